What follows belongs to an exercise in optimizing a design on an open flow for small area, a short achievable clock period and few clock cycles per item; a production flow would make more cautious choices.
The RTL was checked by simulation tests, not by an equivalence proof against the original design.
The runs stand in the order in which they began. Some may have run side by side, so a run need not build on the results above it, and the first need not be the original design.
Not every run is shown, and edits may drop behaviour that the tests do not exercise.
Power is estimated from default activity; no workload was simulated.

==> flow/design.v <==
module stack_vm #(
    parameter MEMMAX = 16
) (
    input  wire                 clk,
    input  wire                 rst,           
    input  wire [31:0]          prog_len,      
    output wire [30:0]          prog_addr,     
    input  wire [63:0]          prog_rdata,    
    input  wire                 cmd_valid,
    input  wire                 cmd_run,       
    output wire                 cmd_ready,
    output reg                  done,
    output reg  [32:0]          sp,
    output reg  [32:0]          ip,
    output wire [15:0]          status,
    output wire [32:0]          fault_ip,
    output wire [MEMMAX*32-1:0] stack_cells
);
    localparam [1:0] ST_RUNNING = 2'd0, ST_HALTED = 2'd1, ST_FAULTED = 2'd2;
    localparam [3:0] F_NONE = 4'd0, F_UNDERFLOW = 4'd1, F_ILL_STACK = 4'd2,
                     F_DIVZERO = 4'd3, F_OVERFLOW = 4'd4, F_ILL_INSTR = 4'd5,
                     F_UNSUPPORTED = 4'd6;
    localparam [4:0] OP_LOADC = 5'd0,  OP_ADD = 5'd1,   OP_SUB = 5'd2,   OP_MUL = 5'd3,
                     OP_DIV = 5'd4,    OP_MOD = 5'd5,   OP_AND = 5'd6,   OP_OR = 5'd7,
                     OP_XOR = 5'd8,    OP_EQ = 5'd9,    OP_NEQ = 5'd10,  OP_LE = 5'd11,
                     OP_LEQ = 5'd12,   OP_GR = 5'd13,   OP_GEQ = 5'd14,  OP_NOT = 5'd15,
                     OP_NEG = 5'd16,   OP_LOAD = 5'd17, OP_STORE = 5'd18, OP_LOADA = 5'd19,
                     OP_STOREA = 5'd20, OP_POP = 5'd21, OP_JUMP = 5'd22, OP_JUMPZ = 5'd23,
                     OP_JUMPI = 5'd24, OP_DUP = 5'd25,  OP_ALLOC = 5'd26;
    localparam [2:0] PH_FIRST = 3'd0, PH_MUL = 3'd1, PH_ALIGN = 3'd2, PH_DIV = 3'd3,
                     PH_NEG = 3'd4, PH_JI = 3'd5, PH_REF = 3'd6;
    reg         busy;           
    reg         run_mode;
    reg  [1:0]  st_state;
    reg  [3:0]  st_fcode;
    reg  [7:0]  st_fop;
    reg  [30:0] fip;
    reg  [31:0] len_r;          
    reg  [31:0] stack [0:15];
    reg  [31:0] tos;            
    reg  [31:0] nos;            
    reg         d_valid;
    reg         d_bad;
    reg  [7:0]  d_opc;          
    wire [4:0]  d_op = d_opc[4:0];
    reg  [31:0] d_arg;
    reg  [2:0]  ph;
    reg  [31:0] md_q;           
    reg         md_t33;         
    reg  [4:0]  md_cnt;
    reg         md_bp;          
    reg         md_sa, md_sb, md_mod;
    assign status    = {st_fop, st_fcode, 2'b00, st_state};
    assign fault_ip  = {2'b00, fip};
    assign cmd_ready = !busy;
    genvar g;
    generate
        for (g = 0; g < 16; g = g + 1) begin : g_cells
            assign stack_cells[g*32 +: 32] = stack[g];
        end
    endgenerate
    wire [7:0]  r_opc = prog_rdata[7:0];
    wire [31:0] r_arg = prog_rdata[63:32];
    reg r_has_arg;
    always @(*) begin
        case (r_opc)
            8'd0, 8'd19, 8'd20, 8'd22, 8'd23, 8'd24, 8'd26: r_has_arg = 1'b1;
            default: r_has_arg = 1'b0;
        endcase
    end
    wire r_bad = (r_opc > 8'd26) || (prog_rdata[31:8] != 24'd0) ||
                 (!r_has_arg && r_arg != 32'd0);
    wire signed [5:0] sp6 = sp[5:0];            
    wire [3:0]  spi   = sp[3:0];
    wire [3:0]  spm1  = spi - 4'd1;
    wire [3:0]  spm2  = spi - 4'd2;
    wire [3:0]  spp1  = spi + 4'd1;
    wire sp_ge0 = !sp6[5];
    wire sp_ge1 = !sp6[5] && (sp6 != 6'sd0);
    wire sp_ge2 = sp_ge1 && (sp6 != 6'sd1);
    wire sp_top = (sp6 == 6'sd15);              
    wire [32:0] sp_m1 = {{27{sp6[5]}}, sp6} - 33'd1;
    wire [32:0] sp_m2 = {{27{sp6[5]}}, sp6} - 33'd2;
    wire [32:0] sp_p1 = {{27{sp6[5]}}, sp6} + 33'd1;
    wire signed [32:0] sp_alloc = {{27{sp6[5]}}, sp6} + {d_arg[31], d_arg};
    wire [30:0] ip_inc  = ip[30:0] + 31'd1;
    wire [30:0] ip_inc2 = {ip[30:1] + 30'd1, ip[0]};
    wire        last    = ({1'b0, ip_inc} == len_r);    
    wire signed [32:0] arg_s = {d_arg[31], d_arg};
    wire signed [32:0] len_s = {1'b0, len_r};
    wire arg_ge_len = (arg_s >= len_s);
    wire arg_small  = (d_arg[31:4] == 28'd0);           
    wire tos_small  = (tos[31:4] == 28'd0);
    wire arga_bad   = !arg_small || !sp_ge0 || (d_arg[3:0] > spi);
    wire tosa_bad   = !tos_small || (tos[3:0] > spi);
    wire tosa1_bad  = !tos_small || (tos[3:0] > spm1);
    wire t_nz = (tos != 32'd0);
    wire n_nz = (nos != 32'd0);
    reg  [3:0] raddr;
    always @(*) begin
        if (ph == PH_REF) raddr = spm1;
        else if (ph != PH_FIRST) raddr = spm2;
        else begin
            case (d_op)
                OP_LOAD:  raddr = tos[3:0];
                OP_LOADA: raddr = d_arg[3:0];
                OP_ALLOC: raddr = sp_alloc[3:0];
                default:  raddr = spm2;
            endcase
        end
    end
    wire [31:0] rdat = stack[raddr];
    reg         a_zero;         
    reg         a_sub;
    wire [31:0] ax = a_zero ? 32'd0 : nos;
    wire [32:0] a_sum = {1'b0, ax} + {1'b0, tos ^ {32{a_sub}}} + {32'd0, a_sub};
    wire [31:0] alu_sum = a_sum[31:0];
    wire        a_cout  = a_sum[32];
    wire        lt  = (nos[31] ^ tos[31]) ? nos[31] : alu_sum[31];   
    wire        eq  = (nos == tos);
    reg         m_acc;          
    reg  [2:0]  m_dig;          
    wire        pp_neg = m_dig[2] && !(m_dig[1] && m_dig[0]);
    wire        pp_one = m_dig[1] ^ m_dig[0];
    wire        pp_two = (m_dig == 3'b100) || (m_dig == 3'b011);
    wire [31:0] pp_mag = pp_one ? nos : pp_two ? {nos[30:0], 1'b0} : 32'd0;
    wire [31:0] m_sum  = (m_acc ? md_q : 32'd0) + (pp_mag ^ {32{pp_neg}}) + {31'd0, pp_neg};
    wire        mul_last = (tos[31:1] == 31'd0) || (tos[31:1] == {31{1'b1}});
    function [5:0] bitlen;
        input [31:0] v;
        integer k;
        begin
            bitlen = 6'd0;
            for (k = 0; k < 32; k = k + 1)
                if (v[k]) bitlen = k[5:0] + 6'd1;
        end
    endfunction
    wire [5:0]  la = bitlen(nos);
    wire [5:0]  lb = bitlen(tos);
    wire [5:0]  dk = la - lb;
    wire        div_small = (la < lb);         
    wire [31:0] tos_shl = tos << dk[4:0];
    wire        dv_ge  = a_cout;               
    wire [31:0] dv_rem = dv_ge ? alu_sum : nos;
    wire [31:0] dv_quo = {md_q[30:0], dv_ge};
    wire        dv_neg = md_mod ? md_sa : (md_sa ^ md_sb);
    reg         e_done;         
    reg  [3:0]  e_fault;        
    reg         e_redir;        
    reg  [32:0] e_tgt;
    reg         e_seq;          
    reg         e_we;
    reg  [3:0]  e_widx;
    reg  [31:0] e_wdata;
    reg  [32:0] e_sp;
    reg  [31:0] e_tos, e_nos;
    reg  [2:0]  e_ph;
    reg         e_halt;
    always @(*) begin
        e_done  = 1'b0;
        e_fault = F_NONE;
        e_redir = 1'b0;
        e_tgt   = {arg_s};
        e_seq   = 1'b1;
        e_we    = 1'b0;
        e_widx  = spi;
        e_wdata = 32'd0;
        e_sp    = sp;
        e_tos   = tos;
        e_nos   = nos;
        e_ph    = ph;
        a_zero  = 1'b0;
        a_sub   = 1'b1;
        m_acc   = 1'b0;
        m_dig   = {tos[1:0], 1'b0};
        case (ph)
        PH_FIRST: begin
            e_done = 1'b1;
            if (d_bad) e_fault = F_UNSUPPORTED;
            else begin
                case (d_op)
                OP_LOADC, OP_LOADA, OP_DUP: begin
                    if (d_op == OP_LOADA && arga_bad) e_fault = F_ILL_STACK;
                    else if (d_op == OP_DUP && !sp_ge0) e_fault = F_UNDERFLOW;
                    else begin
                        e_sp    = sp_p1;
                        e_widx  = spp1;
                        e_wdata = (d_op == OP_LOADC) ? d_arg : (d_op == OP_LOADA) ? rdat : tos;
                        e_we    = !sp_top;
                        e_tos   = e_wdata;
                        e_nos   = tos;
                        if (sp_top) e_fault = F_OVERFLOW;
                    end
                end
                OP_ADD, OP_SUB, OP_AND, OP_OR, OP_XOR, OP_EQ, OP_NEQ,
                OP_LE, OP_LEQ, OP_GR, OP_GEQ: begin
                    a_sub = (d_op != OP_ADD);
                    if (d_op == OP_XOR ? !sp_ge2 : !sp_ge1) e_fault = F_UNDERFLOW;
                    else begin
                        e_sp   = sp_m1;
                        e_widx = spm1;
                        e_we   = 1'b1;
                        case (d_op)
                            OP_ADD, OP_SUB: e_wdata = alu_sum;
                            OP_AND: e_wdata = {31'd0, n_nz & t_nz};
                            OP_OR:  e_wdata = {31'd0, n_nz | t_nz};
                            OP_XOR: e_wdata = {31'd0, n_nz ^ t_nz};
                            OP_EQ:  e_wdata = {31'd0, eq};
                            OP_NEQ: e_wdata = {31'd0, !eq};
                            OP_LE:  e_wdata = {31'd0, lt};
                            OP_LEQ: e_wdata = {31'd0, lt | eq};
                            OP_GR:  e_wdata = {31'd0, !(lt | eq)};
                            default: e_wdata = {31'd0, !lt};    
                        endcase
                        e_tos = e_wdata;
                        e_nos = rdat;
                    end
                end
                OP_MUL: begin
                    m_dig = {tos[1:0], 1'b0};
                    if (!sp_ge1) e_fault = F_UNDERFLOW;
                    else if (mul_last) begin
                        e_sp    = sp_m1;
                        e_widx  = spm1;
                        e_we    = 1'b1;
                        e_wdata = m_sum;
                        e_tos   = m_sum;
                        e_nos   = rdat;
                    end else begin
                        e_done = 1'b0;
                        e_ph   = PH_MUL;
                        e_tos  = {{2{tos[31]}}, tos[31:2]};
                        e_nos  = {nos[29:0], 2'b00};
                    end
                end
                OP_DIV, OP_MOD: begin
                    a_zero = 1'b1;
                    m_dig  = 3'b110;                     
                    if (!sp_ge1) e_fault = F_UNDERFLOW;
                    else if (!t_nz) e_fault = F_DIVZERO;
                    else begin
                        e_done = 1'b0;
                        e_ph   = PH_ALIGN;
                        e_tos  = tos[31] ? alu_sum : tos;
                        e_nos  = nos[31] ? m_sum : nos;
                    end
                end
                OP_NOT, OP_NEG: begin
                    a_zero = 1'b1;
                    if (!sp_ge0) e_fault = F_UNDERFLOW;
                    else begin
                        e_we    = 1'b1;
                        e_wdata = (d_op == OP_NOT) ? {31'd0, !t_nz} : alu_sum;
                        e_tos   = e_wdata;
                    end
                end
                OP_LOAD: begin
                    if (!sp_ge0) e_fault = F_UNDERFLOW;
                    else if (tosa_bad) e_fault = F_ILL_STACK;
                    else begin
                        e_we    = 1'b1;
                        e_wdata = rdat;
                        e_tos   = rdat;
                    end
                end
                OP_STORE: begin
                    if (!sp_ge1) e_fault = F_UNDERFLOW;
                    else if (tosa1_bad) e_fault = F_ILL_STACK;
                    else begin
                        e_done  = 1'b0;
                        e_ph    = PH_REF;
                        e_we    = 1'b1;
                        e_widx  = tos[3:0];
                        e_wdata = nos;
                        e_sp    = sp_m2;
                        e_tos   = (tos[3:0] == spm2) ? nos : rdat;
                    end
                end
                OP_STOREA: begin
                    if (!sp_ge0) e_fault = F_UNDERFLOW;
                    else if (arga_bad) e_fault = F_ILL_STACK;
                    else begin
                        e_we    = 1'b1;
                        e_widx  = d_arg[3:0];
                        e_wdata = tos;
                        if (d_arg[3:0] == spm1) e_nos = tos;
                    end
                end
                OP_POP: begin
                    if (!sp_ge0) e_fault = F_UNDERFLOW;
                    else begin
                        e_sp  = sp_m1;
                        e_tos = nos;
                        e_nos = rdat;
                    end
                end
                OP_JUMP: begin
                    if (arg_ge_len) e_fault = F_ILL_INSTR;
                    else begin
                        e_seq   = 1'b0;
                        e_redir = 1'b1;
                        if (d_arg[31]) e_fault = F_ILL_INSTR;
                    end
                end
                OP_JUMPZ: begin
                    if (arg_ge_len) e_fault = F_ILL_INSTR;
                    else if (!sp_ge0) e_fault = F_UNDERFLOW;
                    else begin
                        e_sp  = sp_m1;
                        e_tos = nos;
                        e_nos = rdat;
                        if (!t_nz) begin
                            e_seq   = 1'b0;
                            e_redir = 1'b1;
                            if (d_arg[31]) e_fault = F_ILL_INSTR;
                        end
                    end
                end
                OP_JUMPI: begin
                    if (arg_ge_len) e_fault = F_ILL_INSTR;
                    else if (!sp_ge0) e_fault = F_UNDERFLOW;
                    else begin
                        e_done = 1'b0;
                        e_ph   = PH_JI;
                        e_sp   = sp_m1;
                        e_tos  = nos;
                        e_nos  = rdat;
                    end
                end
                OP_ALLOC: begin
                    if (sp_alloc < -33'sd1) e_fault = F_UNDERFLOW;
                    else begin
                        e_sp = sp_alloc;
                        e_tos = rdat;
                        if (sp_alloc >= 33'sd16) e_fault = F_OVERFLOW;
                        else begin
                            e_done = 1'b0;
                            e_ph   = PH_REF;
                        end
                    end
                end
                default: e_fault = F_UNSUPPORTED;
                endcase
            end
        end
        PH_MUL: begin
            m_acc = 1'b1;
            m_dig = {tos[1:0], md_bp};
            if (mul_last) begin
                e_done  = 1'b1;
                e_sp    = sp_m1;
                e_widx  = spm1;
                e_we    = 1'b1;
                e_wdata = m_sum;
                e_tos   = m_sum;
                e_nos   = rdat;
            end else begin
                e_tos = {{2{tos[31]}}, tos[31:2]};
                e_nos = {nos[29:0], 2'b00};
            end
        end
        PH_ALIGN: begin
            m_dig = 3'b110;                          
            if (div_small) begin
                e_done  = 1'b1;
                e_sp    = sp_m1;
                e_widx  = spm1;
                e_we    = 1'b1;
                e_wdata = !md_mod ? 32'd0 : md_sa ? m_sum : nos;
                e_tos   = e_wdata;
                e_nos   = rdat;
            end else begin
                e_tos = tos_shl;
                e_ph  = PH_DIV;
            end
        end
        PH_DIV: begin
            e_tos = {1'b0, tos[31:1]};
            e_nos = dv_rem;
            if (md_cnt == 5'd0) begin
                if (dv_neg) begin
                    e_nos = md_mod ? dv_rem : dv_quo;
                    e_ph  = PH_NEG;
                end else begin
                    e_done  = 1'b1;
                    e_sp    = sp_m1;
                    e_widx  = spm1;
                    e_we    = 1'b1;
                    e_wdata = md_mod ? dv_rem : dv_quo;
                    e_tos   = e_wdata;
                    e_nos   = rdat;
                end
            end
        end
        PH_NEG: begin
            m_dig   = 3'b110;                        
            e_done  = 1'b1;
            e_sp    = sp_m1;
            e_widx  = spm1;
            e_we    = 1'b1;
            e_wdata = m_sum;
            e_tos   = m_sum;
            e_nos   = rdat;
        end
        PH_JI: begin
            e_done  = 1'b1;
            e_seq   = 1'b0;
            e_redir = 1'b1;
            e_tgt   = {md_t33, md_q};
            if (md_t33 || ({1'b0, md_q} > {1'b0, len_r})) e_fault = F_ILL_INSTR;
        end
        default: begin  
            e_done = 1'b1;
            e_nos  = rdat;
        end
        endcase
        if (e_done) e_ph = PH_FIRST;
        e_halt = e_seq ? last : (e_tgt == {1'b0, len_r});
    end
    wire e_go = busy && d_valid;
    assign prog_addr = !busy            ? ip[30:0] :
                       !d_valid         ? ip_inc :
                       !e_done          ? ip_inc :
                       e_redir          ? e_tgt[30:0] : ip_inc2;
    wire [32:0] ji_sum = arg_s + {tos[31], tos};
    always @(posedge clk) begin
        len_r <= prog_len;
        if (e_go && e_we) stack[e_widx] <= e_wdata;
        if (rst) begin
            busy     <= 1'b0;
            run_mode <= 1'b0;
            done     <= 1'b0;
            d_valid  <= 1'b0;
            ph       <= PH_FIRST;
            sp       <= {33{1'b1}};
            ip       <= 33'd0;
            fip      <= 31'd0;
            st_state <= (prog_len == 32'd0) ? ST_HALTED : ST_RUNNING;
            st_fcode <= F_NONE;
            st_fop   <= 8'd0;
        end else begin
            done <= 1'b0;
            if (!busy) begin
                d_valid <= 1'b0;
                ph      <= PH_FIRST;
                if (cmd_valid) begin
                    run_mode <= cmd_run;
                    if (st_state == ST_RUNNING) busy <= 1'b1;
                    else                        done <= 1'b1;
                end
            end else if (!d_valid) begin
                d_valid <= 1'b1;
            end else begin
                ph  <= e_ph;
                sp  <= e_sp;
                tos <= e_tos;
                nos <= e_nos;
                if (e_done) begin
                    ip <= e_seq ? {2'b00, ip_inc} : e_tgt;
                    if (e_fault != F_NONE) begin
                        st_state <= ST_FAULTED;
                        st_fcode <= e_fault;
                        st_fop   <= d_opc;
                        fip      <= ip[30:0];
                        busy     <= 1'b0;
                        done     <= 1'b1;
                    end else if (e_halt) begin
                        st_state <= ST_HALTED;
                        busy     <= 1'b0;
                        done     <= 1'b1;
                    end else if (!run_mode) begin
                        busy     <= 1'b0;
                        done     <= 1'b1;
                    end else begin
                        d_valid  <= !e_redir;
                    end
                end
            end
        end
    end
    wire d_load = busy && (!d_valid || e_done);
    always @(posedge clk) begin
        if (d_load) begin
            d_bad <= r_bad;
            d_opc <= r_opc;
            d_arg <= r_arg;
        end
        if (e_go) begin
            case (ph)
            PH_FIRST: begin
                md_q   <= m_sum;                     
                md_bp  <= tos[1];
                md_sa  <= nos[31];
                md_sb  <= tos[31];
                md_mod <= (d_op == OP_MOD);
                if (d_op == OP_JUMPI) begin
                    md_q   <= ji_sum[31:0];
                    md_t33 <= ji_sum[32];
                end
            end
            PH_MUL: begin
                md_q  <= m_sum;
                md_bp <= tos[1];
            end
            PH_ALIGN: begin
                md_q   <= 32'd0;
                md_cnt <= dk[4:0];
            end
            PH_DIV: begin
                md_q   <= dv_quo;
                md_cnt <= md_cnt - 5'd1;
            end
            default: ;
            endcase
        end
    end
endmodule
==> flow/run.sh <==
#!/bin/bash
# synth_recipe.tcl (not shown) runs the flow's synth.tcl, then flattens the netlist and writes it again
# the make line also repeats each setting of config.mk as NAME=value (left out here)
make -C /OpenROAD-flow-scripts/flow DESIGN_CONFIG=/design/flow/config.mk WORK_HOME=/design/flow/orfs CLKGATE_MAP_FILE= SYNTH_SCRIPT=/design/flow/synth_recipe.tcl finish
==> flow/config.mk <==
export PLATFORM = sky130hd
export DESIGN_NAME = stack_vm
export DESIGN_NICKNAME = stack_vm
export VERILOG_FILES = /design/flow/design.v
export SDC_FILE = /design/flow/constraint.sdc
export NUM_CORES = 4
export LEC_CHECK = 0
export CAP_MARGIN = 20
export CORE_MARGIN = 2
export CORE_UTILIZATION = 30
export SLEW_MARGIN = 20
==> flow/constraint.sdc <==
create_clock -name core_clock -period 13.0 [get_ports {clk}]
set_input_delay 2.6000 -clock core_clock [delete_from_list [all_inputs] [get_ports {clk}]]
set_output_delay 2.6000 -clock core_clock [all_outputs]
set_load 0.01 [all_outputs]
==> results of run 1 <==
## tightest hold or removal path, cell delays in order, from the launching register on
cell and delay, ns:
dfxtp_1 0.31, nand2_1 0.05, a21oi_1 0.05
## kinds of logic after synthesis
family / Yosys count / synth area share (%)
flops: 808 / 39.2
fa+ha+maj: 229 / 4.99
simple gates: 2103 / 16.9
compound gates: 2104 / 23.8
other cells: 1 / 0.00645
buf+inv: 668 / 4.66
mux: 314 / 5.87
xor+xnor: 311 / 4.68
## metal layers
layer	vias up	GRT usage [%]	wire length [um]	part of all wire [%]
met5	-	0	131	0.038
met1	30200	40.2	127000	37
met2	4581	49.2	144000	42
met4	20	19.0	24000	7.0
met3	1101	13.5	47100	14
li1	25900	-	-	-
## through the flow
stage / power, W / area, um2 / hold slack (ns) / setup slack [ns]
final: 0.00621 / 72400 / 0.460 / 2.06
after global routing: 0.00634 / 72300 / 0.473 / 1.69
after CTS: 0.00621 / 72300 / 0.460 / 2.29
after detailed placement: 0.00337 / 69100 / 0.452 / 3.17
after global placement: 0.00337 / 69100 / 0.450 / 3.22
after floorplan: 0.00316 / 58200 / 0.452 / 5.58
## cell type report
type	instances	area share, %
flip-flops and latches	808	31.5
diodes	6	0.0208
well taps	2526	4.37
inverters	141	0.731
multi-input cells	5066	45.8
clock inverters	53	0.963
repair buffers	1008	13.1
clock buffers	119	3.51
## flip-flops by register name (all words and copies together), names as in the netlist, 31 cells and up
| name | flops |
|---|---|
| nos | 32 |
| len_r | 32 |
| stack | 512 |
| md_q | 32 |
| ip | 33 |
| fip | 31 |
| d_arg | 32 |
| tos | 32 |
| sp | 33 |
## layout by cell type (no fill, tap or decap), types with 100 or more instances in the layout
master	count
nand3_1	176
nand2_1	771
dfxtp_1	145
inv_1	137
nor3_1	123
ha_1	224
o211ai_1	100
buf_4	250
mux2i_1	262
xnor2_1	186
o21ai_0	459
and2_1	102
clkdlybuf4s50_1	753
nor2_1	430
edfxtp_1	661
a211oi_1	171
a21oi_1	499
xor2_1	121
## power groups by stage
stage          registers, W  logic [W]  clock network (W)
6_report            0.00281   0.000532            0.00287
2_1_floorplan       0.00285   0.000304                  0
3_3_place_gp        0.00286   0.000509                  0
4_1_cts             0.00281   0.000513            0.00289
5_1_grt             0.00281   0.000561            0.00297
3_5_place_dp        0.00286   0.000510                  0
## worst max-delay path by stage
| stage | startpoint | endpoint | slack, ns | depth (start not counted) |
|---|---|---|---|---|
| floorplan | tos[2]$_DFFE_PP_ | prog_addr[19] | 5.58 | 30 |
| global placement | tos[3]$_DFFE_PP_ | prog_addr[7] | 3.22 | 29 |
| detailed placement | tos[3]$_DFFE_PP_ | prog_addr[7] | 3.17 | 30 |
| CTS | tos[3]$_DFFE_PP_ | prog_addr[7] | 2.29 | 30 |
| global route | nos[2]$_DFFE_PP_ | prog_addr[7] | 1.69 | 29 |
| finish | tos[3]$_DFFE_PP_ | prog_addr[7] | 2.06 | 30 |
## Yosys cell counts (71+ instances only)
| library cell | instances | share of area, % |
|---|---|---|
| nand2_1 | 774 | 5.0 |
| edfxtp_1 | 661 | 34 |
| a21oi_1 | 502 | 4.3 |
| o21ai_0 | 474 | 4.1 |
| nor2_1 | 465 | 3.0 |
| clkbuf_1 | 386 | 2.5 |
| mux2i_1 | 262 | 4.5 |
| ha_1 | 224 | 4.8 |
| xnor2_1 | 189 | 2.8 |
| nand3_1 | 176 | 1.5 |
| a211oi_1 | 173 | 2.2 |
| dfxtp_1 | 147 | 5.1 |
| inv_1 | 137 | 0.88 |
| nor3_1 | 131 | 1.1 |
| xor2_1 | 122 | 1.8 |
| and2_1 | 105 | 1.1 |
| o211ai_1 | 100 | 1.3 |
| buf_2 | 96 | 0.83 |
| a21o_1 | 91 | 1.2 |
| a22oi_1 | 89 | 1.1 |
| a221oi_1 | 85 | 1.3 |
| and3_1 | 85 | 0.91 |
| a31oi_1 | 77 | 0.83 |
| o22ai_1 | 75 | 0.81 |
| nor4_1 | 74 | 0.80 |
| nor2b_1 | 72 | 0.77 |
| nand4_1 | 71 | 0.76 |
==> qor.yml, run 1 <==
status:
  status: "timing/DRC/antenna clean"
clock_network:
  cts_sinks: 808
  numCtsBuffers: 95
  cts_setup_buffers: 0
  worst_skew_pair.late_latency_ns: 0.81
  clk_pin_slew_ns: 0.06
  cts_tree: "built"
  cts_hold_buf: 0
  htree_levels: 3
  clockBufferDepth: 3
  cts.root.buffer_cell: "clkbuf_16"
  post_cts_resize_count: 0
finish:
  area_delta_synth_final_pct: 24.4
  drive_gt1_share_pct: 7.95
  stdcell_count: 9727
  final_core_util_pct: 37.6
  ff_latch_area_mm2: 0.0228
  nNetsFinal: 7449
  nFillCells: 19400
  multi_input_area_mm2: 0.0331
global_routing:
  antenna_found_initial: 20
  grt_first_pass_wirelength_um: 467000
  grt_remaining_overflow: 0
  grt_pass1_vias: 58400
  track_usage_pct: 33.1
  grt_start_max_net_pins: 170
sta:
  max_freq_ghz: 0.0914
  fin_tns_setup_ns: 0
  worst_pin_slew_ns: 1.40
  maxSlewViolCount: 0
  rsz0062_at_grt: "false"
  slew_headroom_pct: 6.05
  min_period_over_period_pct: 84.2
  hold_viol_final: 0
  setup_viol: 0
  finalWorstPathRequiredPeriod_ns: 10.94
  fin_skew_ns: 0.0867
power:
  pwr-share-comb_pct: 8.6
  seqPwrFrac_pct: 45.2
  ir_drop_uv: 119
  p_sw_share_pct: 26.2
  clockPowerShare_pct: 46.2
  intPower_w: 0.00458
  powerDensity_mw_per_mm2: 85.9
  power.leakage_nw: 26.2
  p_sw_w: 0.00163
drt:
  vias: 61800
  drc: 0
  drt_iter0_markers: 8519
  wire_per_inst_um: 35.2
  antenna_left: 0
  routed_via_density: 6.35
  first_pass_iters: 10
  drt_wl_total_um: 343000
worst_hold_path:
  hp-class: "register to register"
  hold_path.startpoint: "st_fcode[2]$_SDFFE_PP0P_"
  hold_depth: 2
  holdPathEnd: "st_fcode[2]$_SDFFE_PP0P_"
critical_path:
  slowest_delay_ns: 0.69
  crit_family: "simple AND/OR/NAND/NOR gates"
  worst_path_most_repeated_cell: "nor3_1"
  end_kind: "primary output"
  reg2reg_to: "stack[11][31]$_DFFE_PP_"
  arrival_ns: 8.34
  critPathRequiredTime_ns: 10.40
  reg2reg_depth: 24
  path_buf_inv: 3
  reg2reg_slack_ns: 4.38
  path_max_fanout: 57
  cp_slowest_cell: "nor3_1"
  critPathLaunchType: "register"
  path_class: "register to primary output"
  r2r-start: "d_opc[4]$_DFFE_PP_"
floorplan:
  ios: 760
  dieArea_mm2: 0.197
  dieHeight_um: 444
  rows: 161
  placeableCoreArea_mm2: 0.193
  start_util_pct: 30.2
  fp.dieW_um: 444
yosys:
  synth-seq-area-share_pct: 39.2
  ys_ff_latch: 808
  syn_area_mm2: 0.0582
  synth_edf_count: 661
  ys_warn_count: 1
  syn_avg_cell_area_um2: 8.90
  ys.flop_type: "edfxtp_1"
  synthCells: 6538
  ys_types: 97
  synth-async-reset-ratio_pct: 0
placement:
  portBuffers: 754
  place_inst: 9548
  place_congestion: 1.04
  hpwl_um: 249000
flow_run:
  cap_violations: 0
Testbench counts, summed over its fixed seeds: cycles 59,728, instructions 41,447.
==> run 2, diff against run 1 <==
==> flow/design.v (replaced) <==
module stack_vm #(
    parameter MEMMAX = 16
) (
    input  wire                 clk,
    input  wire                 rst,           
    input  wire [31:0]          prog_len,      
    output wire [30:0]          prog_addr,     
    input  wire [63:0]          prog_rdata,    
    input  wire                 cmd_valid,
    input  wire                 cmd_run,       
    output wire                 cmd_ready,
    output reg                  done,
    output wire [32:0]          sp,
    output reg  [32:0]          ip,
    output wire [15:0]          status,
    output wire [32:0]          fault_ip,
    output wire [MEMMAX*32-1:0] stack_cells
);
    localparam [1:0] ST_RUNNING = 2'd0, ST_HALTED = 2'd1, ST_FAULTED = 2'd2;
    localparam [3:0] PH_FIRST = 4'd0, PH_MUL = 4'd1, PH_ALIGN = 4'd2, PH_DIV = 4'd3,
                     PH_NEG = 4'd4, PH_JI = 4'd5, PH_REF = 4'd6, PH_AOV = 4'd7,
                     PH_REFT = 4'd8;
    reg         busy;           
    reg         run_mode;
    reg  [1:0]  st_state;
    reg  [3:0]  st_fcode;
    reg  [7:0]  st_fop;
    reg  [30:0] fip;
    reg  [31:0] len_r;          
    reg  [31:0] stack [0:15];
    reg  [31:0] tos;            
    reg  [31:0] nos;            
    reg  [5:0]  sp6;            
    reg         sp_big;         
    reg         d_valid;
    reg         d_bad;
    reg  [7:0]  d_opc;
    reg  [31:0] d_arg;          
    reg  [8:0]  ph_oh;          
    reg  [31:0] md_q;           
    reg         md_t33;         
    reg  [4:0]  md_cnt;
    reg         md_bp;          
    reg         md_sa, md_sb, md_mod;
    assign status    = {st_fop, st_fcode, 2'b00, st_state};
    assign fault_ip  = {2'b00, fip};
    assign cmd_ready = !busy;
    assign sp        = sp_big ? {md_t33, md_q} : {{27{sp6[5]}}, sp6};
    genvar g;
    generate
        for (g = 0; g < 16; g = g + 1) begin : g_cells
            assign stack_cells[g*32 +: 32] = stack[g];
        end
    endgenerate
    wire [7:0]  r_opc = prog_rdata[7:0];
    wire [31:0] r_arg = prog_rdata[63:32];
    reg r_has_arg;
    always @(*) begin
        case (r_opc)
            8'd0, 8'd19, 8'd20, 8'd22, 8'd23, 8'd24, 8'd26: r_has_arg = 1'b1;
            default: r_has_arg = 1'b0;
        endcase
    end
    wire r_bad = (r_opc > 8'd26) || (prog_rdata[31:8] != 24'd0) ||
                 (!r_has_arg && r_arg != 32'd0);
    wire [26:0] d_oh;
    genvar gi;
    generate
        for (gi = 0; gi < 27; gi = gi + 1) begin : g_dec
            assign d_oh[gi] = (d_opc[4:0] == gi);
        end
    endgenerate
    wire o_loadc  = d_oh[0],  o_add   = d_oh[1],  o_sub    = d_oh[2];
    wire o_mul    = d_oh[3],  o_div   = d_oh[4],  o_mod    = d_oh[5];
    wire o_and    = d_oh[6],  o_or    = d_oh[7],  o_xor    = d_oh[8];
    wire o_eq     = d_oh[9],  o_neq   = d_oh[10], o_le     = d_oh[11];
    wire o_leq    = d_oh[12], o_gr    = d_oh[13], o_geq    = d_oh[14];
    wire o_not    = d_oh[15], o_neg   = d_oh[16], o_load   = d_oh[17];
    wire o_store  = d_oh[18], o_loada = d_oh[19], o_storea = d_oh[20];
    wire o_pop    = d_oh[21], o_jump  = d_oh[22], o_jumpz  = d_oh[23];
    wire o_jumpi  = d_oh[24], o_dup   = d_oh[25], o_alloc  = d_oh[26];
    reg  [26:0] r_oh;
    integer oi;
    always @(*) begin
        for (oi = 0; oi < 27; oi = oi + 1) r_oh[oi] = (r_opc == oi);
    end
    wire c_push  = o_loadc | o_loada | o_dup;
    wire c_logic = o_and | o_or | o_xor | o_eq | o_neq | o_le | o_leq | o_gr | o_geq;
    wire c_bin   = o_add | o_sub | c_logic;                  
    wire c_divm  = o_div | o_mod;
    wire c_pop   = o_pop | o_jumpz | o_jumpi;
    wire e_go     = busy && d_valid;
    wire ph_first = ph_oh[PH_FIRST];
    wire ph_mul   = ph_oh[PH_MUL];
    wire ph_align = ph_oh[PH_ALIGN];
    wire ph_div   = ph_oh[PH_DIV];
    wire ph_neg   = ph_oh[PH_NEG];
    wire ph_ji    = ph_oh[PH_JI];
    wire ph_ref   = ph_oh[PH_REF];
    wire ph_aov   = ph_oh[PH_AOV];
    wire ph_reft  = ph_oh[PH_REFT];
    reg  [3:0]  spm1, spm2, spp1;
    wire [3:0]  spi   = sp6[3:0];
    wire sp_ge0 = !sp6[5];
    wire sp_ge1 = sp_ge0 && (sp6 != 6'd0);
    wire sp_ge2 = sp_ge1 && (sp6 != 6'd1);
    wire sp_top = (sp6 == 6'd15);               
    wire       k_small  = (d_arg[31:5] == 27'd0) || (d_arg[31:5] == {27{1'b1}});
    wire [6:0] s7       = {sp6[5], sp6} + d_arg[6:0];
    wire       a_under  = k_small ? (s7[6] && (s7 != 7'h7f)) : d_arg[31];    
    wire       a_over   = k_small ? (!s7[6] && (s7[5:4] != 2'b00)) : !d_arg[31];  
    reg  [30:0] ipn1, ipn2;
    wire [30:0] ip_inc  = ipn1;
    wire [30:0] ip_inc2 = ipn2;
    wire [30:0] tgt_p1  = d_arg[30:0] + 31'd1;
    wire [30:0] tgt_p2  = {d_arg[30:1] + 30'd1, d_arg[0]};
    wire [30:0] ipn_p3  = ipn2 + 31'd1;
    wire        last    = ({1'b0, ip_inc} == len_r);        
    wire cmp_ge     = (d_arg >= len_r);                      
    wire cmp_eq     = (d_arg == len_r);
    wire arg_ge_len = !d_arg[31] && cmp_ge;                  
    wire arg_small  = (d_arg[31:4] == 28'd0);                
    wire tos_small  = (tos[31:4] == 28'd0);
    wire arga_bad   = !arg_small || !sp_ge0 || (d_arg[3:0] > spi);
    wire tosa_bad   = !tos_small || (tos[3:0] > spi);
    wire tosa1_bad  = !tos_small || (tos[3:0] > spm1);
    wire t_nz = (tos != 32'd0);
    wire n_nz = (nos != 32'd0);
    wire ok_push   = (o_loadc | (o_loada & !arga_bad) | (o_dup & sp_ge0));
    wire ok_bin    = c_bin & (o_xor ? sp_ge2 : sp_ge1);
    wire ok_un     = (o_not | o_neg) & sp_ge0;
    wire ok_load   = o_load & sp_ge0 & !tosa_bad;
    wire ok_store  = o_store & sp_ge1 & !tosa1_bad;
    wire ok_storea = o_storea & sp_ge0 & !arga_bad;
    wire ok_mul    = o_mul & sp_ge1;
    wire ok_div    = c_divm & sp_ge1 & t_nz;
    wire ok_pop    = c_pop & sp_ge0 & !(!o_pop & arg_ge_len);
    wire ok_jump   = o_jump & !arg_ge_len;
    wire ok_alloc  = o_alloc & !a_under;
    wire ok_any    = !d_bad & (ok_push | ok_bin | ok_un | ok_load | ok_store | ok_storea |
                               ok_mul | ok_div | ok_pop | ok_jump | ok_alloc);
    wire first_ok  = ph_first & ok_any;
    wire f_jmp   = (o_jump | o_jumpz | o_jumpi) & arg_ge_len;
    wire f_depth = ((o_not | o_neg | o_load | o_storea | c_pop | o_dup) & !sp_ge0) |
                   ((o_add | o_sub | o_mul | c_divm | o_and | o_or | o_eq | o_neq |
                     o_le | o_leq | o_gr | o_geq | o_store) & !sp_ge1) |
                   (o_xor & !sp_ge2) | (o_alloc & a_under);
    wire f_addr  = (o_load & tosa_bad) | (o_store & tosa1_bad) |
                   ((o_loada | o_storea) & arga_bad);
    wire [3:0] pre_code = d_bad ? 4'd6 : f_jmp ? 4'd5 : f_depth ? 4'd1 : f_addr ? 4'd2 : 4'd3;
    wire f_ovf   = c_push & sp_top;
    wire f_ipneg = (o_jump | (o_jumpz & !t_nz)) & d_arg[31];
    reg  a_xarg, a_xnos, a_sub;
    wire [31:0] ax = ({32{a_xnos}} & nos) | ({32{a_xarg}} & d_arg);
    wire [32:0] a_sum = {1'b0, ax} + {1'b0, tos ^ {32{a_sub}}} + {32'd0, a_sub};
    wire [31:0] alu_sum = a_sum[31:0];
    wire        a_cout  = a_sum[32];
    wire        a_s33   = d_arg[31] ^ tos[31] ^ a_cout;       
    wire        lt  = (nos[31] ^ tos[31]) ? nos[31] : alu_sum[31];   
    wire        eq  = (nos == tos);
    reg         pp_one, pp_two, pp_neg;
    wire        t_s6   = (tos[31:5] == 27'd0) || (tos[31:5] == {27{1'b1}});
    wire        n_s6   = (nos[31:5] == 27'd0) || (nos[31:5] == {27{1'b1}});
    wire        m_swap = !t_s6 && n_s6;
    wire [2:0]  nd     = ph_first ? {m_swap ? nos[1:0] : tos[1:0], 1'b0} : tos[3:1];
    wire        nb_one = nd[1] ^ nd[0];
    wire        nb_two = (nd[2] & !nd[1] & !nd[0]) | (!nd[2] & nd[1] & nd[0]);
    wire        nb_neg = nd[2] & !(nd[1] & nd[0]);
    wire [31:0] pp_mag = ({32{pp_one}} & nos) | ({32{pp_two}} & {nos[30:0], 1'b0});
    wire [31:0] m_sum  = ({32{ph_mul}} & md_q) + (pp_mag ^ {32{pp_neg}}) + {31'd0, pp_neg};
    reg         ml_r;
    wire        ml_nx = ph_first ? (m_swap ? ((nos[31:1] == 31'd0) || (nos[31:1] == {31{1'b1}})) :
                                             ((tos[31:1] == 31'd0) || (tos[31:1] == {31{1'b1}}))) :
                                   ((tos[31:3] == 29'd0) || (tos[31:3] == {29{1'b1}}));
    wire        mul_last = ml_r;
    function [5:0] lzc32;
        input [31:0] v;
        reg [15:0] v16;
        reg [7:0]  v8;
        reg [3:0]  v4;
        reg [1:0]  v2;
        reg z16, z8, z4, z2, z1;
        begin
            z16 = (v[31:16] == 16'd0);  v16 = z16 ? v[15:0]  : v[31:16];
            z8  = (v16[15:8] == 8'd0);  v8  = z8  ? v16[7:0] : v16[15:8];
            z4  = (v8[7:4] == 4'd0);    v4  = z4  ? v8[3:0]  : v8[7:4];
            z2  = (v4[3:2] == 2'd0);    v2  = z2  ? v4[1:0]  : v4[3:2];
            z1  = !v2[1];
            lzc32 = (v == 32'd0) ? 6'd32 : {1'b0, z16, z8, z4, z2, z1};
        end
    endfunction
    function allones_low;                     
        input [31:0] v;
        begin
            allones_low = ((v[31:1] & ~v[30:0]) == 31'd0);
        end
    endfunction
    wire [31:0] nx = nos ^ {32{nos[31]}};
    wire [31:0] tx = tos ^ {32{tos[31]}};
    wire        adja = nos[31] & allones_low(nx);
    wire        adjb = tos[31] & allones_low(tx);
    wire [5:0]  la = 6'd32 - lzc32(nx) + {5'd0, adja};
    wire [5:0]  lb = 6'd32 - lzc32(tx) + {5'd0, adjb};
    function [15:0] smear16;                  
        input [15:0] v;
        reg [15:0] t;
        begin
            t = v | (v >> 1);
            t = t | (t >> 2);
            t = t | (t >> 4);
            smear16 = t | (t >> 8);
        end
    endfunction
    function [15:0] pairs;
        input [31:0] v;
        integer k;
        begin
            for (k = 0; k < 16; k = k + 1) pairs[k] = v[2*k] | v[2*k+1];
        end
    endfunction
    wire [15:0] sn = smear16(pairs(nx));
    wire [15:0] st = smear16(pairs(tx));
    wire        small_nx = !adja && ((st & ~sn) != 16'd0);
    reg  [5:0]  la_r, lb_r;                    
    wire [5:0]  dk = la_r - lb_r;
    reg         div_small;                     
    wire        small_ex = (la_r < lb_r);      
    wire [4:0]  shamt = small_ex ? 5'd0 : dk[4:0];
    wire [31:0] tos_shl = tos << shamt;
    wire        dv_ge  = a_cout;               
    wire [31:0] dv_quo = {md_q[30:0], dv_ge};
    reg         dv_neg;                        
    reg         cnt0;                          
    reg  d_ms, d_jmp;
    wire ms    = d_ms;
    wire fin   = (ph_mul & mul_last) | (ph_align & div_small) | (ph_div & cnt0 & !dv_neg) | ph_neg;
    wire e_done = ph_first ? !ms : (fin | ph_ji | ph_ref);
    wire redir  = (ph_first & (o_jump | (o_jumpz & !t_nz))) | ph_ji;
    wire redir_pa = (ph_first & d_jmp) | ph_ji;
    wire jz_taken = ph_first & o_jumpz & !t_nz;
    reg  rf;
    wire [32:0] tgt = {ph_ji ? md_t33 : d_arg[31], d_arg};
    wire ji_bad = md_t33 || (cmp_ge && !cmp_eq);
    wire ji_eq  = !md_t33 && cmp_eq;
    wire e_fault  = ph_first ? (!ok_any | f_ovf | f_ipneg) : ((ph_ji & ji_bad) | ph_aov);
    wire [3:0] e_code = (ph_first & !ok_any) ? pre_code :
                        ((ph_first & f_ovf) | ph_aov) ? 4'd4 : 4'd5;
    wire ip_redir = redir & !(ph_first & !ok_any);
    wire e_halt   = ip_redir ? (ph_ji & ji_eq) : last;
    wire e_we = (ph_first & !d_bad & ((ok_push & !sp_top) | ok_bin | ok_un | ok_load |
                                      ok_store | ok_storea)) | fin;
    wire [3:0] e_widx = !ph_first ? spm1 :
                        c_push    ? spp1 :
                        o_store   ? tos[3:0] :
                        o_storea  ? d_arg[3:0] :
                        (o_not | o_neg | o_load) ? spi : spm1;
    wire rs_arg = ph_first & o_loadc;
    wire r_rdat = ph_first & (o_loada | o_load);
    wire r_tos  = ph_first & (o_dup | o_storea);
    wire r_nos  = (ph_first & o_store) | (ph_div & md_mod & !dv_ge) |
                  (ph_align & md_mod & !md_sa);
    wire r_alu  = (ph_first & (o_add | o_sub | o_neg)) | (ph_div & md_mod & dv_ge);
    wire r_msum = ph_mul | ph_neg | (ph_align & md_mod & md_sa);
    wire r_bool = ph_first & (c_logic | o_not);
    wire r_quo  = ph_div & !md_mod;
    wire boolv  = (o_and & n_nz & t_nz) | (o_or & (n_nz | t_nz)) | (o_xor & (n_nz ^ t_nz)) |
                  (o_eq & eq) | (o_neq & !eq) | (o_le & lt) | (o_leq & (lt | eq)) |
                  (o_gr & !(lt | eq)) | (o_geq & !lt) | (o_not & !t_nz);
    wire [3:0] raddr = ph_ref ? spm1 :
                       ph_reft ? spi :
                       !ph_first ? spm2 :
                       o_load  ? tos[3:0] :
                       o_loada ? d_arg[3:0] :
                       spm2;
    wire [31:0] rdat = stack[raddr];
    wire [31:0] rbus = ({32{rs_arg}} & d_arg)   | ({32{r_rdat}} & rdat)  |
                       ({32{r_tos}}  & tos)     | ({32{r_nos}}  & nos)   |
                       ({32{r_alu}}  & alu_sum) | ({32{r_msum}} & m_sum) |
                       ({32{r_quo}}  & dv_quo)  | {31'd0, r_bool & boolv};
    wire st_fwd  = (tos[3:0] == spm2);            
    wire sa_fwd  = (d_arg[3:0] == spm1);          
    wire mul_go  = ph_mul & !mul_last;
    wire t_r     = (ph_first & (c_push | c_bin | o_not | o_neg | o_load)) | fin;
    wire t_nos   = ph_first & (c_pop | (o_store & st_fwd) | (o_mul & m_swap));
    wire t_rdat  = (ph_first & o_store & !st_fwd) | ph_reft;
    wire t_sp    = ph_first & o_alloc & a_over;
    wire t_abs   = ph_first & c_divm & tos[31];
    wire t_shl   = ph_align & !div_small;
    wire t_srl1  = ph_div & !(cnt0 & !dv_neg);
    wire tos_en  = t_r | t_nos | t_rdat | t_sp | mul_go | t_abs | t_shl | t_srl1;
    wire [31:0] tos_nx = ({32{t_r}}    & rbus)    | ({32{t_nos}}  & nos) |
                         ({32{t_rdat}} & rdat)    | ({32{mul_go}} & {{2{tos[31]}}, tos[31:2]}) |
                         ({32{t_sp}}   & {{26{sp6[5]}}, sp6}) |
                         ({32{t_abs}}  & alu_sum) | ({32{t_shl}}  & tos_shl) |
                         ({32{t_srl1}} & {1'b0, tos[31:1]});
    wire n_tos   = ph_first & (c_push | (o_storea & sa_fwd) | (o_mul & m_swap));
    wire n_rdat  = (ph_first & (c_bin | c_pop)) | fin | ph_ref;
    wire n_abs   = ph_first & c_divm & nos[31];
    wire n_quo   = ph_div & cnt0 & dv_neg & !md_mod;
    wire n_rem   = ph_div & !(cnt0 & !dv_neg) & !n_quo;
    wire nos_en  = n_tos | n_rdat | n_abs | mul_go | n_quo | n_rem;
    wire [31:0] nos_nx = ({32{n_tos}}  & tos)   | ({32{n_rdat}} & rdat) |
                         ({32{n_abs}}  & m_sum) | ({32{mul_go}} & {nos[29:0], 2'b00}) |
                         ({32{n_quo}}  & dv_quo) |
                         ({32{n_rem}}  & (dv_ge ? alu_sum : nos));
    wire s_inc  = ph_first & c_push;
    wire s_dec  = (ph_first & (c_bin | c_pop)) | fin;
    wire s_dec2 = ph_first & o_store;
    wire s_all  = ph_first & o_alloc & !a_over;
    wire sp_en  = (first_ok & (s_inc | s_dec | s_dec2 | s_all)) | fin;
    wire [5:0] sp_nx = s_inc ? sp6 + 6'd1 : s_dec ? sp6 - 6'd1 :
                       s_dec2 ? sp6 - 6'd2 : s7[5:0];
    wire [3:0] ph_nx = ph_first ? (!ok_any ? PH_FIRST :
                                   o_mul ? PH_MUL :
                                   c_divm ? PH_ALIGN :
                                   o_jumpi ? PH_JI :
                                   o_alloc && a_over ? PH_AOV :
                                   o_alloc ? PH_REFT :
                                   o_store ? PH_REF : PH_FIRST) :
                       ph_reft  ? PH_REF :
                       ph_mul   ? (mul_last ? PH_FIRST : PH_MUL) :
                       ph_align ? (div_small ? PH_FIRST : PH_DIV) :
                       ph_div   ? (cnt0 ? (dv_neg ? PH_NEG : PH_FIRST) : PH_DIV) :
                       PH_FIRST;
    assign prog_addr = (!busy || (!d_valid && rf)) ? ip[30:0] :
                       (!d_valid || !e_done) ? ip_inc :
                       redir_pa           ? d_arg[30:0] : ip_inc2;
    always @(posedge clk) begin
        len_r <= prog_len;
        if (e_go && e_we) stack[e_widx] <= rbus;
        if (rst) begin
            busy     <= 1'b0;
            run_mode <= 1'b0;
            done     <= 1'b0;
            d_valid  <= 1'b0;
            rf       <= 1'b0;
            ph_oh    <= 9'd1;
            sp6      <= 6'h3f;
            spm1     <= 4'd14;
            spm2     <= 4'd13;
            spp1     <= 4'd0;
            sp_big   <= 1'b0;
            ip       <= 33'd0;
            ipn1     <= 31'd1;
            ipn2     <= 31'd2;
            fip      <= 31'd0;
            st_state <= (prog_len == 32'd0) ? ST_HALTED : ST_RUNNING;
            st_fcode <= 4'd0;
            st_fop   <= 8'd0;
        end else begin
            done <= 1'b0;
            if (!busy) begin
                d_valid <= 1'b0;
                rf      <= 1'b0;
                ph_oh   <= 9'd1;
                if (cmd_valid) begin
                    run_mode <= cmd_run;
                    if (st_state == ST_RUNNING) busy <= 1'b1;
                    else                        done <= 1'b1;
                end
            end else if (!d_valid) begin
                if (rf) rf <= 1'b0;
                else    d_valid <= 1'b1;
            end else begin
                ph_oh <= 9'd1 << ph_nx;
                if (sp_en) begin
                    sp6  <= sp_nx;
                    spm1 <= sp_nx[3:0] - 4'd1;
                    spm2 <= sp_nx[3:0] - 4'd2;
                    spp1 <= sp_nx[3:0] + 4'd1;
                end
                if (ph_aov) sp_big <= 1'b1;
                if (e_fault) begin
                    ip       <= ip_redir ? tgt : {2'b00, ip_inc};
                    st_state <= ST_FAULTED;
                    st_fcode <= e_code;
                    st_fop   <= d_opc;
                    fip      <= ip[30:0];
                    busy     <= 1'b0;
                    done     <= 1'b1;
                end else if (e_done) begin
                    ip   <= ip_redir ? tgt : {2'b00, ip_inc};
                    ipn1 <= ip_redir ? tgt_p1 : ipn2;
                    ipn2 <= ip_redir ? tgt_p2 : ipn_p3;
                    if (e_halt) begin
                        st_state <= ST_HALTED;
                        busy     <= 1'b0;
                        done     <= 1'b1;
                    end else if (!run_mode) begin
                        busy     <= 1'b0;
                        done     <= 1'b1;
                    end else begin
                        d_valid  <= !redir;
                        rf       <= jz_taken;
                    end
                end
            end
        end
    end
    wire d_load = busy && (!d_valid || e_done);
    always @(posedge clk) begin
        if (d_load) begin
            d_bad <= r_bad;
            d_opc <= r_opc;
            d_ms  <= r_oh[3] | r_oh[4] | r_oh[5] | r_oh[24] | r_oh[18] | r_oh[26];
            d_jmp <= r_oh[22];
            d_arg <= r_arg;
        end else if (e_go && ph_first && o_jumpi) begin
            d_arg <= alu_sum;                        
        end
        if (d_load) begin
            a_xarg <= r_oh[24];
            a_xnos <= !(r_oh[16] | r_oh[4] | r_oh[5] | r_oh[24]);
            a_sub  <= !(r_oh[1] | r_oh[24]);
        end else begin
            a_xarg <= (ph_nx == PH_AOV);
            a_xnos <= (ph_nx != PH_AOV);
            a_sub  <= (ph_nx != PH_AOV);
        end
        if (e_go && (ph_nx == PH_MUL) && !d_load) begin
            pp_one <= nb_one;
            pp_two <= nb_two;
            pp_neg <= nb_neg;
        end else begin
            pp_one <= 1'b1;
            pp_two <= 1'b0;
            pp_neg <= 1'b1;
        end
        if (e_go && tos_en) tos <= tos_nx;
        if (e_go && nos_en) nos <= nos_nx;
        if (e_go) begin
            if (ph_first) begin
                md_q   <= 32'd0;
                md_t33 <= a_s33;
                md_bp  <= tos[1];
                ml_r   <= ml_nx;
                md_sa  <= nos[31];
                md_sb  <= tos[31];
                md_mod <= o_mod;
                dv_neg <= o_mod ? nos[31] : (nos[31] ^ tos[31]);
                la_r   <= la;
                lb_r   <= lb;
                div_small <= small_nx;
            end else if (ph_mul) begin
                md_q   <= m_sum;
                md_bp  <= tos[1];
                ml_r   <= ml_nx;
            end else if (ph_align) begin
                md_cnt <= shamt;
                cnt0   <= (shamt == 5'd0);
                md_q   <= 32'd0;
            end else if (ph_div) begin
                md_q   <= dv_quo;
                md_cnt <= md_cnt - 5'd1;
                cnt0   <= (md_cnt == 5'd1);
            end else if (ph_aov) begin
                md_q   <= alu_sum;                   
                md_t33 <= a_s33;
            end
        end
    end
endmodule
--- a/flow/config.mk
+++ b/flow/config.mk
@@ -6,4 +6,5 @@
 export NUM_CORES = 4
 export LEC_CHECK = 0
+export ABC_AREA = 1
 export CAP_MARGIN = 20
 export CORE_MARGIN = 2
==> run 2 against run 1 <==
  * Via count decreased by 3.4%
  * Routed wire length fell by 3.0%
  * Critical path depth decreased by 18
  * Critical path type unchanged
  * Largest power group unchanged
  * Register-to-register slack improved by 1.9 ns
  * Still clean on timing, DRC and antenna
  * Clock power increased by 14%
==> qor.yml, run 2 <==
clock_network:
  clockBufferDepth: 3
  cts_hold_buf: 0
  htree_levels: 3
  post_cts_resize_count: 0
  cts_sinks: 883
  clk_pin_slew_ns: 0.06
  worst_skew_pair.late_latency_ns: 0.83
  cts.root.buffer_cell: "clkbuf_16"
  cts_tree: "built"
  cts_setup_buffers: 0
  numCtsBuffers: 104
yosys:
  synth.top_cell.area_share_pct: 36.2
  yosys-top-cells-count: "nand2_1 (1635), nor2_1 (742), edfxtp_1 (677)"
  ys.flop_type: "edfxtp_1"
  syn_avg_cell_area_um2: 7.88
  synthSimpleGateAreaFrac_pct: 24.3
  synth_comb_area_leader: "simple AND/OR/NAND/NOR gates"
  synth-async-reset-ratio_pct: 0
  ys_ff_latch: 883
  synth-seq-area-share_pct: 43.5
  synth_area_leaders: "edfxtp_1 (36%), nand2_1 (11%), dfxtp_1 (7.3%)"
  syn_area_mm2: 0.0562
  yosysTopAreaCell: "edfxtp_1"
  synthMostInstantiatedCell: "nand2_1"
  synth_compound_area_share_pct: 16.5
  synthAdderAreaFrac_pct: 3.28
  ys_warn_count: 1
  ys_types: 81
  synthCells: 7133
  synth_xor_area_share_pct: 4.87
  synthMuxAreaShare_pct: 0.0178
  synth_edf_count: 677
placement:
  portBuffers: 754
  hpwl_um: 247000
  place_congestion: 1.10
  dpl-instance-area_mm2: 0.0664
finish:
  nFillCells: 19200
  final_common_cell: "nand2_1"
  final_core_util_pct: 37.8
  nNetsFinal: 7982
  finish.instance_area_mm2: 0.0702
  top_register: "stack"
  ff_latch_area_mm2: 0.0245
  final_cell_mix: "nand2_1 (1633), clkdlybuf4s50_1 (753), nor2_1 (728)"
  largestRegisters: "stack x512, ip x33"
  largest_reg_flops: 512
  multi_input_area_mm2: 0.0279
  area_delta_synth_final_pct: 24.9
  drive_gt1_share_pct: 7.03
power:
  intPower_w: 0.00523
  seqPwrFrac_pct: 42.0
  p_sw_share_pct: 29.6
  clockPowerShare_pct: 43.9
  ir_drop_uv: 120
  p_sw_w: 0.00220
  pwr-share-comb_pct: 14.1
  powerDensity_mw_per_mm2: 106
  power.leakage_nw: 26.5
worst_hold_path:
  hp-class: "register to register"
floorplan:
  ios: 760
  dieArea_mm2: 0.191
  placeableCoreArea_mm2: 0.186
  fp.dieW_um: 437
  rows: 158
  dieHeight_um: 437
  start_util_pct: 30.2
sta:
  max_freq_ghz: 0.138
  min_period_over_period_pct: 55.9
  finalWorstPathRequiredPeriod_ns: 7.26
  fin_skew_ns: 0.113
  slew_headroom_pct: 5.68
  worst_pin_slew_ns: 1.41
  hold_viol_final: 0
  rsz0062_at_grt: "false"
  setup_viol: 0
  fin_tns_setup_ns: 0
  maxSlewViolCount: 0
critical_path:
  arrival_ns: 4.66
  critPathRequiredTime_ns: 10.40
  critPathLaunchType: "register"
  end_kind: "primary output"
  path_class: "register to primary output"
  path_max_fanout: 72
drt:
  drt_iter0_markers: 7811
  first_pass_iters: 10
  wire_per_inst_um: 32.2
  antenna_left: 0
  routed_via_density: 5.78
  vias: 59600
  drc: 0
  drt_wl_total_um: 332000
global_routing:
  grt_pass1_vias: 57300
  grt_remaining_overflow: 0
  antenna_found_initial: 23
  grt_first_pass_wirelength_um: 456000
  grt_start_max_net_pins: 153
  track_usage_pct: 33.5
status:
  status: "timing/DRC/antenna clean"
flow_run:
  cap_violations: 0
[run 2: changes by cell type after synthesis, moves of 83 or more]
cell | previous run | this run
inv_1 | 137 | 541
nand2_1 | 774 | 1635
o211ai_1 | 100 | 214
clkbuf_1 | 386 | 227
xor2_1 | 122 | 225
mux2i_1 | 262 | 1
ha_1 | 224 | 141
nand3_1 | 176 | 413
nor2_1 | 465 | 742
xnor2_1 | 189 | 75
a21o_1 | 91 | 8
a211oi_1 | 173 | 21
and2_1 | 105 | 14
[run 2: cell families (layout without fill, tap and decap cells)]
family / count (synthesis) / count (layout)
AO/OA/AOI/OAI: 1570 / 1570
adder cells (fa/ha/maj): 145 / 145
multiplexers: 1 / 1
AND/OR/NAND/NOR: 3212 / 3212
XOR/XNOR: 306 / 306
flip-flops: 883 / 883
buffers and inverters: 1015 / 1701
other: 1 / 17
[run 2: power by group through the flow]
| stage | Clock [W] | Sequential [W] | Combinational (W) |
|---|---|---|---|
| 2_1_floorplan | 0 | 0.00316 | 0.000492 |
| 3_3_place_gp | 0 | 0.00318 | 0.000986 |
| 3_5_place_dp | 0 | 0.00318 | 0.000984 |
| 4_1_cts | 0.00328 | 0.00312 | 0.000988 |
| 5_1_grt | 0.00338 | 0.00312 | 0.00108 |
| 6_report | 0.00326 | 0.00312 | 0.00105 |
[run 2: final timing paths]
| kind | start | end | slack, ns | depth (start not counted) |
|---|---|---|---|---|
| hold / removal | fip[4]$_SDFFE_PP0P_ | fip[4]$_SDFFE_PP0P_ | 0.46 | 2 |
| hold reg to reg | fip[4]$_SDFFE_PP0P_ | fip[4]$_SDFFE_PP0P_ | 0.46 | 2 |
| setup / recovery | ph_oh[1]$_SDFFE_PP0P_ | prog_addr[2] | 5.74 | 12 |
| setup reg to reg | d_arg[0]$_DFFE_PP_ | stack[14][14]$_DFFE_PP_ | 6.24 | 14 |
[run 2: metrics by stage]
step                      std cells  total power, W  worst slack, ns  hold WS, ns
after CTS                     10300         0.00739             5.70        0.466
after floorplan                7137         0.00365             7.33        0.445
after global placement        10100         0.00416             6.64        0.452
after detailed placement      10100         0.00416             6.56        0.457
after global routing          10300         0.00758             5.50        0.487
final                         10300         0.00743             5.74        0.463
[run 2: final cells by class]
cell class	count	share of cell area, %
Inverter	589	3.16
Clock buffer	120	3.85
Clock inverter	72	1.46
Sequential cell	883	34.8
Antenna cell	12	0.0428
Tap cell	2480	4.42
Timing Repair Buffer	920	12.5
Multi-Input combinational cell	5239	39.7
[run 2: worst max-delay path, cell delays in order (launching register included)]
cell             delay (ns)
dfxtp_2                0.31
buf_4                  0.34
nand2_1                0.16
nand3_1                0.08
a31oi_1                0.47
nand4_1                0.17
nand2_1                0.27
nor2_1                 0.07
buf_4                  0.24
inv_2                  0.58
a211oi_1               0.11
o22ai_1                0.39
clkdlybuf4s50_1        0.63
[run 2: per-layer routing]
metal	wire length [um]	global-route usage (%)
met3	37200	10.1
met5	181	0.328
met4	23700	20.4
met2	146000	51.8
met1	125000	40.7
Testbench counts for the RTL of run 2, summed over its fixed seeds: cycles 60,697, instructions 41,447.
==> run 3, diff against run 2 <==
--- a/flow/design.v
+++ b/flow/design.v
@@ -235,5 +235,7 @@
     wire ms    = d_ms;
     wire fin   = (ph_mul & mul_last) | (ph_align & div_small) | (ph_div & cnt0 & !dv_neg) | ph_neg;
-    wire e_done = ph_first ? !ms : (fin | ph_ji | ph_ref);
+    reg  e_done;
+    wire ms_new  = r_oh[3] | r_oh[4] | r_oh[5] | r_oh[24] | r_oh[18] | r_oh[26];
+    wire cnt0_nx = ph_align ? (shamt == 5'd0) : (md_cnt == 5'd1);
     wire redir  = (ph_first & (o_jump | (o_jumpz & !t_nz))) | ph_ji;
     wire redir_pa = (ph_first & d_jmp) | ph_ji;
@@ -399,9 +401,13 @@
     end
     wire d_load = busy && (!d_valid || e_done);
+    wire e_done_nx = (ph_nx == PH_MUL)   ? ml_nx :
+                     (ph_nx == PH_ALIGN) ? small_nx :
+                     (ph_nx == PH_DIV)   ? (cnt0_nx & !dv_neg) :
+                     ((ph_nx == PH_NEG) || (ph_nx == PH_JI) || (ph_nx == PH_REF));
     always @(posedge clk) begin
         if (d_load) begin
             d_bad <= r_bad;
             d_opc <= r_opc;
-            d_ms  <= r_oh[3] | r_oh[4] | r_oh[5] | r_oh[24] | r_oh[18] | r_oh[26];
+            d_ms  <= ms_new;
             d_jmp <= r_oh[22];
             d_arg <= r_arg;
@@ -427,4 +433,5 @@
             pp_neg <= 1'b1;
         end
+        e_done <= d_load ? !ms_new : e_done_nx;
         if (e_go && tos_en) tos <= tos_nx;
         if (e_go && nos_en) nos <= nos_nx;
==> run 3 against run 2 <==
  * Routed wire length barely moved
  * Largest power group unchanged
  * Clock power fell by 3%
  * Final area fell by 0.30%
  * Critical path type unchanged
==> qor.yml, run 3 <==
global_routing:
  grt.busiest_layer: "met2"
  grt_remaining_overflow: 0
  grt_first_pass_wirelength_um: 454000
  grt_pass1_vias: 56700
  grt_start_max_net_pins: 161
  grtUsageMet1_pct: 40.2
  antenna_found_initial: 14
  track_usage_pct: 33.5
  grtUsageMet3_pct: 11.0
  use_met2_pct: 50.8
flow_run:
  cap_violations: 0
power:
  pwr-share-comb_pct: 14.1
  power.leakage_nw: 26.8
  powerDensity_mw_per_mm2: 105
  intPower_w: 0.00512
  ir_drop_uv: 128
  clockPowerShare_pct: 43.1
  p_sw_share_pct: 30.0
  seqPwrFrac_pct: 42.8
  p_sw_w: 0.00220
placement:
  dp_slack_ns: 7.10
  hpwl_um: 250000
  dpl-instance-area_mm2: 0.0663
  place_congestion: 1.04
  portBuffers: 754
finish:
  final_common_cell: "nand2_1"
  top_register: "stack"
  nNetsFinal: 7993
  final_cell_mix: "nand2_1 (1447), clkdlybuf4s50_1 (753), nor2_1 (737)"
  area_delta_synth_final_pct: 24.8
  finish.instance_area_mm2: 0.0700
  drive_gt1_share_pct: 6.81
  largestRegisters: "stack x512, ip x33"
  largest_reg_flops: 512
yosys:
  ys_ff_latch: 883
  synth_area_leaders: "edfxtp_1 (36%), nand2_1 (9.7%), dfxtp_1 (7.4%)"
  ys_warn_count: 1
  syn_avg_cell_area_um2: 7.87
  yosysTopAreaCell: "edfxtp_1"
  synthMostInstantiatedCell: "nand2_1"
  ys.flop_type: "edfxtp_1"
  synth-async-reset-ratio_pct: 0
  synthCells: 7126
  syn_area_mm2: 0.0561
  synth_edf_count: 676
  synth.top_cell.area_share_pct: 36.2
  synth-seq-area-share_pct: 43.6
  yosys-top-cells-count: "nand2_1 (1453), nor2_1 (742), edfxtp_1 (676)"
  ys_types: 71
clock_network:
  worst_skew_pair.late_latency_ns: 0.84
  cts_tree: "built"
  numCtsBuffers: 106
  cts_sinks: 883
  htree_levels: 3
  cts_setup_buffers: 0
  cts.root.buffer_cell: "clkbuf_16"
  clockBufferDepth: 3
  clk_pin_slew_ns: 0.06
  cts_hold_buf: 0
  post_cts_resize_count: 0
sta:
  maxSlewViolCount: 0
  fin_skew_ns: 0.134
  max_freq_ghz: 0.154
  min_period_over_period_pct: 49.8
  finalWorstPathRequiredPeriod_ns: 6.48
  worst_pin_slew_ns: 1.34
  whs_ns: 0.476
  slew_headroom_pct: 9.60
  setup_viol: 0
  rsz0062_at_grt: "false"
  fin_tns_setup_ns: 0
  hold_viol_final: 0
  worst_slack_ns: 6.52
critical_path:
  slowest_delay_ns: 0.74
  path_class: "register to primary output"
  reg2reg_depth: 16
  crit_family: "buffers and inverters"
  cp.depth: 6
  critPathRequiredTime_ns: 10.40
  reg2reg_to: "stack[6][15]$_DFFE_PP_"
  path_buf_inv: 2
  end_kind: "primary output"
  cp_slowest_cell: "nand2_2"
  path_cells: "buf_4 > nand2_1 > nand2_2 > o21ai_0 > a22oi_1 > clkdlybuf4s50_1"
  critPathLaunchType: "register"
  reg2reg_slack_ns: 6.97
  path_max_fanout: 62
  r2r-start: "ph_oh[0]$_SDFFE_PP1P_"
  arrival_ns: 3.88
drt:
  routed_via_density: 5.75
  drt_wl_total_um: 332000
  wire_per_inst_um: 32.2
  antenna_left: 0
  vias: 59400
  first_pass_iters: 7
  drc: 0
  drt_iter0_markers: 7158
worst_hold_path:
  holdPathEnd: "st_fop[7]$_SDFFE_PP0P_"
  hold_depth: 2
  hp-class: "register to register"
  hold_path.startpoint: "d_opc[7]$_DFFE_PP_"
floorplan:
  dieHeight_um: 436
  placeableCoreArea_mm2: 0.186
  start_util_pct: 30.2
  rows: 158
  fp.dieW_um: 436
  dieArea_mm2: 0.190
  ios: 760
status:
  status: "timing/DRC/antenna clean"
run 3: per-layer routing:
layer  part of all wire, %  routed length [um]
met4                   8.2               27200
met3                    11               38100
met2                    43              143000
met1                    37              124000
met5                 0.073                 242
run 3: logic make-up (layout without fill, tap and decap cells):
group / count (synthesis) / count (layout) / share of synthesized area, %
buf+inv: 1068 / 1777 / 7.84
xor+xnor: 297 / 297 / 4.68
other cells: 1 / 19 / 0.00669
flops: 883 / 883 / 43.6
simple gates: 3024 / 3024 / 23.1
fa+ha+maj: 144 / 144 / 3.27
mux: 3 / 3 / 0.0535
compound gates: 1706 / 1706 / 17.5
run 3: worst register-to-register path: stages, from the launching register on:
cell      delay [ns]
dfxtp_2         0.32
inv_1           0.29
buf_4           0.46
a21oi_4         0.05
buf_4           0.33
o211ai_1        0.26
nand2_1         0.31
nand2_4         0.19
buf_4           0.71
buf_4           0.87
nor2_1          0.15
o21ai_1         0.11
o211ai_1        0.11
nand3_1         0.14
nand2_1         0.17
nand2_1         0.12
nand4_1         0.86
run 3: layout make-up:
class                      instances  area [um2]
fill                           19200      116000
antenna                           14        35.0
multi-input combinational       5179       27500
sequential                       883       24400
clock inverter                    73         878
timing repair buffer             917        8790
tap                             2480        3100
clock buffer                     125        2740
inverter                         662        2500
run 3: power groups by stage:
stage | logic (W) | clock network [W] | registers (W)
after floorplan | 0.000489 | 0 | 0.00317
after global placement | 0.000976 | 0 | 0.00319
after detailed placement | 0.000976 | 0 | 0.00319
after CTS | 0.000981 | 0.00318 | 0.00313
after global routing | 0.00107 | 0.00327 | 0.00313
final | 0.00103 | 0.00315 | 0.00313
run 3: worst max path at each step:
stage                               start                       to  slack, ns
floorplan             sp6[3]$_SDFFE_PP1P_   stack[12][0]$_DFFE_PP_       8.14
global placement       d_opc[4]$_DFFE_PP_        tos[12]$_DFFE_PP_       6.82
detailed placement     d_opc[4]$_DFFE_PP_  stack[15][22]$_DFFE_PP_       7.10
CTS                 ph_oh[0]$_SDFFE_PP1P_             prog_addr[1]       6.46
global route        ph_oh[0]$_SDFFE_PP1P_             prog_addr[1]       6.21
finish              ph_oh[0]$_SDFFE_PP1P_             prog_addr[1]       6.52
run 3: per-stage QoR:
| stage | std cells | util (%) | power (W) |
|---|---|---|---|
| 2_1_floorplan | 7130 | - | 0.00366 |
| 3_3_place_gp | 10100 | 35.7 | 0.00417 |
| 3_5_place_dp | 10100 | 35.7 | 0.00417 |
| 4_1_cts | 10300 | 37.7 | 0.00729 |
| 5_1_grt | 10300 | 37.7 | 0.00747 |
| 6_report | 10300 | 37.7 | 0.00732 |
Testbench counts for the RTL of run 3, summed over its fixed seeds: cycles 60,697, instructions 41,447.
==> run 4, diff against run 3 <==
--- a/flow/design.v
+++ b/flow/design.v
@@ -325,7 +325,6 @@
                        ph_div   ? (cnt0 ? (dv_neg ? PH_NEG : PH_FIRST) : PH_DIV) :
                        PH_FIRST;
-    assign prog_addr = (!busy || (!d_valid && rf)) ? ip[30:0] :
-                       (!d_valid || !e_done) ? ip_inc :
-                       redir_pa           ? d_arg[30:0] : ip_inc2;
+    reg  [30:0] pa_r;
+    assign prog_addr = pa_r;
     always @(posedge clk) begin
         len_r <= prog_len;
@@ -405,4 +404,24 @@
                      (ph_nx == PH_DIV)   ? (cnt0_nx & !dv_neg) :
                      ((ph_nx == PH_NEG) || (ph_nx == PH_JI) || (ph_nx == PH_REF));
+    wire e_done_d = d_load ? !ms_new : e_done_nx;
+    wire        upd      = e_go && (e_fault || e_done);
+    wire        adv      = e_go && !e_fault && e_done;
+    wire        cont     = adv && !e_halt && run_mode;
+    wire [30:0] ip_nxv   = upd ? (ip_redir ? d_arg[30:0] : ip_inc) : ip[30:0];
+    wire [30:0] ipn1_nxv = adv ? (ip_redir ? tgt_p1 : ipn2) : ipn1;
+    wire [30:0] ipn2_nxv = adv ? (ip_redir ? tgt_p2 : ipn_p3) : ipn2;
+    wire        busy_nxv = !busy ? (cmd_valid && (st_state == ST_RUNNING)) :
+                           !d_valid ? 1'b1 :
+                           e_fault ? 1'b0 : (e_done ? cont : 1'b1);
+    wire        dv_nxv   = !busy ? 1'b0 : !d_valid ? !rf : (cont ? !redir : 1'b1);
+    wire        rf_nxv   = !busy ? 1'b0 : !d_valid ? 1'b0 : (cont ? jz_taken : rf);
+    wire        phf_nxv  = !e_go || (ph_nx == PH_FIRST);
+    wire        phji_nxv = e_go && (ph_nx == PH_JI);
+    wire        djmp_nxv = d_load ? r_oh[22] : d_jmp;
+    wire [30:0] darg_nxv = d_load ? r_arg[30:0] : (e_go && ph_first && o_jumpi) ? alu_sum[30:0] : d_arg[30:0];
+    wire        rdpa_nxv = (phf_nxv && djmp_nxv) || phji_nxv;
+    wire [30:0] pa_nx    = (!busy_nxv || (!dv_nxv && rf_nxv)) ? ip_nxv :
+                           (!dv_nxv || !e_done_d) ? ipn1_nxv :
+                           rdpa_nxv ? darg_nxv : ipn2_nxv;
     always @(posedge clk) begin
         if (d_load) begin
@@ -433,5 +452,6 @@
             pp_neg <= 1'b1;
         end
-        e_done <= d_load ? !ms_new : e_done_nx;
+        e_done <= e_done_d;
+        pa_r   <= rst ? 31'd0 : pa_nx;
         if (e_go && tos_en) tos <= tos_nx;
         if (e_go && nos_en) nos <= nos_nx;
==> run 4 against run 3 <==
  * Fmax down 15%
  * Hold slack worse by 0.013 ns
  * First-iteration DRC count increased by 19%
  * Synthesized area up 1.8%
  * Final cell count grew 1.9%
  * Clock power rose by 5%
==> qor.yml, run 4 <==
global_routing:
  antenna_found_initial: 19
  grt_pass1_vias: 57000
  grt_remaining_overflow: 0
  grt_first_pass_wirelength_um: 468000
  track_usage_pct: 34.4
  grt_start_max_net_pins: 116
worst_hold_path:
  hold_depth: 2
  hp-class: "register to register"
sta:
  finalWorstPathRequiredPeriod_ns: 7.59
  hold_viol_final: 0
  worst_pin_slew_ns: 1.33
  max_freq_ghz: 0.132
  fin_tns_setup_ns: 0
  setup_viol: 0
  min_period_over_period_pct: 58.4
  rsz0062_at_grt: "false"
  fin_skew_ns: 0.131
  maxSlewViolCount: 0
  slew_headroom_pct: 10.7
power:
  ir_drop_uv: 133
  seqPwrFrac_pct: 43.5
  intPower_w: 0.00530
  clockPowerShare_pct: 44.7
  pwr-share-comb_pct: 11.8
  p_sw_w: 0.00209
  powerDensity_mw_per_mm2: 104
  p_sw_share_pct: 28.3
  power.leakage_nw: 27.9
drt:
  vias: 61100
  drc: 0
  drt_wl_total_um: 347000
  antenna_left: 0
  wire_per_inst_um: 32.9
  first_pass_iters: 6
  drt_iter0_markers: 8484
  routed_via_density: 5.80
floorplan:
  ios: 760
  rows: 160
  fp.dieW_um: 440
  start_util_pct: 30.1
  dieArea_mm2: 0.194
  placeableCoreArea_mm2: 0.190
  dieHeight_um: 440
critical_path:
  arrival_ns: 8.23
  critPathRequiredTime_ns: 13.63
  path_max_fanout: 57
  reg2reg_to: "tos[5]$_DFFE_PP_"
  reg2reg_depth: 24
  crit_end: "tos[5]$_DFFE_PP_"
  critPathLaunchType: "register"
  end_kind: "register"
  path_class: "register to register"
  startpoint: "d_arg[0]$_DFFE_PP_"
  reg2reg_slack_ns: 5.41
  r2r-start: "d_arg[0]$_DFFE_PP_"
yosys:
  synth-async-reset-ratio_pct: 0
  ys.flop_type: "edfxtp_1"
  synthMuxAreaShare_pct: 0.145
  syn_avg_cell_area_um2: 7.84
  yosysTopAreaCell: "edfxtp_1"
  ys_ff_latch: 914
  synth_compound_area_share_pct: 17.1
  ys_types: 77
  synthCells: 7279
  synth_xor_area_share_pct: 4.40
  synthAdderAreaFrac_pct: 3.23
  synthMostInstantiatedCell: "nand2_1"
  synth.top_cell.area_share_pct: 35.5
  yosys-top-cells-count: "nand2_1 (1486), nor2_1 (954), o21ai_0 (681)"
  synthSimpleGateAreaFrac_pct: 23.5
  ys_warn_count: 1
  synth_edf_count: 675
  synth-seq-area-share_pct: 43.9
  syn_area_mm2: 0.0571
  synth_comb_area_leader: "simple AND/OR/NAND/NOR gates"
  synth_area_leaders: "edfxtp_1 (36%), nand2_1 (9.8%), dfxtp_1 (8.4%)"
clock_network:
  cts_sinks: 914
  numCtsBuffers: 108
  post_cts_resize_count: 0
  htree_levels: 3
  clockBufferDepth: 3
  cts_setup_buffers: 0
  cts_hold_buf: 0
  cts.root.buffer_cell: "clkbuf_16"
  clk_pin_slew_ns: 0.07
  cts_tree: "built"
  worst_skew_pair.late_latency_ns: 0.84
flow_run:
  cap_violations: 0
finish:
  top_register: "stack"
  nNetsFinal: 8155
  nFillCells: 19700
  largest_reg_flops: 512
  final_cell_mix: "nand2_1 (1482), nor2_1 (931), clkdlybuf4s50_1 (753)"
  drive_gt1_share_pct: 6.72
  largestRegisters: "stack x512, ip x33"
  ff_latch_area_mm2: 0.0251
  final_core_util_pct: 37.7
  area_delta_synth_final_pct: 25.1
  final_common_cell: "nand2_1"
  multi_input_area_mm2: 0.0279
placement:
  place_congestion: 1.05
  portBuffers: 754
  hpwl_um: 262000
status:
  status: "timing/DRC/antenna clean"
[run 4: cell count changes in the layout (fill, tap and decap cells not counted), moves of 25 or more]
cell	change
a21oi_1	-131
buf_4	+25
dfxtp_1	+32
inv_1	+25
nand2_1	+35
nor2_1	+194
o211ai_1	+37
o21ai_0	+64
o21ai_1	-43
o221ai_1	+41
[run 4: area by class of cell]
class	instances	share of cell area, %
diodes	11	0.0385
clock buffers	131	4.00
clock inverters	72	1.35
inverters	668	3.53
multi-input cells	5280	39.1
flip-flops and latches	914	35.1
well taps	2511	4.40
repair buffers	938	12.5
[run 4: cells by family (layout without fill, tap and decap cells)]
| logic type | after synthesis | after routing |
|---|---|---|
| adders and majority gates | 145 | 145 |
| AOI/OAI and AO/OA | 1649 | 1649 |
| and+or+nand+nor | 3189 | 3189 |
| other | 1 | 16 |
| xor gates and xnor gates | 284 | 284 |
| DFF | 914 | 914 |
| buffers and inverters | 1089 | 1809 |
| muxes | 8 | 8 |
[run 4: layer usage]
metal  part of all wire [%]  GRT usage, %  vias to the layer above
met2                     43          52.5                     4159
li1                       -             -                    26300
met3                     11          9.56                      965
met1                     37          42.0                    29600
met5                  0.028             0                        -
met4                    8.2          23.4                       16
[run 4: metrics by stage]
stage / hold slack [ns] / area (um2) / total power, W / worst slack [ns] / std cells
floorplan: 0.423 / 57100 / 0.00368 / 8.86 / 7283
global placement: 0.435 / 67600 / 0.00411 / 5.88 / 10300
detailed placement: 0.445 / 67600 / 0.00411 / 5.65 / 10300
CTS: 0.462 / 71400 / 0.00737 / 5.67 / 10500
finish: 0.463 / 71400 / 0.00739 / 5.41 / 10500
global route: 0.492 / 71400 / 0.00755 / 5.23 / 10500
[run 4: worst max-delay path, stage by stage, from the launching register on]
cell and delay, ns:
edfxtp_1 0.93, inv_1 0.59, o22ai_1 0.39, nand2_1 0.10, nand2_1 0.11, inv_1 0.08, fa_1 0.46, nand3b_1 0.21
nand2_1 0.13, nand2_1 0.08, nand2_1 0.18, a21oi_1 0.17, o21ai_1 0.41, inv_1 0.10, o21ai_1 0.22, nand3_1 0.12
nand2_2 0.16, buf_4 0.59, a32oi_2 0.47, inv_1 0.28, buf_4 0.37, a21oi_1 0.14, nand3_1 0.88, nand2_1 0.11
nand2_1 0.12
[run 4: how the worst min path moves through the flow]
stage / start / end / slack, ns
after floorplan: d_jmp$_DFF_P_ / d_jmp$_DFF_P_ / 0.42
after global placement: d_jmp$_DFF_P_ / d_jmp$_DFF_P_ / 0.43
after detailed placement: d_jmp$_DFF_P_ / d_jmp$_DFF_P_ / 0.44
after CTS: d_jmp$_DFF_P_ / d_jmp$_DFF_P_ / 0.46
after global routing: d_opc[7]$_DFFE_PP_ / st_fop[7]$_SDFFE_PP0P_ / 0.49
final: d_jmp$_DFF_P_ / d_jmp$_DFF_P_ / 0.46
[run 4: power groups by stage]
stage,clock (W),sequential (W),combinational (W)
after detailed placement,0,0.00328,0.000835
after CTS,0.00332,0.00321,0.000838
final,0.00330,0.00322,0.000873
after global placement,0,0.00328,0.000832
after global routing,0.00343,0.00322,0.000904
after floorplan,0,0.00325,0.000428
Testbench counts for the RTL of run 4, summed over its fixed seeds: cycles 60,697, instructions 41,447.
==> run 5, diff against run 4 <==
--- a/flow/design.v
+++ b/flow/design.v
@@ -32,5 +32,5 @@
     reg  [31:0] nos;            
     reg  [5:0]  sp6;            
-    reg         sp_big;         
+    reg  [32:0] sp_q;           
     reg         d_valid;
     reg         d_bad;
@@ -46,5 +46,5 @@
     assign fault_ip  = {2'b00, fip};
     assign cmd_ready = !busy;
-    assign sp        = sp_big ? {md_t33, md_q} : {{27{sp6[5]}}, sp6};
+    assign sp        = sp_q;
     genvar g;
     generate
@@ -341,5 +341,5 @@
             spm2     <= 4'd13;
             spp1     <= 4'd0;
-            sp_big   <= 1'b0;
+            sp_q     <= {33{1'b1}};
             ip       <= 33'd0;
             ipn1     <= 31'd1;
@@ -371,5 +371,6 @@
                     spp1 <= sp_nx[3:0] + 4'd1;
                 end
-                if (ph_aov) sp_big <= 1'b1;
+                if (ph_aov) sp_q <= {a_s33, alu_sum};
+                else if (sp_en) sp_q <= {{27{sp_nx[5]}}, sp_nx};
                 if (e_fault) begin
                     ip       <= ip_redir ? tgt : {2'b00, ip_inc};
==> run 5 against run 4 <==
  * Critical endpoint is now tos[29]$_DFFE_PP_
  * Synthesized cell count grew 0.88%
  * Routed wire length shrank 3.8%
  * Non-clock buffer count shrank 25
  * Worst setup slack gained 0.96 ns
  * Die area grew 2.5%
  * Largest cell class unchanged
==> qor.yml, run 5 <==
status:
  status: "timing/DRC/antenna clean"
finish:
  nFillCells: 20000
  nNetsFinal: 8192
  final_common_cell: "nand2_1"
  largestRegisters: "stack x512, ip x33, sp_q x33"
  largest_reg_flops: 512
  area_delta_synth_final_pct: 24.2
  top_register: "stack"
  stdcell_count: 10600
  final_cell_mix: "nand2_1 (1665), inv_1 (843), clkdlybuf4s50_1 (753)"
  final_core_util_pct: 37.4
  drive_gt1_share_pct: 6.45
yosys:
  synth_area_leaders: "edfxtp_1 (35%), nand2_1 (11%), dfxtp_1 (9.3%)"
  ys_types: 78
  synth_comb_area_leader: "simple AND/OR/NAND/NOR gates"
  syn_area_mm2: 0.0585
  synth_compound_area_share_pct: 16.9
  synthMuxAreaShare_pct: 0.120
  synthAdderAreaFrac_pct: 3.15
  synthMostInstantiatedCell: "nand2_1"
  synthCells: 7343
  synthSimpleGateAreaFrac_pct: 22.3
  synth-async-reset-ratio_pct: 0
  synth_xor_area_share_pct: 4.42
  synth.top_cell.area_share_pct: 34.6
  ys_ff_latch: 946
  ys_warn_count: 1
  syn_avg_cell_area_um2: 7.97
  synth_edf_count: 675
  yosys-top-cells-count: "nand2_1 (1669), inv_1 (847), edfxtp_1 (675)"
  synth-seq-area-share_pct: 43.9
  yosysTopAreaCell: "edfxtp_1"
  ys.flop_type: "edfxtp_1"
sta:
  min_period_over_period_pct: 51.1
  hold_viol_final: 0
  setup_viol: 0
  finalWorstPathRequiredPeriod_ns: 6.64
  fin_tns_setup_ns: 0
  fin_skew_ns: 0.113
  maxSlewViolCount: 0
  whs_ns: 0.471
  max_freq_ghz: 0.151
  worst_slack_ns: 6.36
  slew_headroom_pct: 11.7
  rsz0062_at_grt: "false"
  worst_pin_slew_ns: 1.31
clock_network:
  post_cts_resize_count: 0
  clk_pin_slew_ns: 0.07
  clockBufferDepth: 3
  cts_setup_buffers: 0
  cts_tree: "built"
  worst_skew_pair.late_latency_ns: 0.84
  numCtsBuffers: 112
  cts_sinks: 946
  cts_hold_buf: 0
  htree_levels: 3
  cts.root.buffer_cell: "clkbuf_16"
global_routing:
  grt_start_max_net_pins: 208
  track_usage_pct: 32.2
  antenna_found_initial: 17
  grt_pass1_vias: 57900
  grt_first_pass_wirelength_um: 456000
  grt_remaining_overflow: 0
critical_path:
  r2r-start: "a_xarg$_DFF_P_"
  crit_family: "buffers and inverters"
  end_kind: "register"
  path_max_fanout: 54
  reg2reg_to: "tos[29]$_DFFE_PP_"
  reg2reg_depth: 24
  path_buf_inv: 7
  critPathRequiredTime_ns: 13.59
  critPathLaunchType: "register"
  cp.depth: 24
  cp_slowest_cell: "buf_4"
  path_class: "register to register"
  arrival_ns: 7.22
  worst_path_most_repeated_cell: "nand2_1"
  path_cells: "inv_1 > o22ai_1 > mux2i_1 > fa_1 > nand3b_1 > nand2_1 > a21oi_1 > o21ai_1 > a21oi_1 > o21ai_1 > nand4_1 > nand2_2 > buf_4 > inv_2 > nand3_1 > nand2_1 > buf_4 > inv_1 > buf_4 > o21ai_0 > inv_1 > o2111ai_2 > nand2_1 > nand2_1"
  reg2reg_slack_ns: 6.36
  slowest_delay_ns: 0.57
drt:
  antenna_left: 0
  drt_iter0_markers: 8155
  wire_per_inst_um: 31.4
  vias: 61800
  drc: 0
  routed_via_density: 5.83
  drt_wl_total_um: 333000
  first_pass_iters: 8
floorplan:
  dieHeight_um: 446
  rows: 162
  start_util_pct: 30.1
  ios: 760
  dieArea_mm2: 0.199
  fp.dieW_um: 446
  placeableCoreArea_mm2: 0.194
worst_hold_path:
  hp-class: "register to register"
  holdPathEnd: "ip[2]$_SDFFE_PP0P_"
  hold_path.startpoint: "ipn1[2]$_SDFFE_PP0P_"
  hold_depth: 2
placement:
  dp_slack_ns: 6.53
  place_congestion: 1.09
  portBuffers: 754
  place_inst: 10400
  hpwl_um: 243000
power:
  ir_drop_uv: 119
  clockPowerShare_pct: 46.5
  p_sw_w: 0.00189
  pwr-share-comb_pct: 7.3
  powerDensity_mw_per_mm2: 97.5
  intPower_w: 0.00519
  seqPwrFrac_pct: 46.3
  power.leakage_nw: 28.7
  p_sw_share_pct: 26.7
flow_run:
  cap_violations: 0
[run 5: cells by family (layout without fill, tap and decap cells)]
logic type / after synthesis / after routing
flops: 946 / 946
compound gates: 1571 / 1571
xor+xnor: 292 / 292
simple gates: 3057 / 3057
mux: 7 / 7
other cells: 1 / 19
buf+inv: 1324 / 2024
fa+ha+maj: 145 / 145
[run 5: worst min-delay path, delay by kind of cell (launching register included)]
family	cells	cell delay (ns)
and+or+nand+nor	1	0.07
AOI/OAI and AO/OA	1	0.10
DFF	1	0.32
[run 5: layout make-up]
class / count / area (um2) / area share, %
Clock inverter: 73 / 718 / 0.989
Timing Repair Buffer: 913 / 8790 / 12.1
Multi-Input combinational cell: 5077 / 27800 / 38.3
Tap cell: 2542 / 3180 / 4.38
Clock buffer: 141 / 3020 / 4.15
Inverter: 897 / 3370 / 4.64
Sequential cell: 946 / 25700 / 35.4
Antenna cell: 14 / 35.0 / 0.0482
[run 5: power by group through the flow]
stage / Sequential [W] / Combinational (W) / Clock, W
2_1_floorplan: 0.00333 / 0.000260 / 0
3_3_place_gp: 0.00334 / 0.000487 / 0
3_5_place_dp: 0.00334 / 0.000490 / 0
4_1_cts: 0.00328 / 0.000492 / 0.00331
5_1_grt: 0.00328 / 0.000536 / 0.00341
6_report: 0.00328 / 0.000514 / 0.00329
[run 5: worst max-delay path by stage]
stage,end,from,slack [ns]
CTS,tos[0]$_DFFE_PP_,ph_oh[0]$_SDFFE_PP1P_,6.55
global route,tos[29]$_DFFE_PP_,a_xarg$_DFF_P_,6.08
floorplan,pa_r[22]$_SDFF_PP0_,prog_rdata[7],8.75
global placement,tos[0]$_DFFE_PP_,ph_oh[0]$_SDFFE_PP1P_,6.58
finish,tos[29]$_DFFE_PP_,a_xarg$_DFF_P_,6.36
detailed placement,tos[29]$_DFFE_PP_,a_xarg$_DFF_P_,6.53
[run 5: layer usage]
layer	up-vias	share of wire, %	track usage, %
met5	-	0.022	0
met4	12	6.7	18.1
met3	997	13	11.9
met2	4472	43	48.5
met1	29800	38	39.5
li1	26500	-	-
[run 5: per-stage QoR]
stage	instance area (um2)	total power, W
floorplan	58500	0.00359
global placement	68800	0.00383
detailed placement	68800	0.00383
CTS	72600	0.00707
global route	72600	0.00723
finish	72600	0.00708
Testbench counts for the RTL of run 5, summed over its fixed seeds: cycles 60,697, instructions 41,447.
==> run 6, diff against run 5 <==
--- a/flow/design.v
+++ b/flow/design.v
@@ -32,5 +32,5 @@
     reg  [31:0] nos;            
     reg  [5:0]  sp6;            
-    reg  [32:0] sp_q;           
+    reg         sp_big;         
     reg         d_valid;
     reg         d_bad;
@@ -46,5 +46,5 @@
     assign fault_ip  = {2'b00, fip};
     assign cmd_ready = !busy;
-    assign sp        = sp_q;
+    assign sp        = sp_big ? {md_t33, md_q} : {{27{sp6[5]}}, sp6};
     genvar g;
     generate
@@ -325,6 +325,6 @@
                        ph_div   ? (cnt0 ? (dv_neg ? PH_NEG : PH_FIRST) : PH_DIV) :
                        PH_FIRST;
-    reg  [30:0] pa_r;
-    assign prog_addr = pa_r;
+    reg  pa_ip, pa_n1, pa_tg;
+    assign prog_addr = pa_ip ? ip[30:0] : pa_n1 ? ip_inc : pa_tg ? d_arg[30:0] : ip_inc2;
     always @(posedge clk) begin
         len_r <= prog_len;
@@ -341,5 +341,5 @@
             spm2     <= 4'd13;
             spp1     <= 4'd0;
-            sp_q     <= {33{1'b1}};
+            sp_big   <= 1'b0;
             ip       <= 33'd0;
             ipn1     <= 31'd1;
@@ -371,6 +371,5 @@
                     spp1 <= sp_nx[3:0] + 4'd1;
                 end
-                if (ph_aov) sp_q <= {a_s33, alu_sum};
-                else if (sp_en) sp_q <= {{27{sp_nx[5]}}, sp_nx};
+                if (ph_aov) sp_big <= 1'b1;
                 if (e_fault) begin
                     ip       <= ip_redir ? tgt : {2'b00, ip_inc};
@@ -409,7 +408,4 @@
     wire        adv      = e_go && !e_fault && e_done;
     wire        cont     = adv && !e_halt && run_mode;
-    wire [30:0] ip_nxv   = upd ? (ip_redir ? d_arg[30:0] : ip_inc) : ip[30:0];
-    wire [30:0] ipn1_nxv = adv ? (ip_redir ? tgt_p1 : ipn2) : ipn1;
-    wire [30:0] ipn2_nxv = adv ? (ip_redir ? tgt_p2 : ipn_p3) : ipn2;
     wire        busy_nxv = !busy ? (cmd_valid && (st_state == ST_RUNNING)) :
                            !d_valid ? 1'b1 :
@@ -420,9 +416,7 @@
     wire        phji_nxv = e_go && (ph_nx == PH_JI);
     wire        djmp_nxv = d_load ? r_oh[22] : d_jmp;
-    wire [30:0] darg_nxv = d_load ? r_arg[30:0] : (e_go && ph_first && o_jumpi) ? alu_sum[30:0] : d_arg[30:0];
     wire        rdpa_nxv = (phf_nxv && djmp_nxv) || phji_nxv;
-    wire [30:0] pa_nx    = (!busy_nxv || (!dv_nxv && rf_nxv)) ? ip_nxv :
-                           (!dv_nxv || !e_done_d) ? ipn1_nxv :
-                           rdpa_nxv ? darg_nxv : ipn2_nxv;
+    wire        pa_ip_nx = !busy_nxv || (!dv_nxv && rf_nxv);
+    wire        pa_n1_nx = !dv_nxv || !e_done_d;
     always @(posedge clk) begin
         if (d_load) begin
@@ -454,5 +448,7 @@
         end
         e_done <= e_done_d;
-        pa_r   <= rst ? 31'd0 : pa_nx;
+        pa_ip  <= rst | pa_ip_nx;
+        pa_n1  <= pa_n1_nx;
+        pa_tg  <= rdpa_nxv;
         if (e_go && tos_en) tos <= tos_nx;
         if (e_go && nos_en) nos <= nos_nx;
==> run 6 against run 5 <==
  * Clock power down 5%
  * Count of clock-buffer cells in the layout down 14
  * Combinational power up 81%
  * Via count down 4.1%
  * Fmax down 2.5%
  * Sequential share of layout area about the same
  * First-iteration DRC count up 2.5%
  * Non-clock buffer count up 10
  * Critical path type unchanged
  * Largest cell class unchanged
==> qor.yml, run 6 <==
finish:
  nNetsFinal: 7776
  area_delta_synth_final_pct: 25.4
  final_common_cell: "nand2_1"
  ff_latch_area_mm2: 0.0245
  largestRegisters: "stack x512, ip x33"
  top_register: "stack"
  finish.instance_area_mm2: 0.0693
  final_cell_mix: "nand2_1 (1286), nor2_1 (843), clkdlybuf4s50_1 (754)"
  nFillCells: 18900
  stdcell_count: 10100
  final_core_util_pct: 37.8
  largest_reg_flops: 512
  multi_input_area_mm2: 0.0270
  drive_gt1_share_pct: 6.75
status:
  status: "timing/DRC/antenna clean"
sta:
  worst_pin_slew_ns: 1.24
  setup_viol: 0
  fin_tns_setup_ns: 0
  min_period_over_period_pct: 52.4
  hold_viol_final: 0
  rsz0062_at_grt: "false"
  max_freq_ghz: 0.147
  worst_slack_ns: 6.19
  fin_skew_ns: 0.0812
  slew_headroom_pct: 17.0
  maxSlewViolCount: 0
  finalWorstPathRequiredPeriod_ns: 6.81
yosys:
  synth.top_cell.area_share_pct: 36.7
  synth-async-reset-ratio_pct: 0
  synth_area_leaders: "edfxtp_1 (37%), nand2_1 (8.8%), dfxtp_1 (7.6%)"
  yosys-top-cells-count: "nand2_1 (1292), nor2_1 (868), o21ai_0 (697)"
  syn_area_mm2: 0.0553
  syn_avg_cell_area_um2: 8.00
  synth_edf_count: 675
  yosysTopAreaCell: "edfxtp_1"
  ys_ff_latch: 886
  ys.flop_type: "edfxtp_1"
  ys_warn_count: 1
  synthMostInstantiatedCell: "nand2_1"
  ys_types: 71
  synthCells: 6908
  synth-seq-area-share_pct: 44.3
global_routing:
  grtUsageMet3_pct: 11.7
  use_met2_pct: 53.3
  grt_pass1_vias: 56200
  grt_start_max_net_pins: 154
  grtUsageMet1_pct: 41.2
  grt.busiest_layer: "met2"
  grt_remaining_overflow: 0
  track_usage_pct: 34.8
  grt_first_pass_wirelength_um: 459000
  antenna_found_initial: 21
critical_path:
  path_class: "register to register"
  critPathRequiredTime_ns: 13.41
  startpoint: "ph_oh[0]$_SDFFE_PP1P_"
  slowest_delay_ns: 0.79
  worst_path_most_repeated_cell: "buf_4"
  end_kind: "register"
  cp_slowest_cell: "nand3_1"
  path_cells: "buf_4 > clkinv_1 > buf_4 > a21oi_4 > buf_4 > o211ai_1 > nand2_1 > o21ai_4 > buf_4 > clkinv_2 > buf_4 > buf_4 > o21ai_0 > o221ai_1 > nand3_1 > nand2_1 > nand2_1 > nand3_1"
  path_max_fanout: 58
  critPathLaunchType: "register"
  arrival_ns: 7.21
  r2r-start: "ph_oh[0]$_SDFFE_PP1P_"
clock_network:
  cts_tree: "built"
  cts.root.buffer_cell: "clkbuf_16"
  cts_setup_buffers: 0
  clk_pin_slew_ns: 0.07
  worst_skew_pair.late_latency_ns: 0.81
  clockBufferDepth: 3
  cts_hold_buf: 0
  cts_sinks: 886
  htree_levels: 3
  numCtsBuffers: 105
  post_cts_resize_count: 0
floorplan:
  start_util_pct: 30.2
  fp.dieW_um: 433
  dieHeight_um: 433
  placeableCoreArea_mm2: 0.183
  ios: 760
  rows: 157
  dieArea_mm2: 0.188
power:
  ir_drop_uv: 116
  power.leakage_nw: 26.3
  powerDensity_mw_per_mm2: 103
placement:
  dp_slack_ns: 6.49
  place_inst: 9882
  place_congestion: 1.09
  dpl-instance-area_mm2: 0.0656
  hpwl_um: 257000
  portBuffers: 754
drt:
  first_pass_iters: 10
  antenna_left: 0
  drt_iter0_markers: 8360
  drt_wl_total_um: 339000
  drc: 0
  routed_via_density: 5.87
  vias: 59300
  wire_per_inst_um: 33.6
flow_run:
  cap_violations: 0
worst_hold_path:
  hp-class: "register to register"
  hold_path.startpoint: "rf$_SDFFE_PP0P_"
run 6: cell count changes after synthesis, moves of 87 or more:
cell / delta
nor2_1: +309
nand3_1: -151
nand2_1: -377
o211ai_1: -249
o21ai_0: +254
inv_1: -285
o221ai_1: +87
run 6: cells by family after synthesis:
family          share of synthesized area (%)
xor+xnor                                 4.93
compound gates                           18.3
buf+inv                                  7.50
simple gates                             21.6
fa+ha+maj                                3.32
flops                                    44.3
other cells                           0.00679
run 6: layer usage:
metal / up-vias / part of all wire (%)
met5: - / 0.027
met3: 1018 / 12
met2: 4339 / 43
li1: 25300 / -
met4: 14 / 8.3
met1: 28600 / 36
run 6: cell type report:
type	instances	share of cell area, %
Multi-Input combinational cell	5009	38.9
Sequential cell	886	35.4
Timing Repair Buffer	923	12.8
Tap cell	2464	4.45
Clock buffer	127	4.03
Inverter	607	3.30
Clock inverter	68	1.10
Antenna cell	9	0.0325
run 6: stage by stage:
step	hold WS, ns	power (W)
floorplan	0.417	0.00360
global placement	0.446	0.00405
detailed placement	0.453	0.00405
CTS	0.462	0.00712
global route	0.483	0.00732
finish	0.463	0.00716
run 6: worst paths after layout:
path,end,slack (ns),cells after the start
max,stack[15][6]$_DFFE_PP_,6.19,18
min,rf$_SDFFE_PP0P_,0.46,2
max reg2reg,stack[15][6]$_DFFE_PP_,6.19,18
min reg2reg,rf$_SDFFE_PP0P_,0.46,2
run 6: worst max-delay path, delay by kind of cell (launching register included):
family | cells | cell delay [ns]
flip-flops | 1 | 0.31
AO/OA/AOI/OAI | 5 | 0.85
AND/OR/NAND/NOR | 5 | 1.54
buffers and inverters | 8 | 3.45
run 6: report_power, final:
group | switching [W] | internal, W | total [W]
registers | 0.0000365 | 0.00309 | 0.00313
clock network | 0.00139 | 0.00171 | 0.00311
logic | 0.000695 | 0.000236 | 0.000931
Testbench counts for the RTL of run 6, summed over its fixed seeds: cycles 60,697, instructions 41,447.

re-timing with driven ports:
How much do the figures lean on ideal ports? The routed layouts below were timed once more, with nothing changed but the port constraints.
Step 1 sets driving cells, clkbuf_16 on the clock port and buf_2 on the other inputs (assumed; they add their load-dependent delay and slew).
Step 2 also shifts input and output timing later by t, the mid clock arrival at the registers, as if the neighbouring blocks saw the same clock.
Three values: ideal, step 1, step 2; two values: the first two.
| run | t, ns | setup slack, ns | worst data-port slew with drivers (ns) |
|---|---|---|---|
| run 1 | 0.869 | 2.056 / 1.956 / 2.825 | 0.16 |
| run 2 | 0.877 | 5.738 / 5.632 / 6.242 | 0.15 |
| run 3 | 0.866 | 6.521 / 6.423 / 6.971 | 0.13 |
| run 4 | 0.865 | 5.407 / 5.407 / 5.407 | 0.17 |
| run 5 | 0.891 | 6.363 / 6.363 / 6.363 | 0.06 |
| run 6 | 0.847 | 6.193 / 6.135 / 6.193 | 0.09 |
After both steps setup and hold are still met in every run listed.
